This design comes from an exercise in tuning for small area, a short achievable clock period and few clock cycles per item on the open sky130 flow, not from production work. In this exercise RTL edits were held to simulation tests only and were not proved equivalent to the original. Order is by start time. A run may have started before the one above it ended, and the first run may already hold edits. Some runs may be left out. An edit can pass the tests and still lose a function that they never use. No activity file was given, so power comes from the tool's default toggle rates.

--- flow/config.mk ---
export PLATFORM = sky130hd
export DESIGN_NAME = nmea_decoder
export DESIGN_NICKNAME = nmea_decoder
export VERILOG_FILES = /design/flow/design.v
export SDC_FILE = /design/flow/constraint.sdc
export NUM_CORES = 4
export LEC_CHECK = 0
export CAP_MARGIN = 20
export CORE_MARGIN = 2
export CORE_UTILIZATION = 40
export SLEW_MARGIN = 20
--- flow/constraint.sdc ---
create_clock -name core_clock -period 32.0 [get_ports {clk}]
set_input_delay 6.4000 -clock core_clock [delete_from_list [all_inputs] [get_ports {clk}]]
set_output_delay 6.4000 -clock core_clock [all_outputs]
set_load 0.01 [all_outputs]
--- flow/design.v ---
module nmea_decoder (
    input             clk,
    input             rst,
    input             cmd_valid,
    output            cmd_ready,
    input      [7:0]  cmd_op,
    input      [7:0]  cmd_arg,
    output reg        rsp_valid,
    output reg [7:0]  rsp_status,
    output reg [31:0] rsp_data,
    output            savail
);
    localparam MAXLINE = 120;
    localparam OP_FEED   = 8'h01, OP_HAS    = 8'h02, OP_TAKE  = 8'h03, OP_LREAD = 8'h04;
    localparam OP_FRST   = 8'h30, OP_FNEXT  = 8'h31, OP_FEMPTY = 8'h32;
    localparam OP_TIMED  = 8'h33, OP_DATED  = 8'h34, OP_COORD = 8'h35, OP_RDREG = 8'h36;
    localparam ST_OK = 8'h00, ST_EMPTY = 8'h01, ST_NO_FIELD = 8'h02;
    localparam ST_BAD_FIELD = 8'h20, ST_BAD_HEMI = 8'h21, ST_OUT_OF_RANGE = 8'h22;
    localparam ST_BAD_OPERAND = 8'hFE, ST_ILLEGAL_OP = 8'hFF;
    localparam CH_LF = 8'h0A, CH_COMMA = 8'h2C, CH_STAR = 8'h2A, CH_DOT = 8'h2E;
    localparam S_IDLE = 2'd0, S_FNEXT = 2'd1, S_TOKEN = 2'd2, S_HEMI = 2'd3;
    reg [MAXLINE*8-1:0] buf0, buf1;
    reg        act;
    reg [7:0]  cur;
    reg        newf;
    reg [7:0]  fp;
    reg [7:0]  r_hour, r_min, r_sec, r_day, r_month, r_year;
    reg [15:0] r_ms;
    reg [31:0] r_lat_raw, r_lon_raw;
    reg [31:0] r_lat_fix, r_lon_fix;
    reg [7:0]  r_lat_hemi, r_lon_hemi;
    reg [3:0]  r_valid;
    reg [1:0]  state;
    reg [7:0]  op;
    reg [7:0]  arg;
    reg [7:0]  p;         
    reg [7:0]  tlen;      
    reg        frac;      
    reg        bad;       
    reg [2:0]  ni;        
    reg [2:0]  nf;        
    reg [19:0] iv;        
    reg [19:0] fv;        
    assign cmd_ready = (state == S_IDLE);
    assign savail    = newf;
    wire [MAXLINE*8-1:0] stable = act ? buf0 : buf1;
    reg [7:0] n;
    integer i;
    always @* begin
        n = MAXLINE;
        for (i = MAXLINE - 1; i >= 0; i = i - 1)
            if (stable[i*8 +: 8] == 8'h00) n = i;
    end
    function [7:0] line_at;
        input [7:0] x;
        begin
            if (x < n) line_at = stable[x*8 +: 8];
            else       line_at = 8'h00;
        end
    endfunction
    function is_digit;
        input [7:0] c;
        is_digit = (c >= 8'h30) && (c <= 8'h39);
    endfunction
    wire [7:0] ch      = line_at(p);
    wire       tok_end = (ch == 8'h00) || (ch == CH_COMMA) || (ch == CH_STAR);
    wire [3:0] dig     = ch[3:0];
    wire [7:0] ch_fp   = line_at(fp);
    wire [7:0] lread_b = (cmd_arg < MAXLINE) ? stable[cmd_arg*8 +: 8] : 8'h00;
    reg [19:0] f6;
    always @* begin
        case (nf)
            3'd0:    f6 = 20'd0;
            3'd1:    f6 = fv * 20'd100000;
            3'd2:    f6 = fv * 20'd10000;
            3'd3:    f6 = fv * 20'd1000;
            3'd4:    f6 = fv * 20'd100;
            3'd5:    f6 = fv * 20'd10;
            default: f6 = fv;
        endcase
    end
    wire [7:0]  t_hi  = iv / 20'd10000;
    wire [7:0]  t_mid = (iv / 20'd100) % 20'd100;
    wire [7:0]  t_lo  = iv % 20'd100;
    wire [15:0] t_ms  = f6 / 20'd1000;
    wire [9:0]  c_deg = iv / 20'd100;
    wire [6:0]  c_mm  = iv % 20'd100;
    wire [27:0] c_x   = c_mm * 28'd1000000 + f6;
    wire [24:0] c_q   = (c_x + 28'd3) / 28'd6;
    wire [33:0] c_mag = c_deg * 34'd10000000 + c_q;
    wire [31:0] c_raw = iv * 32'd10000 + f6 / 20'd100;
    wire        c_oor = arg[0] ? (c_mag > 34'd1800000000) : (c_mag > 34'd900000000);
    wire        hemi_ok = (ch == 8'h4E) || (ch == 8'h53) || (ch == 8'h45) || (ch == 8'h57);
    wire        hemi_neg = (ch == 8'h53) || (ch == 8'h57);
    reg        rd_ok;
    reg [31:0] rd_val;
    always @* begin
        rd_ok  = 1'b1;
        rd_val = 32'd0;
        case (cmd_arg)
            8'h00: rd_val = {24'd0, r_hour};
            8'h01: rd_val = {24'd0, r_min};
            8'h02: rd_val = {24'd0, r_sec};
            8'h03: rd_val = {16'd0, r_ms};
            8'h04: rd_val = {24'd0, r_day};
            8'h05: rd_val = {24'd0, r_month};
            8'h06: rd_val = {24'd0, r_year};
            8'h08: rd_val = r_lat_raw;
            8'h09: rd_val = r_lat_fix;
            8'h0A: rd_val = {24'd0, r_lat_hemi};
            8'h0C: rd_val = r_lon_raw;
            8'h0D: rd_val = r_lon_fix;
            8'h0E: rd_val = {24'd0, r_lon_hemi};
            8'h0F: rd_val = {28'd0, r_valid};
            8'h10: rd_val = {24'd0, cur};
            8'h11: rd_val = {31'd0, act};
            8'h12: rd_val = {31'd0, newf};
            8'h13: rd_val = {24'd0, fp};
            default: rd_ok = 1'b0;
        endcase
    end
    wire [7:0] cur_next = (cur == MAXLINE - 1) ? cur : cur + 8'd1;
    always @(posedge clk) begin
        if (rst) begin
            buf0       <= {MAXLINE*8{1'b0}};
            buf1       <= {MAXLINE*8{1'b0}};
            act        <= 1'b0;
            cur        <= 8'd0;
            newf       <= 1'b0;
            fp         <= 8'd0;
            r_hour     <= 8'd0;
            r_min      <= 8'd0;
            r_sec      <= 8'd0;
            r_ms       <= 16'd0;
            r_day      <= 8'd0;
            r_month    <= 8'd0;
            r_year     <= 8'd0;
            r_lat_raw  <= 32'd0;
            r_lat_fix  <= 32'd0;
            r_lat_hemi <= 8'd0;
            r_lon_raw  <= 32'd0;
            r_lon_fix  <= 32'd0;
            r_lon_hemi <= 8'd0;
            r_valid    <= 4'd0;
            state      <= S_IDLE;
            op         <= 8'd0;
            arg        <= 8'd0;
            p          <= 8'd0;
            tlen       <= 8'd0;
            frac       <= 1'b0;
            bad        <= 1'b0;
            ni         <= 3'd0;
            nf         <= 3'd0;
            iv         <= 20'd0;
            fv         <= 20'd0;
            rsp_valid  <= 1'b0;
            rsp_status <= 8'd0;
            rsp_data   <= 32'd0;
        end else begin
            rsp_valid <= 1'b0;
            case (state)
            S_IDLE: if (cmd_valid) begin
                op   <= cmd_op;
                arg  <= cmd_arg;
                p    <= fp;
                tlen <= 8'd0;
                frac <= 1'b0;
                bad  <= 1'b0;
                ni   <= 3'd0;
                nf   <= 3'd0;
                iv   <= 20'd0;
                fv   <= 20'd0;
                rsp_status <= ST_OK;
                rsp_data   <= 32'd0;
                case (cmd_op)
                OP_FEED: begin
                    if (act) begin
                        buf1[cur*8 +: 8] <= cmd_arg;
                        if (cmd_arg == CH_LF) buf1[cur_next*8 +: 8] <= 8'h00;
                    end else begin
                        buf0[cur*8 +: 8] <= cmd_arg;
                        if (cmd_arg == CH_LF) buf0[cur_next*8 +: 8] <= 8'h00;
                    end
                    if (cmd_arg == CH_LF) begin
                        act  <= ~act;
                        cur  <= 8'd0;
                        newf <= 1'b1;
                    end else begin
                        cur <= cur_next;
                    end
                    rsp_valid <= 1'b1;
                end
                OP_HAS: begin
                    rsp_data  <= {31'd0, newf};
                    rsp_valid <= 1'b1;
                end
                OP_TAKE: begin
                    newf      <= 1'b0;
                    fp        <= 8'd0;
                    rsp_data  <= {31'd0, ~act};
                    rsp_valid <= 1'b1;
                end
                OP_LREAD: begin
                    if (cmd_arg < MAXLINE) rsp_data <= {24'd0, lread_b};
                    else                   rsp_status <= ST_BAD_OPERAND;
                    rsp_valid <= 1'b1;
                end
                OP_FRST: begin
                    fp        <= 8'd0;
                    rsp_valid <= 1'b1;
                end
                OP_FEMPTY: begin
                    if (ch_fp == 8'h00 || ch_fp == CH_COMMA || ch_fp == CH_STAR)
                        rsp_data <= 32'd1;
                    rsp_valid <= 1'b1;
                end
                OP_RDREG: begin
                    if (rd_ok) rsp_data <= rd_val;
                    else       rsp_status <= ST_BAD_OPERAND;
                    rsp_valid <= 1'b1;
                end
                OP_FNEXT: state <= S_FNEXT;
                OP_TIMED, OP_DATED: state <= S_TOKEN;
                OP_COORD: begin
                    if (cmd_arg > 8'd1) begin
                        rsp_status <= ST_BAD_OPERAND;
                        rsp_valid  <= 1'b1;
                    end else begin
                        state <= S_TOKEN;
                    end
                end
                default: begin
                    rsp_status <= ST_ILLEGAL_OP;
                    rsp_valid  <= 1'b1;
                end
                endcase
            end
            S_FNEXT: begin
                if (ch == 8'h00 || ch == CH_STAR) begin
                    rsp_status <= ST_NO_FIELD;
                    rsp_valid  <= 1'b1;
                    state      <= S_IDLE;
                end else if (ch == CH_COMMA) begin
                    fp         <= p + 8'd1;
                    rsp_data   <= {24'd0, p + 8'd1};
                    rsp_valid  <= 1'b1;
                    state      <= S_IDLE;
                end else begin
                    p <= p + 8'd1;
                end
            end
            S_TOKEN: begin
                if (!tok_end) begin
                    p    <= p + 8'd1;
                    tlen <= tlen + 8'd1;
                    if (is_digit(ch)) begin
                        if (!frac) begin
                            if (ni != 3'd7) ni <= ni + 3'd1;
                            if (ni < 3'd6)  iv <= iv * 20'd10 + dig;
                        end else begin
                            if (nf != 3'd7) nf <= nf + 3'd1;
                            if (nf < 3'd6)  fv <= fv * 20'd10 + dig;
                        end
                    end else if (ch == CH_DOT && !frac && op != OP_DATED) begin
                        frac <= 1'b1;
                    end else begin
                        bad <= 1'b1;
                    end
                end else begin
                    state     <= S_IDLE;
                    rsp_valid <= 1'b1;
                    if (tlen == 8'd0) begin
                        rsp_status <= ST_EMPTY;
                    end else if (op == OP_TIMED) begin
                        if (bad || ni == 3'd0 || ni == 3'd7) begin
                            rsp_status <= ST_BAD_FIELD;
                        end else begin
                            r_hour     <= t_hi;
                            r_min      <= t_mid;
                            r_sec      <= t_lo;
                            r_ms       <= t_ms;
                            r_valid[0] <= 1'b1;
                        end
                    end else if (op == OP_DATED) begin
                        if (bad || ni == 3'd0 || ni == 3'd7) begin
                            rsp_status <= ST_BAD_FIELD;
                        end else begin
                            r_day      <= t_hi;
                            r_month    <= t_mid;
                            r_year     <= t_lo;
                            r_valid[1] <= 1'b1;
                        end
                    end else begin
                        if (bad || ni == 3'd0 || ni > 3'd5 || !frac) begin
                            rsp_status <= ST_BAD_FIELD;
                        end else if (ch != CH_COMMA) begin
                            rsp_status <= ST_BAD_HEMI;
                        end else begin
                            rsp_valid <= 1'b0;
                            p         <= p + 8'd1;
                            state     <= S_HEMI;
                        end
                    end
                end
            end
            S_HEMI: begin
                state     <= S_IDLE;
                rsp_valid <= 1'b1;
                if (!hemi_ok) begin
                    rsp_status <= ST_BAD_HEMI;
                end else if (c_oor) begin
                    rsp_status <= ST_OUT_OF_RANGE;
                end else if (arg[0] == 1'b0) begin
                    r_lat_raw  <= c_raw;
                    r_lat_fix  <= hemi_neg ? -c_mag[31:0] : c_mag[31:0];
                    r_lat_hemi <= ch;
                    r_valid[2] <= 1'b1;
                end else begin
                    r_lon_raw  <= c_raw;
                    r_lon_fix  <= hemi_neg ? -c_mag[31:0] : c_mag[31:0];
                    r_lon_hemi <= ch;
                    r_valid[3] <= 1'b1;
                end
            end
            endcase
        end
    end
endmodule
--- flow/run.sh ---
#!/bin/bash
# synth_recipe.tcl (not shown) runs the flow's synth.tcl, then flattens the netlist and writes it again
# the make line also repeats each setting of config.mk as NAME=value (left out here)
make -C /OpenROAD-flow-scripts/flow DESIGN_CONFIG=/design/flow/config.mk WORK_HOME=/design/flow/orfs CLKGATE_MAP_FILE= SYNTH_SCRIPT=/design/flow/synth_recipe.tcl finish
==> results.cfg, run 1 <==
[cts]
clkSlewWorstSetupHoldPaths_ps = 50
postCtsHoldBufs = 0
clock-sinks = 2259
tritoncts = done
htree_levels = 5
clk_latency_ps = 980
clockBufferDepth = 4
clockRootBuffer = clkbuf_16
cts_buffers = 271

[pwr]
ir_worst_vdd_mv = 0.0422
pwr-share-clk = 0.488
p_leak_nw = 62.8
internal_power_mw = 4.93
combPwrFrac = 0.088
p_sw_frac = 0.266
pwr-share-seq = 0.424
powerDensity_nw_per_um2 = 37.2
power.switching_mw = 1.79

[critical_path]
crit_required_ps = 32780
cp_max_fo = 22
crit_arrival_ps = 30750
cp-end-kind = register
cpPeakStageDelay_ps = 610
slowest_stage = or4_4
worstReg2RegStart = iv[4]
cpMostUsedCell = a21oi_1
crit_type = reg2reg
ff2ff_setup_slack_ps = 2030
start_kind = register
critical_path_buf_inv_count = 6
r2r-end = rsp_status[3]
path_delay_family = compound AO/OA/AOI/OAI gates
reg2reg_depth = 130

[synth]
netlist.area_leader.share = 0.275
synth_seq_cells = 2259
synth.distinct_cells = 145
avgSynthCellArea_sq_um = 9.26
syn_inst = 17740
yosys.area.top_type = dfxtp_1
ys_seq_area_frac = 0.275
yosysMostFrequentCell = nor2_1
synthesis.nets = 18471
synth_area_leaders = dfxtp_1, mux4_2, a22oi_1
synth_edf_count = 0
synth-main-ff-cell = dfxtp_1
synth_common_cells = nor2_1, dfxtp_1, a22oi_1, mux4_2, clkbuf_1
yosysWarnings = 1
async_flop_share = 0
synth_area_sq_um = 164000

[finish]
drive_gt1_frac = 0.163
finish.net_count = 18022
area_growth_pct = 10.0
fin_cells = 22973
final_core_util = 0.441

[place]
gp_congestion = 1.02
portBuffers = 61
hpwl_microns = 481000
placed_cells_incl_taps = 22443

[global_routing]
antenna_found_initial = 39
grt_overflow = 0
grt_start_max_net_pins = 207
grt_pass1_vias = 140566
grt_use_total = 0.310
grt_pass1_wl_microns = 979000

[floorplan]
core-area_sq_um = 409000
ios = 62
row_count = 235
die-height_microns = 645
die_w_microns = 645
start_util = 0.401
dieArea_sq_um = 416000

[timing]
timing.fmax_mhz = 33.4
post-route-min-period_ps = 29970
hold_viol_final = 0
rsz0062_at_grt = no
relSlewSlack = 0.111
fin_crit_sh = 0.937
worst_hold_slack_ps = 446
worst_pin_slew_ps = 1330
finalMaxSlewViolations = 0
finalSetupViolations = 0
fin_skew_ps = 99.3

[worst_hold_path]
hold_depth = 2
worst_hold_path_type = reg2reg
hold_start = rsp_data[15]
hold_end = rsp_data[15]

[route]
vias_per_cell = 6.66
postRouteWirelength_microns = 670000
vias = 153006
drt-pass1-iter-count = 9
wl_per_cell_microns = 29.2
detail_route.iter0.violations = 20933
drcViolationCount = 0
drtAntennaViolNets = 0

[run]
maxCapViolCount = 0

[status]
status = no timing/DRC/antenna violations
-- repair_timing --
item,in CTS,in global routing
cloned,1,0
setup endpoints to repair,53,154
pin swaps,1,21
setup buffers,1,22
resized for setup,3,90
-- metal layers --
layer	vias to the layer above	wire, microns	global-route usage	part of all wire
met1	75684	258000	0.405	0.39
met4	28	46100	0.175	0.069
met2	9364	288000	0.464	0.43
met3	1779	77200	0.0818	0.12
li1	66151	-	-	-
met5	-	300	0.00104	0.00045
-- worst max path at each step --
| stage | endpoint | from | slack [ps] | depth (start not counted) |
|---|---|---|---|---|
| 6_report | rsp_status[3] | iv[4] | 2030 | 130 |
| 5_1_grt | rsp_status[2] | iv[9] | 20 | 134 |
| 4_1_cts | r_lat_fix[24] | iv[4] | 70 | 129 |
| 3_5_place_dp | r_lat_raw[14] | iv[4] | -440 | 132 |
| 3_3_place_gp | r_lat_fix[19] | iv[4] | -70 | 130 |
| 2_1_floorplan | r_lon_raw[18] | iv[2] | 2750 | 142 |
-- cells by family after synthesis --
group,count (synthesis),share of synthesized area
AND/OR/NAND/NOR,5817,0.157
AO/OA/AOI/OAI,4314,0.186
flip-flops,2259,0.275
multiplexers,2051,0.239
buffers and inverters,1940,0.0450
adder cells (fa/ha/maj),729,0.0638
XOR/XNOR,630,0.0340
-- registers in the layout, summed over array words and instances, names as in the netlist, 11 cells and up --
signal / count
buf1: 960
r_lon_raw: 32
r_ms: 11
rsp_data: 32
iv: 20
r_lat_raw: 32
buf0: 960
fv: 20
r_lon_fix: 32
r_lat_fix: 32
-- final cells by class --
type | instances | area, sq um
fillers | 39642 | 229000
multi-input cells | 13542 | 112000
flip-flops and latches | 2259 | 45300
clock buffers | 374 | 7870
well taps | 5451 | 6820
repair buffers | 520 | 4360
inverters | 697 | 2650
clock inverters | 109 | 1380
diodes | 21 | 52.6
-- power by group through the flow --
stage	sequential (mW)	combinational, mW	clock, mW
after global routing	2.85	0.620	3.41
after detailed placement	2.91	0.582	0
after global placement	2.91	0.583	0
after CTS	2.85	0.582	3.30
after floorplan	2.89	0.414	0
final	2.85	0.588	3.28
-- tightest hold or removal path: stages (launching register included) --
cell	delay, ps
dfxtp_1	300
nand2_1	50
a21oi_1	50
-- cells in the final DEF (no fill, tap or decap), types with 85 or more instances in the layout --
cell type,count
nor2_1,3127
dfxtp_1,2247
a22oi_1,2040
mux4_2,1478
nand2_1,944
inv_1,672
a21oi_1,639
nor3_1,526
ha_1,524
mux2i_1,462
xnor2_1,445
buf_4,438
o21ai_0,380
clkbuf_16,279
nand3_1,221
nor4_1,203
fa_1,185
xor2_1,168
o22ai_1,123
o21bai_1,103
mux2_2,102
a31oi_1,101
a211oi_1,92
nor2b_1,91
a21o_1,85
-- stage by stage --
stage / TNS (ps) / power, mW / setup slack (ps) / cell area [sq um]
2_1_floorplan: 0 / 3.31 / 2750 / 164000
3_3_place_gp: -2520 / 3.49 / -67.4 / 171000
3_5_place_dp: -19400 / 3.49 / -440 / 171000
4_1_cts: 0 / 6.73 / 71.0 / 180000
5_1_grt: 0 / 6.87 / 21.4 / 181000
6_report: 0 / 6.72 / 2030 / 181000
Testbench counts, summed over its fixed seeds: cycles 52,387, ops 28,081.
==> run 2, diff against run 1 <==
==> flow/design.v (replaced) <==
module nmea_decoder (
    input             clk,
    input             rst,
    input             cmd_valid,
    output            cmd_ready,
    input      [7:0]  cmd_op,
    input      [7:0]  cmd_arg,
    output reg        rsp_valid,
    output reg [7:0]  rsp_status,
    output reg [31:0] rsp_data,
    output            savail
);
    localparam MAXLINE = 120;
    localparam NW = 15;                  
    localparam OP_FEED   = 8'h01, OP_HAS    = 8'h02, OP_TAKE  = 8'h03, OP_LREAD = 8'h04;
    localparam OP_FRST   = 8'h30, OP_FNEXT  = 8'h31, OP_FEMPTY = 8'h32;
    localparam OP_TIMED  = 8'h33, OP_DATED  = 8'h34, OP_COORD = 8'h35, OP_RDREG = 8'h36;
    localparam ST_OK = 8'h00, ST_EMPTY = 8'h01, ST_NO_FIELD = 8'h02;
    localparam ST_BAD_FIELD = 8'h20, ST_BAD_HEMI = 8'h21, ST_OUT_OF_RANGE = 8'h22;
    localparam ST_BAD_OPERAND = 8'hFE, ST_ILLEGAL_OP = 8'hFF;
    localparam CH_LF = 8'h0A;
    reg [MAXLINE*8-1:0] buf0, buf1;
    reg        act;
    reg [6:0]  cur;
    reg        newf;
    reg [6:0]  fp;
    reg [7:0]  r_hour, r_min, r_sec, r_day, r_month, r_year;
    reg [9:0]  r_ms;
    reg [29:0] r_lat_raw, r_lon_raw;
    reg [31:0] r_lat_fix, r_lon_fix;
    reg [7:0]  r_lat_hemi, r_lon_hemi;
    reg [3:0]  r_valid;
    reg [6:0]  n;         
    reg        zset;      
    reg [6:0]  zpos;      
    reg        s_idle, s_fn, s_tk, s_hm, s_ev, s_lr, s_rw;
    reg [1:0]  top;       
    reg        kind;      
    reg [3:0]  wp;        
    reg [1:0]  stp;       
    reg [2:0]  lb;        
    reg [4:0]  rarg;      
    reg        bad;       
    reg        dseen;     
    reg [6:0]  dotpos;    
    reg [6:0]  tj;        
    reg        tcomma;    
    reg [7:0]  hemi;      
    reg [47:0] tb;        
    assign cmd_ready = s_idle;
    assign savail    = newf;
    wire fp_ge_n = (fp >= n);
    reg [63:0] rword;
    integer w;
    always @* begin
        rword = 64'd0;
        for (w = 0; w < NW; w = w + 1) begin
            rword = rword | ({64{act  && wp == w}} & buf0[w*64 +: 64])
                          | ({64{!act && wp == w}} & buf1[w*64 +: 64]);
        end
    end
    reg [7:0] c_stop, c_comma, c_dig, c_dot;
    integer m;
    always @* begin
        for (m = 0; m < 8; m = m + 1) begin
            c_comma[m] = (rword[m*8 +: 8] == 8'h2C);
            c_stop[m]  = (rword[m*8 +: 8] == 8'h00) || c_comma[m] || (rword[m*8 +: 8] == 8'h2A);
            c_dig[m]   = (rword[m*8+4 +: 4] == 4'h3) && (rword[m*8 +: 4] <= 4'h9);
            c_dot[m]   = (rword[m*8 +: 8] == 8'h2E);
        end
    end
    wire       first = s_idle;
    wire [2:0] off   = fp[2:0];
    reg  [7:0] msk;
    always @* begin
        for (m = 0; m < 8; m = m + 1)
            msk[m] = !first || (m >= off);
    end
    wire [7:0] st = c_stop & msk;
    wire       found = |st;
    reg  [2:0] fpos;
    reg  [7:0] intok;         
    reg        seen;
    always @* begin
        fpos = 3'd0;
        seen = 1'b0;
        for (m = 0; m < 8; m = m + 1) begin
            if (st[m] && !seen) fpos = m;
            if (st[m]) seen = 1'b1;
            intok[m] = msk[m] && !seen;
        end
    end
    wire       at_end   = (wp == NW - 1);
    wire       done_w   = found || at_end;           
    wire [6:0] j_here   = found ? {wp, fpos} : 7'd120;
    wire       comma_j  = found && c_comma[fpos];
    wire [7:0] jnx      = {1'b0, j_here} + 8'd1;
    wire [7:0] d_in    = intok & c_dot;
    wire [7:0] o_in    = intok & ~c_dig & ~c_dot;
    reg  [2:0] dfirst;
    reg        dmulti, dany;
    always @* begin
        dfirst = 3'd0;
        dany   = 1'b0;
        dmulti = 1'b0;
        for (m = 0; m < 8; m = m + 1) begin
            if (d_in[m] && dany) dmulti = 1'b1;
            if (d_in[m] && !dany) dfirst = m;
            if (d_in[m]) dany = 1'b1;
        end
    end
    wire is_dated_now = s_idle ? (cmd_op == OP_DATED) : (top == 2'd1);
    wire bad_w = (|o_in) || dmulti || (dany && (dseen_in || is_dated_now));
    wire dseen_in = s_idle ? 1'b0 : dseen;
    reg [7:0] hb;
    always @* begin
        hb = 8'd0;
        for (m = 0; m < 7; m = m + 1)
            if (fpos == m) hb = rword[(m+1)*8 +: 8];
    end
    reg [3:0] rnib [0:7];
    reg [7:0] rin;
    always @* begin
        for (m = 0; m < 8; m = m + 1) begin
            rnib[m] = rword[((m + off) % 8)*8 +: 4];
            rin[m]  = intok[(m + off) % 8];
        end
    end
    reg [47:0] tb_next;
    reg [1:0]  sx;
    integer k;
    always @* begin
        sx = s_idle ? 2'd0 : stp;
        for (k = 0; k < 12; k = k + 1) begin
            if ((({1'b0, off} + (k % 8)) >= 4'd8) ? (sx == (k / 8) + 1) : (sx == (k / 8)))
                tb_next[k*4 +: 4] = rin[k % 8] ? rnib[k % 8] : 4'd0;
            else if (s_idle)
                tb_next[k*4 +: 4] = 4'd0;
            else
                tb_next[k*4 +: 4] = tb[k*4 +: 4];
        end
    end
    wire [6:0] tend = dseen ? dotpos : tj;
    wire [6:0] ni   = tend - fp;
    wire       tempty = (tj == fp);
    reg  [3:0] R [0:5];
    reg  [3:0] F [0:5];
    integer a;
    always @* begin
        for (a = 0; a < 6; a = a + 1) begin
            R[a] = 4'd0;
            F[a] = 4'd0;
        end
        for (a = 0; a < 6; a = a + 1) begin
            case (ni[2:0])
            3'd1: begin if (a < 1) R[a] = tb[(0 - a)*4 +: 4]; if (a + 2 < 12) F[a] = tb[(a + 2)*4 +: 4]; end
            3'd2: begin if (a < 2) R[a] = tb[(1 - a)*4 +: 4]; if (a + 3 < 12) F[a] = tb[(a + 3)*4 +: 4]; end
            3'd3: begin if (a < 3) R[a] = tb[(2 - a)*4 +: 4]; if (a + 4 < 12) F[a] = tb[(a + 4)*4 +: 4]; end
            3'd4: begin if (a < 4) R[a] = tb[(3 - a)*4 +: 4]; if (a + 5 < 12) F[a] = tb[(a + 5)*4 +: 4]; end
            3'd5: begin if (a < 5) R[a] = tb[(4 - a)*4 +: 4]; if (a + 6 < 12) F[a] = tb[(a + 6)*4 +: 4]; end
            3'd6: begin if (a < 6) R[a] = tb[(5 - a)*4 +: 4]; if (a + 7 < 12) F[a] = tb[(a + 7)*4 +: 4]; end
            default: ;
            endcase
        end
    end
    wire [6:0] pr54 = R[5] * 7'd10 + R[4];
    wire [6:0] pr32 = R[3] * 7'd10 + R[2];
    wire [6:0] pr10 = R[1] * 7'd10 + R[0];
    wire [9:0] ms3  = F[0] * 10'd100 + F[1] * 10'd10 + F[2];
    wire [9:0] degv = R[4] * 10'd100 + R[3] * 10'd10 + R[2];
    wire [6:0] pf01 = F[0] * 7'd10 + F[1];
    wire [6:0] pf23 = F[2] * 7'd10 + F[3];
    wire [6:0] pf45 = F[4] * 7'd10 + F[5] + 7'd3;
    wire ni_bad6 = (ni == 7'd0) || (ni > 7'd6);
    wire ni_bad5 = (ni == 7'd0) || (ni > 7'd5);
    wire hemi_ok  = (hemi == 8'h4E) || (hemi == 8'h53) || (hemi == 8'h45) || (hemi == 8'h57);
    wire hemi_neg = (hemi == 8'h53) || (hemi == 8'h57);
    wire f6ge3   = (F[0] != 0) || (F[1] != 0) || (F[2] != 0) || (F[3] != 0) || (F[4] != 0) || (F[5] >= 4'd3);
    wire q_gt0   = (R[1] != 0) || (R[0] != 0) || f6ge3;
    wire q_gt1e7 = (R[1] > 4'd6) || (R[1] == 4'd6 && (R[0] != 0 || f6ge3));
    wire d_ge91  = (R[4] != 0) || (R[3] == 4'd9 && R[2] != 0);
    wire d_eq90  = (R[4] == 0) && (R[3] == 4'd9) && (R[2] == 0);
    wire d_eq89  = (R[4] == 0) && (R[3] == 4'd8) && (R[2] == 4'd9);
    wire d_ge181 = (R[4] > 4'd1) || (R[4] == 4'd1 && (R[3] == 4'd9 || (R[3] == 4'd8 && R[2] != 0)));
    wire d_eq180 = (R[4] == 4'd1) && (R[3] == 4'd8) && (R[2] == 0);
    wire d_eq179 = (R[4] == 4'd1) && (R[3] == 4'd7) && (R[2] == 4'd9);
    wire oor = kind ? (d_ge181 || (d_eq180 && q_gt0) || (d_eq179 && q_gt1e7))
                    : (d_ge91  || (d_eq90  && q_gt0) || (d_eq89  && q_gt1e7));
    reg        jb;            
    reg [1:0]  jc;            
    reg        jkind, jneg;
    reg [9:0]  jdeg;
    reg [6:0]  jmm, jp1, jp2, jp3;
    reg [29:0] jA;
    reg [31:0] jQ;
    reg [2:0]  jr;
    wire       jlast = jb && (jc == 2'd3);
    wire [6:0]  jpsel = (jc == 2'd1) ? jp1 : (jc == 2'd2) ? jp2 : jp3;
    wire [9:0]  jv    = jr * 10'd100 + jpsel;
    wire [6:0]  jd    = jv / 10'd6;
    wire [2:0]  jrn   = jv % 10'd6;
    wire [31:0] jQn   = jQ * 32'd100 + (jneg ? -{25'd0, jd} : {25'd0, jd});
    wire [29:0] jAn   = (jc == 2'd0) ? jdeg * 30'd100 + jmm : jA * 30'd100 + ((jc == 2'd1) ? jp1 : jp2);
    wire [13:0] jq0   = jdeg * 14'd10 + jmm / 7'd6;
    wire [2:0]  jr0   = jmm % 7'd6;
    wire conflict_c = jb && (jkind ? (cmd_arg == 8'h0C || cmd_arg == 8'h0D)
                                    : (cmd_arg == 8'h08 || cmd_arg == 8'h09));
    wire conflict_w = jb && (jkind ? (rarg == 5'h0C || rarg == 5'h0D)
                                             : (rarg == 5'h08 || rarg == 5'h09));
    wire [4:0] rsel = s_rw ? rarg : cmd_arg[4:0];
    wire       rhi  = s_rw ? 1'b0 : (cmd_arg[7:5] != 3'd0);
    reg        rd_ok;
    reg [31:0] rd_val;
    always @* begin
        rd_ok  = !rhi;
        rd_val = 32'd0;
        case (rsel)
            5'h00: rd_val = {24'd0, r_hour};
            5'h01: rd_val = {24'd0, r_min};
            5'h02: rd_val = {24'd0, r_sec};
            5'h03: rd_val = {22'd0, r_ms};
            5'h04: rd_val = {24'd0, r_day};
            5'h05: rd_val = {24'd0, r_month};
            5'h06: rd_val = {24'd0, r_year};
            5'h08: rd_val = {2'd0, r_lat_raw};
            5'h09: rd_val = r_lat_fix;
            5'h0A: rd_val = {24'd0, r_lat_hemi};
            5'h0C: rd_val = {2'd0, r_lon_raw};
            5'h0D: rd_val = r_lon_fix;
            5'h0E: rd_val = {24'd0, r_lon_hemi};
            5'h0F: rd_val = {28'd0, r_valid};
            5'h10: rd_val = {25'd0, cur};
            5'h11: rd_val = {31'd0, act};
            5'h12: rd_val = {31'd0, newf};
            5'h13: rd_val = {25'd0, fp};
            default: rd_ok = 1'b0;
        endcase
        if (!rd_ok) rd_val = 32'd0;
    end
    wire       is_feed  = s_idle && cmd_valid && (cmd_op == OP_FEED);
    wire       is_lf    = (cmd_arg == CH_LF);
    wire [6:0] cur_next = (cur == MAXLINE - 1) ? cur : cur + 7'd1;
    genvar gi;
    generate
        for (gi = 0; gi < MAXLINE; gi = gi + 1) begin : g_byte
            wire hit  = (cur == gi);
            wire hitn = is_lf && (cur_next == gi);
            wire wa   = is_feed && hit && !(gi == MAXLINE - 1 && is_lf);
            wire wz   = is_feed && hitn;
            always @(posedge clk) begin
                if (rst || (!act && wz))      buf0[gi*8 +: 8] <= 8'd0;
                else if (!act && wa)          buf0[gi*8 +: 8] <= cmd_arg;
                if (rst || (act && wz))       buf1[gi*8 +: 8] <= 8'd0;
                else if (act && wa)           buf1[gi*8 +: 8] <= cmd_arg;
            end
        end
    endgenerate
    always @(posedge clk) begin
        if (rst) begin
            act        <= 1'b0;
            cur        <= 7'd0;
            newf       <= 1'b0;
            fp         <= 7'd0;
            n          <= 7'd0;
            zset       <= 1'b0;
            zpos       <= 7'd0;
            r_hour     <= 8'd0;
            r_min      <= 8'd0;
            r_sec      <= 8'd0;
            r_ms       <= 10'd0;
            r_day      <= 8'd0;
            r_month    <= 8'd0;
            r_year     <= 8'd0;
            r_lat_raw  <= 30'd0;
            r_lat_fix  <= 32'd0;
            r_lat_hemi <= 8'd0;
            r_lon_raw  <= 30'd0;
            r_lon_fix  <= 32'd0;
            r_lon_hemi <= 8'd0;
            r_valid    <= 4'd0;
            s_idle     <= 1'b1;
            s_fn       <= 1'b0;
            s_tk       <= 1'b0;
            s_hm       <= 1'b0;
            s_ev       <= 1'b0;
            s_lr       <= 1'b0;
            s_rw       <= 1'b0;
            top        <= 2'd0;
            kind       <= 1'b0;
            wp         <= 4'd0;
            stp        <= 2'd0;
            lb         <= 3'd0;
            rarg       <= 5'd0;
            bad        <= 1'b0;
            dseen      <= 1'b0;
            dotpos     <= 7'd0;
            tj         <= 7'd0;
            tcomma     <= 1'b0;
            hemi       <= 8'd0;
            tb         <= 48'd0;
            jb         <= 1'b0;
            jc         <= 2'd0;
            jkind      <= 1'b0;
            jneg       <= 1'b0;
            jdeg       <= 10'd0;
            jmm        <= 7'd0;
            jp1        <= 7'd0;
            jp2        <= 7'd0;
            jp3        <= 7'd0;
            jA         <= 30'd0;
            jQ         <= 32'd0;
            jr         <= 3'd0;
            rsp_valid  <= 1'b0;
            rsp_status <= 8'd0;
            rsp_data   <= 32'd0;
        end else begin
            rsp_valid <= 1'b0;
            if (jb) begin
                jc <= jc + 2'd1;
                jA <= jAn;
                if (jc == 2'd0) begin
                    jQ <= jneg ? -{18'd0, jq0} : {18'd0, jq0};
                    jr <= jr0;
                end else begin
                    jQ <= jQn;
                    jr <= jrn;
                end
                if (jlast) begin
                    jb <= 1'b0;
                    if (jkind) begin
                        r_lon_raw <= jA;
                        r_lon_fix <= jQn;
                    end else begin
                        r_lat_raw <= jA;
                        r_lat_fix <= jQn;
                    end
                end
            end
            if (s_idle) begin
                if (cmd_valid) begin
                    rsp_status <= ST_OK;
                    rsp_data   <= 32'd0;
                    rsp_valid  <= 1'b1;
                    rarg       <= cmd_arg[4:0];
                    kind       <= cmd_arg[0];
                    bad        <= bad_w;
                    dseen      <= dany;
                    dotpos     <= {wp, dfirst};
                    tj         <= j_here;
                    tcomma     <= comma_j;
                    hemi       <= hb;
                    tb         <= tb_next;
                    stp        <= 2'd1;
                    case (cmd_op)
                    OP_FEED: begin
                        if (is_lf) begin
                            act  <= ~act;
                            cur  <= 7'd0;
                            newf <= 1'b1;
                            n    <= zset ? zpos : cur_next;
                            zset <= 1'b0;
                        end else begin
                            cur <= cur_next;
                            if (cmd_arg == 8'h00 && !zset) begin
                                zset <= 1'b1;
                                zpos <= cur;
                            end
                        end
                    end
                    OP_HAS: rsp_data <= {31'd0, newf};
                    OP_TAKE: begin
                        newf     <= 1'b0;
                        fp       <= 7'd0;
                        wp       <= 4'd0;
                        rsp_data <= {31'd0, ~act};
                    end
                    OP_LREAD: begin
                        if (cmd_arg < MAXLINE) begin
                            rsp_valid <= 1'b0;
                            s_idle    <= 1'b0;
                            s_lr      <= 1'b1;
                            wp        <= cmd_arg[6:3];
                            lb        <= cmd_arg[2:0];
                        end else begin
                            rsp_status <= ST_BAD_OPERAND;
                        end
                    end
                    OP_FRST: begin
                        fp <= 7'd0;
                        wp <= 4'd0;
                    end
                    OP_FEMPTY: rsp_data <= {31'd0, fp_ge_n || c_stop[off]};
                    OP_RDREG: begin
                        if (conflict_c) begin
                            rsp_valid <= 1'b0;
                            s_idle    <= 1'b0;
                            s_rw      <= 1'b1;
                        end else if (rd_ok) begin
                            rsp_data <= rd_val;
                        end else begin
                            rsp_status <= ST_BAD_OPERAND;
                        end
                    end
                    OP_FNEXT: begin
                        if (fp_ge_n) begin
                            rsp_status <= ST_NO_FIELD;
                        end else if (done_w) begin
                            if (comma_j) begin
                                fp       <= jnx[6:0];
                                wp       <= jnx[6:3];
                                rsp_data <= {24'd0, jnx};
                            end else begin
                                rsp_status <= ST_NO_FIELD;
                            end
                        end else begin
                            rsp_valid <= 1'b0;
                            s_idle    <= 1'b0;
                            s_fn      <= 1'b1;
                            wp        <= wp + 4'd1;
                        end
                    end
                    OP_TIMED, OP_DATED, OP_COORD: begin
                        top <= (cmd_op == OP_TIMED) ? 2'd0 : (cmd_op == OP_DATED) ? 2'd1 : 2'd2;
                        if (cmd_op == OP_COORD && cmd_arg > 8'd1) begin
                            rsp_status <= ST_BAD_OPERAND;
                        end else if (fp_ge_n) begin
                            rsp_status <= ST_EMPTY;
                        end else begin
                            rsp_valid <= 1'b0;
                            s_idle    <= 1'b0;
                            if (!done_w) begin
                                s_tk <= 1'b1;
                                wp   <= wp + 4'd1;
                            end else if (cmd_op == OP_COORD && comma_j && fpos == 3'd7 && !at_end) begin
                                s_hm <= 1'b1;
                                wp   <= wp + 4'd1;
                            end else begin
                                s_ev <= 1'b1;
                            end
                        end
                    end
                    default: rsp_status <= ST_ILLEGAL_OP;
                    endcase
                end
            end
            if (s_fn) begin
                if (done_w) begin
                    s_fn      <= 1'b0;
                    s_idle    <= 1'b1;
                    rsp_valid <= 1'b1;
                    rsp_data  <= 32'd0;
                    if (comma_j) begin
                        rsp_status <= ST_OK;
                        fp         <= jnx[6:0];
                        wp         <= jnx[6:3];
                        rsp_data   <= {24'd0, jnx};
                    end else begin
                        rsp_status <= ST_NO_FIELD;
                        wp         <= fp[6:3];
                    end
                end else begin
                    wp <= wp + 4'd1;
                end
            end
            if (s_tk) begin
                tb  <= tb_next;
                stp <= (stp == 2'd3) ? stp : stp + 2'd1;
                if (bad_w) bad <= 1'b1;
                if (!dseen && dany) begin
                    dseen  <= 1'b1;
                    dotpos <= {wp, dfirst};
                end
                if (done_w) begin
                    tj     <= j_here;
                    tcomma <= comma_j;
                    hemi   <= hb;
                    s_tk   <= 1'b0;
                    if (top == 2'd2 && comma_j && fpos == 3'd7 && !at_end) begin
                        s_hm <= 1'b1;
                        wp   <= wp + 4'd1;
                    end else begin
                        s_ev <= 1'b1;
                        wp   <= fp[6:3];
                    end
                end else begin
                    wp <= wp + 4'd1;
                end
            end
            if (s_hm) begin
                hemi <= rword[7:0];
                s_hm <= 1'b0;
                s_ev <= 1'b1;
                wp   <= fp[6:3];
            end
            if (s_ev) begin
                rsp_data <= 32'd0;
                if (tempty) begin
                    rsp_status <= ST_EMPTY;
                    rsp_valid  <= 1'b1;
                    s_ev       <= 1'b0;
                    s_idle     <= 1'b1;
                end else if (top == 2'd0) begin
                    rsp_valid <= 1'b1;
                    s_ev      <= 1'b0;
                    s_idle    <= 1'b1;
                    if (bad || ni_bad6) begin
                        rsp_status <= ST_BAD_FIELD;
                    end else begin
                        rsp_status <= ST_OK;
                        r_hour     <= {1'b0, pr54};
                        r_min      <= {1'b0, pr32};
                        r_sec      <= {1'b0, pr10};
                        r_ms       <= ms3;
                        r_valid[0] <= 1'b1;
                    end
                end else if (top == 2'd1) begin
                    rsp_valid <= 1'b1;
                    s_ev      <= 1'b0;
                    s_idle    <= 1'b1;
                    if (bad || ni_bad6) begin
                        rsp_status <= ST_BAD_FIELD;
                    end else begin
                        rsp_status <= ST_OK;
                        r_day      <= {1'b0, pr54};
                        r_month    <= {1'b0, pr32};
                        r_year     <= {1'b0, pr10};
                        r_valid[1] <= 1'b1;
                    end
                end else begin
                    if (bad || ni_bad5 || !dseen) begin
                        rsp_status <= ST_BAD_FIELD;
                        rsp_valid  <= 1'b1;
                        s_ev       <= 1'b0;
                        s_idle     <= 1'b1;
                    end else if (!tcomma || !hemi_ok) begin
                        rsp_status <= ST_BAD_HEMI;
                        rsp_valid  <= 1'b1;
                        s_ev       <= 1'b0;
                        s_idle     <= 1'b1;
                    end else if (oor) begin
                        rsp_status <= ST_OUT_OF_RANGE;
                        rsp_valid  <= 1'b1;
                        s_ev       <= 1'b0;
                        s_idle     <= 1'b1;
                    end else if (!jb || jlast) begin
                        rsp_status <= ST_OK;
                        rsp_valid  <= 1'b1;
                        s_ev       <= 1'b0;
                        s_idle     <= 1'b1;
                        if (kind) begin
                            r_lon_hemi <= hemi;
                            r_valid[3] <= 1'b1;
                        end else begin
                            r_lat_hemi <= hemi;
                            r_valid[2] <= 1'b1;
                        end
                        jb    <= 1'b1;
                        jc    <= 2'd0;
                        jkind <= kind;
                        jneg  <= hemi_neg;
                        jdeg  <= degv;
                        jmm   <= pr10;
                        jp1   <= pf01;
                        jp2   <= pf23;
                        jp3   <= pf45;
                    end
                end
            end
            if (s_lr) begin
                s_lr       <= 1'b0;
                s_idle     <= 1'b1;
                rsp_valid  <= 1'b1;
                rsp_status <= ST_OK;
                rsp_data   <= {24'd0, rword[lb*8 +: 8]};
                wp         <= fp[6:3];
            end
            if (s_rw && !conflict_w) begin
                s_rw       <= 1'b0;
                s_idle     <= 1'b1;
                rsp_valid  <= 1'b1;
                rsp_status <= ST_OK;
                rsp_data   <= rd_val;
            end
        end
    end
endmodule
==> run 2 against run 1 <==
Non-clock buffer count decreased by 113. Routed wire length decreased by 1.2%. Total power decreased by 3.2%. Critical path depth decreased by 119. Sequential share of layout area increased by 9.5 points. Clock power increased by 2%. Via count decreased by 14%. Clock skew decreased by 14 ps. Critical endpoint is now buf1[742]. Largest cell class unchanged.
==> results.cfg, run 2 <==
[route]
drtAntennaViolNets = 0
vias_per_cell = 6.48
drcViolationCount = 0
vias = 132171
postRouteWirelength_microns = 662000
detail_route.iter0.violations = 22201
drt-pass1-iter-count = 10
wl_per_cell_microns = 32.5

[synth]
synth_edf_count = 0
async_flop_share = 0
syn_inst = 16141
synth-main-ff-cell = dfxtp_1
synth_common_cells = nand2_1, a21oi_1, dfxtp_1, nor2_1, clkbuf_1
yosysMostFrequentCell = nand2_1
netlist.area_leader.share = 0.387
yosys.area.top_type = dfxtp_1
synthesis.nets = 16620
ys_seq_area_frac = 0.387
yosysWarnings = 4
synth_seq_cells = 2390
synth_area_sq_um = 124000
avgSynthCellArea_sq_um = 7.67
synth_area_leaders = dfxtp_1, nand2_1, a21oi_1
synth.distinct_cells = 122

[timing]
timing.fmax_mhz = 91.2
fin_skew_ps = 85.4
setup_ws_ps = 21040
fin_crit_sh = 0.343
finalSetupTns_ps = 0
finalMaxSlewViolations = 0
relSlewSlack = 0.0748
post-route-min-period_ps = 10960
worst_pin_slew_ps = 1390
hold_viol_final = 0
rsz0062_at_grt = no
finalSetupViolations = 0

[pwr]
powerDensity_nw_per_um2 = 46.9
p_leak_nw = 47.6
power_mw = 6.50
ir_worst_vdd_mv = 0.0382

[run]
maxCapViolCount = 0

[critical_path]
slowest_stage = nand3_2
cpMostUsedCell = nor2_1
crit_required_ps = 32840
cp_max_fo = 17
critical_path_buf_inv_count = 2
crit_chain = clkdlybuf4s50_1, or2_2, nor2_1, and3_1, nand2b_1, nor3b_1, nand3_2, buf_4, nor2_1, nand2_1, a21oi_1
path_delay_family = simple AND/OR/NAND/NOR gates
start_kind = primary input
cpPeakStageDelay_ps = 970
crit_type = in2reg
crit_arrival_ps = 11800
cp-end-kind = register

[cts]
cts_buffers = 278
clk_latency_ps = 960
clockBufferDepth = 4
clkSlewWorstSetupHoldPaths_ps = 60
clock-sinks = 2390
clockRootBuffer = clkbuf_16
cts_setup_buffers = 0
htree_levels = 5
postCtsHoldBufs = 0
cts_resized = 0
tritoncts = done

[global_routing]
grt_use_total = 0.400
antenna_found_initial = 105
grt_start_max_net_pins = 125
grt_pass1_wl_microns = 905000
grt_pass1_vias = 114435
grt_overflow = 0

[finish]
final_common_cell = nand2_1
area_growth_pct = 12.0
reg.largest.list = buf0 (960), buf1 (960), tb (48)
fin_cells = 20383
drive_gt1_frac = 0.0714
finish.net_count = 16407
final_cell_mix = nand2_1, a21oi_1, dfxtp_1, nor2_1, mux2i_1

[place]
placed_cells_incl_taps = 19765
portBuffers = 61
dp_slack_ps = 20520
gp_congestion = 1.06
hpwl_microns = 442000

[floorplan]
die-height_microns = 560
ios = 62
die_w_microns = 560
dieArea_sq_um = 314000
start_util = 0.401
row_count = 204
core-area_sq_um = 308000

[status]
status = no timing/DRC/antenna violations

[worst_hold_path]
worst_hold_path_type = reg2reg
==> run 2: where the power goes <==
part	total, mW	switching (mW)	internal, mW
Sequential	2.98	0.00283	2.98
Combinational	0.198	0.167	0.0307
Clock	3.33	1.42	1.91
==> run 2: through the flow <==
stage	cell area [sq um]	util	hold WS, ps
final	139000	0.450	448
after global routing	138000	0.449	463
after CTS	138000	0.448	447
after detailed placement	129000	0.419	438
after global placement	129000	0.419	433
after floorplan	124000	-	425
==> run 2: kinds of logic (layout without fill, tap and decap cells) <==
group | Yosys count | after routing | synth area share
mux | 610 | 610 | 0.0536
simple gates | 6588 | 6588 | 0.223
fa+ha+maj | 463 | 463 | 0.0515
buf+inv | 1340 | 1335 | 0.0453
flops | 2390 | 2390 | 0.387
compound gates | 4506 | 4506 | 0.222
other cells | 0 | 127 | 0
xor+xnor | 244 | 244 | 0.0174
==> run 2: cell type report <==
cell class / instances / area (sq um)
Multi-Input combinational cell: 12411 / 71100
Antenna cell: 127 / 318
Tap cell: 4120 / 5150
Timing Repair Buffer: 407 / 3390
Inverter: 440 / 1650
Sequential cell: 2390 / 47900
Clock inverter: 84 / 1020
Clock buffer: 404 / 8150
Fill cell: 31350 / 170000
==> run 2: final timing paths <==
path,cells after the start,slack (ps),end,startpoint
worst max-delay path,11,21040,buf1[742],cmd_op[2]
worst min-delay path,2,450,buf0[824],buf0[824]
worst max register to register,38,21780,r_lon_fix[31],jc[1]
worst min register to register,2,450,buf0[824],buf0[824]
==> run 2: worst min-delay path: stages (launching register included) <==
cell and delay, ps:
dfxtp_1 300, nand2_1 50, a21oi_1 50
==> run 2: per-layer routing <==
layer  GRT usage  wire [microns]  vias to the layer above
li1            -               -                    55730
met4       0.269           51100                       42
met5     0.00979            1050                        -
met1       0.521          255000                    62789
met2       0.515          249000                    10905
met3       0.187          106000                     2705
Testbench counts for the RTL of run 2, summed over its fixed seeds: cycles 32,028, ops 28,081.
==> run 3, diff against run 2 <==
==> flow/design.v (replaced) <==
module nmea_decoder (
    input             clk,
    input             rst,
    input             cmd_valid,
    output            cmd_ready,
    input      [7:0]  cmd_op,
    input      [7:0]  cmd_arg,
    output reg        rsp_valid,
    output reg [7:0]  rsp_status,
    output reg [31:0] rsp_data,
    output            savail
);
    localparam MAXLINE = 120;
    localparam NW = 15;                  
    localparam OP_FEED   = 8'h01, OP_HAS    = 8'h02, OP_TAKE  = 8'h03, OP_LREAD = 8'h04;
    localparam OP_FRST   = 8'h30, OP_FNEXT  = 8'h31, OP_FEMPTY = 8'h32;
    localparam OP_TIMED  = 8'h33, OP_DATED  = 8'h34, OP_COORD = 8'h35, OP_RDREG = 8'h36;
    localparam ST_OK = 8'h00, ST_EMPTY = 8'h01, ST_NO_FIELD = 8'h02;
    localparam ST_BAD_FIELD = 8'h20, ST_BAD_HEMI = 8'h21, ST_OUT_OF_RANGE = 8'h22;
    localparam ST_BAD_OPERAND = 8'hFE, ST_ILLEGAL_OP = 8'hFF;
    localparam CH_LF = 8'h0A;
    reg [MAXLINE*8-1:0] buf0, buf1;
    reg        act;
    reg [6:0]  cur;
    reg        newf;
    reg [6:0]  fp;
    reg [7:0]  r_hour, r_min, r_sec, r_day, r_month, r_year;
    reg [9:0]  r_ms;
    reg [29:0] r_lat_raw, r_lon_raw;
    reg [31:0] r_lat_fix, r_lon_fix;
    reg [7:0]  r_lat_hemi, r_lon_hemi;
    reg [3:0]  r_valid;
    reg [6:0]  n;         
    reg        zset;      
    reg [6:0]  zpos;      
    reg        s_idle, s_fn, s_tk, s_hm, s_ev, s_lr, s_rw;
    reg [1:0]  top;       
    reg        kind;      
    reg [3:0]  wp;        
    reg [1:0]  stp;       
    reg [2:0]  lb;        
    reg [4:0]  rarg;      
    reg        bad;       
    reg        dseen;     
    reg [6:0]  dotpos;    
    reg [6:0]  tj;        
    reg        tcomma;    
    reg [7:0]  hemi;      
    reg [47:0] tb;        
    reg        rr;
    reg        pw_v, pw_buf, pw_lf;
    reg [6:0]  pw_idx;
    reg [7:0]  pw_arg;
    reg        rdy, sav;
    assign cmd_ready = rdy;
    assign savail    = sav;
    wire fp_ge_n = (fp >= n);
    reg [63:0] rword;
    integer w;
    reg [NW-1:0] rs0, rs1;
    reg [63:0] rraw;
    always @* begin
        rraw = 64'd0;
        for (w = 0; w < NW; w = w + 1) begin
            rraw = rraw | ({64{rs0[w]}} & buf0[w*64 +: 64])
                        | ({64{rs1[w]}} & buf1[w*64 +: 64]);
        end
    end
    wire [6:0] pw_nx = (pw_idx == MAXLINE - 1) ? pw_idx : pw_idx + 7'd1;
    wire       pw_sl = pw_v && pw_lf;
    integer mb;
    always @* begin
        for (mb = 0; mb < 8; mb = mb + 1) begin
            if (pw_sl && {wp, mb[2:0]} == pw_nx)
                rword[mb*8 +: 8] = 8'h00;
            else if (pw_sl && {wp, mb[2:0]} == pw_idx)
                rword[mb*8 +: 8] = CH_LF;
            else
                rword[mb*8 +: 8] = rraw[mb*8 +: 8];
        end
    end
    reg [7:0] c_stop, c_comma, c_dig, c_dot;
    integer m;
    always @* begin
        for (m = 0; m < 8; m = m + 1) begin
            c_comma[m] = (rword[m*8 +: 8] == 8'h2C);
            c_stop[m]  = (rword[m*8 +: 8] == 8'h00) || c_comma[m] || (rword[m*8 +: 8] == 8'h2A);
            c_dig[m]   = (rword[m*8+4 +: 4] == 4'h3) && (rword[m*8 +: 4] <= 4'h9);
            c_dot[m]   = (rword[m*8 +: 8] == 8'h2E);
        end
    end
    wire       first = s_idle;
    wire [2:0] off   = fp[2:0];
    reg  [7:0] msk;
    always @* begin
        for (m = 0; m < 8; m = m + 1)
            msk[m] = !first || (m >= off);
    end
    wire [7:0] st = c_stop & msk;
    wire       found = |st;
    reg  [2:0] fpos;
    reg  [7:0] intok;         
    reg        seen;
    always @* begin
        fpos = 3'd0;
        seen = 1'b0;
        for (m = 0; m < 8; m = m + 1) begin
            if (st[m] && !seen) fpos = m;
            if (st[m]) seen = 1'b1;
            intok[m] = msk[m] && !seen;
        end
    end
    wire       at_end   = (wp == NW - 1);
    wire       done_w   = found || at_end;           
    wire [6:0] j_here   = found ? {wp, fpos} : 7'd120;
    wire       comma_j  = found && c_comma[fpos];
    wire [7:0] jnx      = {1'b0, j_here} + 8'd1;
    wire [7:0] d_in    = intok & c_dot;
    wire [7:0] o_in    = intok & ~c_dig & ~c_dot;
    reg  [2:0] dfirst;
    reg        dmulti, dany;
    always @* begin
        dfirst = 3'd0;
        dany   = 1'b0;
        dmulti = 1'b0;
        for (m = 0; m < 8; m = m + 1) begin
            if (d_in[m] && dany) dmulti = 1'b1;
            if (d_in[m] && !dany) dfirst = m;
            if (d_in[m]) dany = 1'b1;
        end
    end
    wire is_dated_now = s_idle ? (cmd_op == OP_DATED) : (top == 2'd1);
    wire bad_w = (|o_in) || dmulti || (dany && (dseen_in || is_dated_now));
    wire dseen_in = s_idle ? 1'b0 : dseen;
    reg [7:0] hb;
    always @* begin
        hb = 8'd0;
        for (m = 0; m < 7; m = m + 1)
            if (fpos == m) hb = rword[(m+1)*8 +: 8];
    end
    reg [3:0] rnib [0:7];
    reg [7:0] rin;
    always @* begin
        for (m = 0; m < 8; m = m + 1) begin
            rnib[m] = rword[((m + off) % 8)*8 +: 4];
            rin[m]  = intok[(m + off) % 8];
        end
    end
    reg [47:0] tb_next;
    reg [1:0]  sx;
    integer k;
    always @* begin
        sx = s_idle ? 2'd0 : stp;
        for (k = 0; k < 12; k = k + 1) begin
            if ((({1'b0, off} + (k % 8)) >= 4'd8) ? (sx == (k / 8) + 1) : (sx == (k / 8)))
                tb_next[k*4 +: 4] = rin[k % 8] ? rnib[k % 8] : 4'd0;
            else if (s_idle)
                tb_next[k*4 +: 4] = 4'd0;
            else
                tb_next[k*4 +: 4] = tb[k*4 +: 4];
        end
    end
    wire [6:0] tend = dseen ? dotpos : tj;
    wire [6:0] ni   = tend - fp;
    wire       tempty = (tj == fp);
    reg  [3:0] R [0:5];
    reg  [3:0] F [0:5];
    integer a;
    always @* begin
        for (a = 0; a < 6; a = a + 1) begin
            R[a] = 4'd0;
            F[a] = 4'd0;
        end
        for (a = 0; a < 6; a = a + 1) begin
            case (ni[2:0])
            3'd1: begin if (a < 1) R[a] = tb[(0 - a)*4 +: 4]; if (a + 2 < 12) F[a] = tb[(a + 2)*4 +: 4]; end
            3'd2: begin if (a < 2) R[a] = tb[(1 - a)*4 +: 4]; if (a + 3 < 12) F[a] = tb[(a + 3)*4 +: 4]; end
            3'd3: begin if (a < 3) R[a] = tb[(2 - a)*4 +: 4]; if (a + 4 < 12) F[a] = tb[(a + 4)*4 +: 4]; end
            3'd4: begin if (a < 4) R[a] = tb[(3 - a)*4 +: 4]; if (a + 5 < 12) F[a] = tb[(a + 5)*4 +: 4]; end
            3'd5: begin if (a < 5) R[a] = tb[(4 - a)*4 +: 4]; if (a + 6 < 12) F[a] = tb[(a + 6)*4 +: 4]; end
            3'd6: begin if (a < 6) R[a] = tb[(5 - a)*4 +: 4]; if (a + 7 < 12) F[a] = tb[(a + 7)*4 +: 4]; end
            default: ;
            endcase
        end
    end
    wire [6:0] pr54 = R[5] * 7'd10 + R[4];
    wire [6:0] pr32 = R[3] * 7'd10 + R[2];
    wire [6:0] pr10 = R[1] * 7'd10 + R[0];
    wire [9:0] ms3  = F[0] * 10'd100 + F[1] * 10'd10 + F[2];
    wire [9:0] degv = R[4] * 10'd100 + R[3] * 10'd10 + R[2];
    wire [6:0] pf01 = F[0] * 7'd10 + F[1];
    wire [6:0] pf23 = F[2] * 7'd10 + F[3];
    wire [6:0] pf45 = F[4] * 7'd10 + F[5] + 7'd3;
    wire ni_bad6 = (ni == 7'd0) || (ni > 7'd6);
    wire ni_bad5 = (ni == 7'd0) || (ni > 7'd5);
    wire hemi_ok  = (hemi == 8'h4E) || (hemi == 8'h53) || (hemi == 8'h45) || (hemi == 8'h57);
    wire hemi_neg = (hemi == 8'h53) || (hemi == 8'h57);
    wire f6ge3   = (F[0] != 0) || (F[1] != 0) || (F[2] != 0) || (F[3] != 0) || (F[4] != 0) || (F[5] >= 4'd3);
    wire q_gt0   = (R[1] != 0) || (R[0] != 0) || f6ge3;
    wire q_gt1e7 = (R[1] > 4'd6) || (R[1] == 4'd6 && (R[0] != 0 || f6ge3));
    wire d_ge91  = (R[4] != 0) || (R[3] == 4'd9 && R[2] != 0);
    wire d_eq90  = (R[4] == 0) && (R[3] == 4'd9) && (R[2] == 0);
    wire d_eq89  = (R[4] == 0) && (R[3] == 4'd8) && (R[2] == 4'd9);
    wire d_ge181 = (R[4] > 4'd1) || (R[4] == 4'd1 && (R[3] == 4'd9 || (R[3] == 4'd8 && R[2] != 0)));
    wire d_eq180 = (R[4] == 4'd1) && (R[3] == 4'd8) && (R[2] == 0);
    wire d_eq179 = (R[4] == 4'd1) && (R[3] == 4'd7) && (R[2] == 4'd9);
    wire oor = kind ? (d_ge181 || (d_eq180 && q_gt0) || (d_eq179 && q_gt1e7))
                    : (d_ge91  || (d_eq90  && q_gt0) || (d_eq89  && q_gt1e7));
    reg        jb;            
    reg [1:0]  jc;            
    reg        jkind, jneg;
    reg [9:0]  jdeg;
    reg [6:0]  jmm, jp1, jp2, jp3;
    reg [2:0]  jr;            
    reg [7:0]  jsd;           
    wire       jlast = jb && (jc == 2'd3);
    wire [2:0]  jrs   = (jc == 2'd0) ? jmm % 7'd6 : jr;
    wire [6:0]  jpsel = (jc == 2'd0) ? jp1 : (jc == 2'd1) ? jp2 : jp3;
    wire [6:0]  jt    = {2'd0, jrs, 2'd0} + jpsel;
    wire [4:0]  jtq   = jt / 7'd6;
    wire [2:0]  jrn   = jt % 7'd6;
    wire [6:0]  jd    = {jrs, 4'd0} + jtq;
    wire [7:0]  jsdn  = jneg ? -{1'b0, jd} : {1'b0, jd};
    wire [29:0] jAb   = (jc == 2'd0) ? {20'd0, jdeg} : (jkind ? r_lon_raw : r_lat_raw);
    wire [6:0]  jAp   = (jc == 2'd0) ? jmm : (jc == 2'd1) ? jp1 : jp2;
    wire [29:0] jAn   = {jAb[23:0], 6'd0} + {jAb[24:0], 5'd0} + {jAb[27:0], 2'd0} + {23'd0, jAp};
    wire [31:0] jQb   = jkind ? r_lon_fix : r_lat_fix;
    wire [31:0] jQn   = {jQb[25:0], 6'd0} + {jQb[26:0], 5'd0} + {jQb[29:0], 2'd0} + {{24{jsd[7]}}, jsd};
    wire [13:0] jq0   = {jdeg, 3'd0} + {jdeg, 1'd0} + jmm / 7'd6;
    wire [31:0] jq0s  = jneg ? -{18'd0, jq0} : {18'd0, jq0};
    wire [31:0] jQw   = (jc == 2'd0) ? jq0s : jQn;
    reg        tdj;           
    wire conflict_c = (jb && (jkind ? (cmd_arg == 8'h0C || cmd_arg == 8'h0D)
                                    : (cmd_arg == 8'h08 || cmd_arg == 8'h09)))
                   || (tdj && cmd_arg < 8'd7);
    wire conflict_w = (jb && (jkind ? (rarg == 5'h0C || rarg == 5'h0D)
                                    : (rarg == 5'h08 || rarg == 5'h09)))
                   || tdj;
    wire [4:0] rsel = s_rw ? rarg : cmd_arg[4:0];
    wire       rhi  = s_rw ? 1'b0 : (cmd_arg[7:5] != 3'd0);
    reg        rd_ok;
    reg [31:0] rd_val;
    always @* begin
        rd_ok  = !rhi;
        rd_val = 32'd0;
        case (rsel)
            5'h00: rd_val = {24'd0, r_hour};
            5'h01: rd_val = {24'd0, r_min};
            5'h02: rd_val = {24'd0, r_sec};
            5'h03: rd_val = {22'd0, r_ms};
            5'h04: rd_val = {24'd0, r_day};
            5'h05: rd_val = {24'd0, r_month};
            5'h06: rd_val = {24'd0, r_year};
            5'h08: rd_val = {2'd0, r_lat_raw};
            5'h09: rd_val = r_lat_fix;
            5'h0A: rd_val = {24'd0, r_lat_hemi};
            5'h0C: rd_val = {2'd0, r_lon_raw};
            5'h0D: rd_val = r_lon_fix;
            5'h0E: rd_val = {24'd0, r_lon_hemi};
            5'h0F: rd_val = {28'd0, r_valid};
            5'h10: rd_val = {25'd0, cur};
            5'h11: rd_val = {31'd0, act};
            5'h12: rd_val = {31'd0, newf};
            5'h13: rd_val = {25'd0, fp};
            default: rd_ok = 1'b0;
        endcase
        if (!rd_ok) rd_val = 32'd0;
    end
    wire       take   = s_idle && cmd_valid;
    wire       o_feed = (cmd_op == OP_FEED);
    wire       o_has  = (cmd_op == OP_HAS);
    wire       o_take = (cmd_op == OP_TAKE);
    wire       o_lrd  = (cmd_op == OP_LREAD);
    wire       o_frst = (cmd_op == OP_FRST);
    wire       o_fnx  = (cmd_op == OP_FNEXT);
    wire       o_femp = (cmd_op == OP_FEMPTY);
    wire       o_tim  = (cmd_op == OP_TIMED);
    wire       o_dat  = (cmd_op == OP_DATED);
    wire       o_crd  = (cmd_op == OP_COORD);
    wire       o_rdr  = (cmd_op == OP_RDREG);
    wire       o_tok  = o_tim || o_dat || o_crd;
    wire       o_ill  = !(o_feed || o_has || o_take || o_lrd || o_frst || o_fnx || o_femp || o_tok || o_rdr);
    wire       is_lf  = (cmd_arg == CH_LF);
    wire       lrd_ok = (cmd_arg < MAXLINE);
    wire       crd_bad = (cmd_arg > 8'd1);
    wire [6:0] cur_next = (cur == MAXLINE - 1) ? cur : cur + 7'd1;
    reg        cv, cc;
    reg  [6:0] cj;
    wire [7:0] cjn     = {1'b0, cj} + 8'd1;
    wire       fn_now  = fp_ge_n || cv || done_w;        
    wire       fn_ok   = !fp_ge_n && (cv ? cc : comma_j);  
    wire [7:0] fn_j1   = cv ? cjn : jnx;                 
    wire       tk_hm   = comma_j && fpos == 3'd7 && !at_end;
    wire go_fn = o_fnx && !fn_now;
    wire go_tk = o_crd ? (!crd_bad && !fp_ge_n) : (o_tok && !fp_ge_n && !done_w);
    wire       bad_f    = (s_idle ? 1'b0 : bad) || bad_w;
    wire       dseen_f  = dseen_in || dany;
    wire [6:0] dotpos_f = dseen_in ? dotpos : {wp, dfirst};
    wire [6:0] ni_f     = (dseen_f ? dotpos_f : j_here) - fp;
    wire       empty_f  = (j_here == fp);
    wire       td_badf  = bad_f || (ni_f == 7'd0) || (ni_f > 7'd6);
    wire       td_okf   = !empty_f && !td_badf;
    wire [7:0] st_td    = empty_f ? ST_EMPTY : td_badf ? ST_BAD_FIELD : ST_OK;
    wire       td_now   = take && o_tok && !o_crd && !fp_ge_n && done_w;
    wire go_lr = o_lrd && lrd_ok;
    wire go_rw = o_rdr && conflict_c;
    wire stay  = go_fn || go_tk || go_lr || go_rw;
    reg [7:0]  st_i;
    reg [31:0] dt_i;
    always @* begin
        st_i = ST_OK;
        if (o_ill) st_i = ST_ILLEGAL_OP;
        else if (o_lrd && !lrd_ok) st_i = ST_BAD_OPERAND;
        else if (o_rdr && !rd_ok) st_i = ST_BAD_OPERAND;
        else if (o_fnx && !fn_ok) st_i = ST_NO_FIELD;
        else if (o_crd && crd_bad) st_i = ST_BAD_OPERAND;
        else if (o_tok && fp_ge_n) st_i = ST_EMPTY;
        else if (o_tok && !o_crd) st_i = st_td;
        dt_i = ({32{o_rdr}} & rd_val)
             | {31'd0, (o_has && newf) || (o_take && !act) || (o_femp && (fp_ge_n || c_stop[off]))}
             | ({32{o_fnx && fn_ok}} & {24'd0, fn_j1});
    end
    wire ev_bad_t = bad || ni_bad6;
    wire ev_bad_c = bad || ni_bad5 || !dseen;
    wire ev_hemi  = !tcomma || !hemi_ok;
    wire ev_wait  = (top == 2'd2) && !tempty && !ev_bad_c && !ev_hemi && !oor && jb && !jlast;
    wire ev_go    = (top == 2'd2) && !tempty && !ev_bad_c && !ev_hemi && !oor && !(jb && !jlast);
    reg  [7:0] st_e;
    always @* begin
        if (tempty) st_e = ST_EMPTY;
        else if (top != 2'd2) st_e = ev_bad_t ? ST_BAD_FIELD : ST_OK;
        else if (ev_bad_c) st_e = ST_BAD_FIELD;
        else if (ev_hemi) st_e = ST_BAD_HEMI;
        else if (oor) st_e = ST_OUT_OF_RANGE;
        else st_e = ST_OK;
    end
    wire fn_end = s_fn && done_w;
    wire tk_end = s_tk && done_w;
    wire td_end = tk_end && (top != 2'd2);
    wire cd_end = tk_end && (top == 2'd2);
    wire rw_end = s_rw && !conflict_w;
    always @(posedge clk) begin
        rsp_valid <= !rst && !rr && ((take && !stay) || fn_end || td_end || s_lr || rw_end || (s_ev && !ev_wait));
        rsp_status <= s_idle ? st_i
                    : s_fn   ? (comma_j ? ST_OK : ST_NO_FIELD)
                    : s_ev   ? st_e
                    : s_tk   ? st_td
                    : ST_OK;
        rsp_data   <= s_idle ? dt_i
                    : s_fn   ? (comma_j ? {24'd0, jnx} : 32'd0)
                    : s_lr   ? {24'd0, rword[lb*8 +: 8]}
                    : s_rw   ? rd_val
                    : 32'd0;
    end
    always @(posedge clk) begin
        if (rst) begin
            s_idle <= 1'b0;
            s_fn   <= 1'b0;
            s_tk   <= 1'b0;
            s_hm   <= 1'b0;
            s_ev   <= 1'b0;
            s_lr   <= 1'b0;
            s_rw   <= 1'b0;
            jb     <= 1'b0;
            tdj    <= 1'b0;
            rdy    <= 1'b0;
        end else if (rr) begin
            s_idle <= 1'b1;
            rdy    <= 1'b1;
        end else begin
            rdy    <= (rdy && !(cmd_valid && stay)) || fn_end || td_end || s_lr || rw_end || (s_ev && !ev_wait);
            s_idle <= (s_idle && !(cmd_valid && stay)) || fn_end || td_end || s_lr || rw_end || (s_ev && !ev_wait);
            s_fn   <= (take && go_fn) || (s_fn && !done_w);
            s_tk   <= (take && go_tk && !done_w) || (s_tk && !done_w);
            s_hm   <= (take && go_tk && done_w && o_crd && tk_hm) || (cd_end && tk_hm);
            s_ev   <= (take && go_tk && done_w && o_crd && !tk_hm) || (cd_end && !tk_hm)
                   || s_hm || (s_ev && ev_wait);
            s_lr   <= take && go_lr;
            s_rw   <= (take && go_rw) || (s_rw && conflict_w);
            jb     <= (jb && !jlast) || (s_ev && ev_go);
            tdj    <= (td_now || td_end) && td_okf;
        end
    end
    function [NW-1:0] dec_w;
        input [3:0] x;
        integer q;
        begin
            for (q = 0; q < NW; q = q + 1) dec_w[q] = (x == q);
        end
    endfunction
    wire [NW-1:0] oh    = rs0 | rs1;
    wire [NW-1:0] oh_up = {oh[NW-2:0], 1'b0};
    wire [NW-1:0] oh_j  = (fpos == 3'd7) ? oh_up : oh;     
    reg  [NW-1:0] oh_n;
    always @* begin
        if (take && go_lr)                          oh_n = dec_w(cmd_arg[6:3]);
        else if (take && (o_take || o_frst))        oh_n = {{(NW-1){1'b0}}, 1'b1};
        else if (take && o_fnx && fn_ok)            oh_n = cv ? dec_w(cjn[6:3]) : oh_j;
        else if (take && (go_fn || (go_tk && (!done_w || (o_crd && tk_hm))))) oh_n = oh_up;
        else if (s_fn || s_tk) begin
            if (!done_w)                            oh_n = oh_up;
            else if (s_fn && comma_j)               oh_n = oh_j;
            else if (s_tk && top == 2'd2 && tk_hm)  oh_n = oh_up;
            else                                    oh_n = dec_w(fp[6:3]);
        end
        else if (s_hm || s_lr)                      oh_n = dec_w(fp[6:3]);
        else                                        oh_n = oh;
    end
    wire act_n = act ^ (take && o_feed && is_lf);
    always @(posedge clk) begin
        if (rr) begin
            rs0 <= {NW{1'b0}};
            rs1 <= {{(NW-1){1'b0}}, 1'b1};
        end else begin
            rs0 <= act_n ? oh_n : {NW{1'b0}};
            rs1 <= act_n ? {NW{1'b0}} : oh_n;
        end
    end
    always @(posedge clk) begin
        if (rr) begin
            top    <= 2'd0;
            kind   <= 1'b0;
            wp     <= 4'd0;
            stp    <= 2'd0;
            lb     <= 3'd0;
            rarg   <= 5'd0;
            bad    <= 1'b0;
            dseen  <= 1'b0;
            dotpos <= 7'd0;
            tj     <= 7'd0;
            tcomma <= 1'b0;
            hemi   <= 8'd0;
            tb     <= 48'd0;
            jc     <= 2'd0;
            jkind  <= 1'b0;
            jneg   <= 1'b0;
            jdeg   <= 10'd0;
            jmm    <= 7'd0;
            jp1    <= 7'd0;
            jp2    <= 7'd0;
            jp3    <= 7'd0;
            jr     <= 3'd0;
            jsd    <= 8'd0;
            cv     <= 1'b0;
            cc     <= 1'b0;
            cj     <= 7'd0;
        end else begin
            if (s_idle) begin
                top    <= o_tim ? 2'd0 : o_dat ? 2'd1 : 2'd2;
                kind   <= cmd_arg[0];
                rarg   <= cmd_arg[4:0];
                lb     <= cmd_arg[2:0];
                bad    <= bad_w;
                dseen  <= dany;
                dotpos <= {wp, dfirst};
                tj     <= j_here;
                tcomma <= comma_j;
                hemi   <= hb;
                tb     <= tb_next;
                stp    <= 2'd1;
            end
            if (s_tk) begin
                tb  <= tb_next;
                stp <= (stp == 2'd3) ? stp : stp + 2'd1;
                if (bad_w) bad <= 1'b1;
                if (!dseen && dany) begin
                    dseen  <= 1'b1;
                    dotpos <= {wp, dfirst};
                end
                if (done_w) begin
                    tj     <= j_here;
                    tcomma <= comma_j;
                    hemi   <= hb;
                end
            end
            if (s_hm) hemi <= rword[7:0];
            if ((take && go_tk && done_w) || td_now || tk_end) begin
                cv <= 1'b1;
                cj <= j_here;
                cc <= comma_j;
            end else if ((take && ((o_feed && is_lf) || o_take || o_frst || (o_fnx && fn_ok))) || (fn_end && comma_j)) begin
                cv <= 1'b0;
            end
            if (take && go_lr)                          wp <= cmd_arg[6:3];
            else if (take && (o_take || o_frst))        wp <= 4'd0;
            else if (take && o_fnx && fn_ok)            wp <= fn_j1[6:3];
            else if (take && (go_fn || (go_tk && (!done_w || (o_crd && tk_hm))))) wp <= wp + 4'd1;
            else if (s_fn || s_tk) begin
                if (!done_w)                            wp <= wp + 4'd1;
                else if (s_fn && comma_j)               wp <= jnx[6:3];
                else if (s_tk && top == 2'd2 && tk_hm)  wp <= wp + 4'd1;
                else                                    wp <= fp[6:3];
            end
            else if (s_hm || s_lr)                      wp <= fp[6:3];
            if (s_ev && ev_go) begin
                jc    <= 2'd0;
                jkind <= kind;
                jneg  <= hemi_neg;
                jdeg  <= degv;
                jmm   <= pr10;
                jp1   <= pf01;
                jp2   <= pf23;
                jp3   <= pf45;
            end else if (jb) begin
                jc  <= jc + 2'd1;
                jr  <= jrn;
                jsd <= jsdn;
            end
        end
    end
    always @(posedge clk) begin
        if (rr) begin
            act        <= 1'b0;
            cur        <= 7'd0;
            newf       <= 1'b0;
            sav        <= 1'b0;
            fp         <= 7'd0;
            n          <= 7'd0;
            zset       <= 1'b0;
            zpos       <= 7'd0;
            r_hour     <= 8'd0;
            r_min      <= 8'd0;
            r_sec      <= 8'd0;
            r_ms       <= 10'd0;
            r_day      <= 8'd0;
            r_month    <= 8'd0;
            r_year     <= 8'd0;
            r_lat_raw  <= 30'd0;
            r_lat_fix  <= 32'd0;
            r_lat_hemi <= 8'd0;
            r_lon_raw  <= 30'd0;
            r_lon_fix  <= 32'd0;
            r_lon_hemi <= 8'd0;
            r_valid    <= 4'd0;
        end else begin
            if (take && o_feed) begin
                if (is_lf) begin
                    act  <= ~act;
                    cur  <= 7'd0;
                    n    <= zset ? zpos : cur_next;
                    zset <= 1'b0;
                end else begin
                    cur <= cur_next;
                    if (cmd_arg == 8'h00 && !zset) begin
                        zset <= 1'b1;
                        zpos <= cur;
                    end
                end
            end
            newf <= (newf && !(take && o_take)) || (take && o_feed && is_lf);
            sav  <= (sav && !(take && o_take)) || (take && o_feed && is_lf);
            if (take && (o_take || o_frst))      fp <= 7'd0;
            else if (take && o_fnx && fn_ok)     fp <= fn_j1[6:0];
            else if (fn_end && comma_j)          fp <= jnx[6:0];
            if (td_okf && ((td_now && o_tim) || (td_end && top == 2'd0))) r_valid[0] <= 1'b1;
            if (td_okf && ((td_now && o_dat) || (td_end && top == 2'd1))) r_valid[1] <= 1'b1;
            if (tdj) begin
                if (top == 2'd0) begin
                    r_hour     <= {1'b0, pr54};
                    r_min      <= {1'b0, pr32};
                    r_sec      <= {1'b0, pr10};
                    r_ms       <= ms3;
                end else begin
                    r_day      <= {1'b0, pr54};
                    r_month    <= {1'b0, pr32};
                    r_year     <= {1'b0, pr10};
                end
            end
            if (s_ev && ev_go) begin
                if (kind) begin
                    r_lon_hemi <= hemi;
                    r_valid[3] <= 1'b1;
                end else begin
                    r_lat_hemi <= hemi;
                    r_valid[2] <= 1'b1;
                end
            end
            if (jb && !jkind) begin
                if (jc != 2'd3) r_lat_raw <= jAn;
                r_lat_fix <= jQw;
            end
            if (jb && jkind) begin
                if (jc != 2'd3) r_lon_raw <= jAn;
                r_lon_fix <= jQw;
            end
        end
    end
    genvar gi;
    generate
        for (gi = 0; gi < MAXLINE; gi = gi + 1) begin : g_byte
            wire hit = (pw_idx == gi) && !(gi == MAXLINE - 1 && pw_lf);
            wire hz  = pw_lf && (pw_nx == gi);
            wire l0  = !rr && pw_v && !pw_buf && hit;
            wire h0  = !rr && !(pw_v && !pw_buf && (hit || hz));
            wire l1  = !rr && pw_v && pw_buf && hit;
            wire h1  = !rr && !(pw_v && pw_buf && (hit || hz));
            always @(posedge clk) begin
                buf0[gi*8 +: 8] <= ({8{l0}} & pw_arg) | ({8{h0}} & buf0[gi*8 +: 8]);
                buf1[gi*8 +: 8] <= ({8{l1}} & pw_arg) | ({8{h1}} & buf1[gi*8 +: 8]);
            end
        end
    endgenerate
    always @(posedge clk) begin
        rr     <= rst;
        pw_v   <= !rst && take && o_feed;
        pw_buf <= act;
        pw_lf  <= is_lf;
        pw_idx <= cur;
        pw_arg <= cmd_arg;
    end
endmodule
==> flow/flow/run.sh (new file) <==
#!/bin/bash
# Standard layout, with timing repair asked to leave margin against the
# (unchanged) clock period so that the achieved period shrinks.
set -euo pipefail
export SETUP_SLACK_MARGIN=25
bash standard.sh > standard.log 2>&1
==> flow/standard.sh (new file) <==
#!/bin/bash
# synth_recipe.tcl (not shown) runs the flow's synth.tcl, then flattens the netlist and writes it again
# the make line also repeats each setting of config.mk as NAME=value (left out here)
make -C /OpenROAD-flow-scripts/flow DESIGN_CONFIG=/design/flow/config.mk WORK_HOME=/design/flow/orfs CLKGATE_MAP_FILE= SYNTH_SCRIPT=/design/flow/synth_recipe.tcl "${@:-finish}"
--- a/flow/config.mk
+++ b/flow/config.mk
@@ -9,3 +9,4 @@
 export CORE_MARGIN = 2
-export CORE_UTILIZATION = 40
+export CORE_UTILIZATION = 60
+export CTS_CLUSTER_SIZE = 25
 export SLEW_MARGIN = 20
removed: flow/run.sh
==> run 3 against run 2 <==
Clock-buffer cell count down 73. Sequential cell count grew 2. Critical endpoint is now rs1[1]. Clock power shrank 9.0%. Still clean on timing, DRC and antenna. Critical path depth did not move. Critical path type unchanged. First-iteration DRC count decreased by 21%. Non-clock buffer count increased by 51. Worst setup slack improved by 2900 ps. Utilization increased by 24 points. Clock skew shrank 11 ps. Sequential share of layout area increased by 4.2 points. Highest routed layer unchanged. Cell area is 10% lower.
==> results.cfg, run 3 <==
[cts]
tritoncts = done
clkSlewWorstSetupHoldPaths_ps = 60
clock-sinks = 2392
htree_levels = 4
clockRootBuffer = clkbuf_16
clk_latency_ps = 960
postCtsHoldBufs = 0
cts_buffers = 235
clockBufferDepth = 3

[route]
vias_per_cell = 7.72
wl_per_cell_microns = 34.9
vias = 106624
drtAntennaViolNets = 0
postRouteWirelength_microns = 482000
drt-pass1-iter-count = 13
detail_route.iter0.violations = 17615
drcViolationCount = 0

[finish]
drive_gt1_frac = 0.128
multi_input_area_sq_um = 59100
finish.net_count = 11588
reg.largest.list = buf0 (960), buf1 (960), tb (48)
design_area_sq_um = 124000
final_cell_mix = dfxtp_1, a22o_1, a22oi_1, nor2_1, a21oi_1
area_growth_pct = 13.6
fin_cells = 13814
seq_area_sq_um = 48100
fillers = 13943
final_common_cell = dfxtp_1

[synth]
yosysMostFrequentCell = dfxtp_1
synth_edf_count = 0
synth_seq_cells = 2392
yosys.area.top_type = dfxtp_1
synth_area_sq_um = 109000
avgSynthCellArea_sq_um = 9.61
synth_common_cells = dfxtp_1, a22o_1, a22oi_1, nor2_1, a21oi_1
netlist.area_leader.share = 0.438
synth_area_leaders = dfxtp_1, a22o_1, a22oi_1
ys_seq_area_frac = 0.438
synth.distinct_cells = 126
synth-main-ff-cell = dfxtp_1
async_flop_share = 0
yosysWarnings = 4
syn_inst = 11376
synthesis.nets = 11742

[pwr]
internal_power_mw = 4.75
combPwrFrac = 0.030
powerDensity_nw_per_um2 = 50.1
pwr-share-clk = 0.488
p_leak_nw = 46.8
power_mw = 6.22
pwr-share-seq = 0.482
p_sw_frac = 0.236
power.switching_mw = 1.47
ir_worst_vdd_mv = 0.0652

[timing]
rsz0062_at_grt = yes
finalSetupViolations = 0
timing.fmax_mhz = 124
finalMaxSlewViolations = 0
post-route-min-period_ps = 8070
fin_crit_sh = 0.252
relSlewSlack = 0.0528
hold_viol_final = 0
finalSetupTns_ps = 0
fin_skew_ps = 74.4
worst_pin_slew_ps = 1420

[critical_path]
crit_type = in2reg
crit_arrival_ps = 8850
crit_required_ps = 32790
start_kind = primary input
cp_max_fo = 6
cp-end-kind = register

[floorplan]
die-height_microns = 431
dieArea_sq_um = 186000
core-area_sq_um = 181000
ios = 62
start_util = 0.604
die_w_microns = 431
row_count = 156

[global_routing]
grt_start_max_net_pins = 171
grt_overflow = 0
antenna_found_initial = 14
grt_pass1_vias = 99948
grt_pass1_wl_microns = 686000
grt_use_total = 0.493

[place]
gp_congestion = 1.05
portBuffers = 61
placed_cells_incl_taps = 13141
hpwl_microns = 314000
placed_cell_area_sq_um = 111000

[run]
maxCapViolCount = 0

[status]
status = no timing/DRC/antenna violations

[worst_hold_path]
worst_hold_path_type = reg2reg
==> run 3: power groups by stage <==
stage	clock, mW	combinational [mW]	sequential [mW]
2_1_floorplan	0	0.0978	3.05
4_1_cts	3.00	0.171	2.99
3_5_place_dp	0	0.159	3.06
3_3_place_gp	0	0.158	3.06
6_report	3.03	0.189	2.99
5_1_grt	3.13	0.187	2.99
==> run 3: cell families after synthesis <==
kind of cell               share of synthesized area
xor gates and xnor gates                      0.0152
DFF                                            0.438
adders and majority gates                     0.0472
AOI/OAI and AO/OA                              0.322
muxes                                         0.0311
buffers and inverters                         0.0405
and+or+nand+nor                                0.106
==> run 3: critical path, cell delays in order <==
cell      delay, ps
buf_2           160
or3_4           380
or4_4           460
nor2_4          190
nand3_2         110
a211oi_4        310
o21ai_4         120
nand3_4         150
a211oi_2         60
or3_1           350
and2_1          160
==> run 3: per-layer routing <==
metal	GRT usage	vias to the layer above	wire (microns)
li1	-	43466	-
met1	0.639	51420	176000
met2	0.683	9355	191000
met3	0.192	2363	76000
met4	0.310	20	38300
met5	0	-	300
==> run 3: area by class of cell <==
cell class	count	area share
timing repair buffer	458	0.0384
clock inverter	108	0.0128
timing repair inverter	1	0.0000605
inverter	175	0.00545
multi-input combinational	7959	0.476
sequential	2392	0.388
clock buffer	331	0.0552
tap	2370	0.0239
antenna	20	0.000403
==> run 3: stage by stage <==
stage          hold WS [ps]  setup slack [ps]  utilization
2_1_floorplan           329             23200            -
3_5_place_dp            445             21410        0.615
5_1_grt                 482             23890        0.686
3_3_place_gp            441             21460        0.615
6_report                453             23930        0.686
4_1_cts                 452             23980        0.675
==> run 3: worst paths after layout <==
path	startpoint	to	slack, ps	depth (start not counted)
worst max-delay path	cmd_arg[7]	rs1[1]	23930	11
worst min-delay path	jr[1]	jr[1]	450	2
worst max register to register	rs0[12]	r_valid[0]	24300	28
worst min register to register	jr[1]	jr[1]	450	2
==> run 3: timing repair <==
action                     CTS  global route
setup endpoints to repair  257           230
setup buffers              117            82
cloned                      11             2
pin swaps                   95           110
gates resized for setup    635           235
Testbench counts for the RTL of run 3, summed over its fixed seeds: cycles 30,572, ops 28,081.
==> run 4, diff against run 3 <==
--- a/flow/flow/run.sh
+++ b/flow/flow/run.sh
@@ -4,3 +4,3 @@
 set -euo pipefail
-export SETUP_SLACK_MARGIN=25
+export SETUP_SLACK_MARGIN=24.5
 bash standard.sh > standard.log 2>&1
--- a/flow/config.mk
+++ b/flow/config.mk
@@ -10,3 +10,4 @@
 export CORE_UTILIZATION = 60
-export CTS_CLUSTER_SIZE = 25
+export CTS_CLUSTER_DIAMETER = 120
+export CTS_CLUSTER_SIZE = 20
 export SLEW_MARGIN = 20
==> run 4 against run 3 <==
Critical endpoint unchanged. Cell area down 4.5%. Still clean on timing, DRC and antenna. Combinational power about the same. Via count down 1.4%. Worst setup slack better by 30 ps. First-iteration DRC count down 0.88%. Sequential power about the same. Routed wire length down 2.1%.
==> results.cfg, run 4 <==
[timing]
timing.fmax_mhz = 124
worst_pin_slew_ps = 1450
finalMaxSlewViolations = 0
hold_viol_final = 0
finalSetupTns_ps = 0
setup_ws_ps = 23960
post-route-min-period_ps = 8040
fin_crit_sh = 0.251
finalSetupViolations = 0
rsz0062_at_grt = yes
relSlewSlack = 0.0339
fin_skew_ps = 70.2
worst_hold_slack_ps = 456

[floorplan]
core-area_sq_um = 181000
dieArea_sq_um = 186000
die_w_microns = 431
start_util = 0.604
ios = 62
die-height_microns = 431
row_count = 156

[pwr]
power.switching_mw = 1.24
ir_worst_vdd_mv = 0.0520
pwr-share-clk = 0.371
powerDensity_nw_per_um2 = 42.6
internal_power_mw = 3.82
pwr-share-seq = 0.591
combPwrFrac = 0.038
p_sw_frac = 0.245
power_mw = 5.05
p_leak_nw = 44.3

[critical_path]
critical_path_buf_inv_count = 2
crit_arrival_ps = 8790
crit_required_ps = 32760
crit_type = in2reg
slowest_stage = or4_4
cp-end-kind = register
path_delay_family = simple AND/OR/NAND/NOR gates
start_kind = primary input
crit_chain = buf_8, buf_12, or2_4, or4_4, nor2_4, nand3_2, a211oi_4, o21ai_4, nand3_4, a211oi_2, or3_1, and2_1
cpPeakStageDelay_ps = 510
cp_max_fo = 6

[cts]
clk_latency_ps = 900
clkSlewWorstSetupHoldPaths_ps = 90
clockBufferDepth = 3
cts_buffers = 137
htree_levels = 4
clockRootBuffer = clkbuf_16
tritoncts = done
clock-sinks = 2392

[synth]
synth-main-ff-cell = dfxtp_1
yosysMostFrequentCell = dfxtp_1
synth_area_sq_um = 109000
avgSynthCellArea_sq_um = 9.61
async_flop_share = 0
synth_edf_count = 0
synthesis.nets = 11742
synth.distinct_cells = 126
synth_common_cells = dfxtp_1, a22o_1, a22oi_1, nor2_1, a21oi_1
yosysWarnings = 4
ys_seq_area_frac = 0.438
netlist.area_leader.share = 0.438
syn_inst = 11376
synth_area_leaders = dfxtp_1, a22o_1, a22oi_1
yosys.area.top_type = dfxtp_1
synth_seq_cells = 2392

[global_routing]
grt_pass1_vias = 97290
grt_pass1_wl_microns = 671000
grt_overflow = 0
antenna_found_initial = 21
grt_start_max_net_pins = 183
grt_use_total = 0.482

[route]
detail_route.iter0.violations = 17460
wl_per_cell_microns = 34.9
drcViolationCount = 0
vias_per_cell = 7.79
drtAntennaViolNets = 0
vias = 105081
drt-pass1-iter-count = 9
postRouteWirelength_microns = 471000

[place]
hpwl_microns = 311000
placed_cell_area_sq_um = 111000
gp_congestion = 1.04
dp_slack_ps = 21320
portBuffers = 61

[finish]
drive_gt1_frac = 0.101
reg.largest.list = buf0 (960), buf1 (960), tb (48)
area_growth_pct = 8.51
finish.net_count = 11450
design_area_sq_um = 119000
final_cell_mix = dfxtp_1, a22o_1, a22oi_1, nor2_1, a21oi_1
final_common_cell = dfxtp_1

[run]
maxCapViolCount = 0

[status]
status = no timing/DRC/antenna violations

[worst_hold_path]
worst_hold_path_type = reg2reg
[run 4: cell counts after synthesis]
No cell type changed its count.
[run 4: through the flow]
stage / cells / utilization
3_5_place_dp: 13147 / 0.615
2_1_floorplan: 11376 / -
4_1_cts: 13407 / 0.647
3_3_place_gp: 13145 / 0.615
6_report: 13493 / 0.655
5_1_grt: 13481 / 0.655
[run 4: power by group through the flow]
stage               combinational [mW]  clock [mW]  sequential, mW
floorplan                       0.0977           0            3.05
global placement                 0.161           0            3.06
detailed placement               0.164           0            3.06
CTS                              0.175        1.85            2.99
global route                     0.190        1.95            2.99
finish                           0.192        1.88            2.99
[run 4: kinds of logic after synthesis]
kind of cell,count (synthesis),share of synthesized area
AOI/OAI and AO/OA,4646,0.322
xor gates and xnor gates,185,0.0152
DFF,2392,0.438
muxes,305,0.0311
adders and majority gates,350,0.0472
buffers and inverters,1028,0.0405
and+or+nand+nor,2470,0.106
[run 4: routing by layer]
| layer | up-vias | wire [microns] | GRT usage |
|---|---|---|---|
| li1 | 42972 | - | - |
| met3 | 2117 | 74300 | 0.179 |
| met1 | 50960 | 174000 | 0.635 |
| met4 | 23 | 34700 | 0.289 |
| met5 | - | 324 | 0.00546 |
| met2 | 9009 | 188000 | 0.667 |
[run 4: repair_timing]
action	in CTS	in global routing
pin swaps	78	67
setup buffers	89	67
hold buffers	0	0
resized for setup	521	189
gates cloned	7	2
setup endpoints to repair	219	196
[run 4: area by class of cell]
class | count | area, sq um
antenna | 14 | 35.0
sequential | 2392 | 48100
multi-input combinational | 7958 | 58700
inverter | 175 | 668
tap | 2370 | 2970
timing repair buffer | 420 | 4220
clock buffer | 152 | 3590
fill | 14666 | 62400
clock inverter | 12 | 278
[run 4: final timing paths]
check                                start         end  slack, ps  cells after the start
worst min register to register       jr[2]       jr[2]        460                      2
worst max-delay path            cmd_arg[4]      rs1[1]      23960                     12
worst min-delay path                 jr[2]       jr[2]        460                      2
worst max register to register      rs0[9]  r_valid[0]      24190                     31
[run 4: worst register-to-register path: cells and delay by family (launching register included)]
family | cells | cell delay, ps
AO/OA/AOI/OAI | 13 | 2750
AND/OR/NAND/NOR | 10 | 2740
buffers and inverters | 4 | 960
adder cells (fa/ha/maj) | 2 | 550
flip-flops | 1 | 430
XOR/XNOR | 2 | 290
==> run 5, diff against run 4 <==
--- a/flow/design.v
+++ b/flow/design.v
@@ -36,2 +36,5 @@
     reg        s_idle, s_fn, s_tk, s_hm, s_ev, s_lr, s_rw;
+    reg        s_la, s_fx;    
+    reg [3:0]  la;            
+    reg        lok;           
     reg [1:0]  top;       
@@ -304,3 +307,4 @@
     wire       td_now   = take && o_tok && !o_crd && !fp_ge_n && done_w;
-    wire go_lr = o_lrd && lrd_ok;
+    wire go_lr = o_lrd;
+    wire go_fx = o_crd && crd_bad;
     wire go_rw = o_rdr && conflict_c;
@@ -312,3 +316,2 @@
         if (o_ill) st_i = ST_ILLEGAL_OP;
-        else if (o_lrd && !lrd_ok) st_i = ST_BAD_OPERAND;
         else if (o_rdr && !rd_ok) st_i = ST_BAD_OPERAND;
@@ -342,3 +345,3 @@
     always @(posedge clk) begin
-        rsp_valid <= !rst && !rr && ((take && !stay) || fn_end || td_end || s_lr || rw_end || (s_ev && !ev_wait));
+        rsp_valid <= !rst && !rr && ((take && !stay) || fn_end || td_end || s_lr || (s_la && !lok) || rw_end || (s_ev && !ev_wait));
         rsp_status <= s_idle ? st_i
@@ -346,2 +349,3 @@
                     : s_ev   ? st_e
+                    : s_la   ? ST_BAD_OPERAND
                     : s_tk   ? st_td
@@ -351,2 +355,3 @@
                     : s_lr   ? {24'd0, rword[lb*8 +: 8]}
+                    : s_la   ? 32'd0
                     : s_rw   ? rd_val
@@ -362,2 +367,4 @@
             s_lr   <= 1'b0;
+            s_la   <= 1'b0;
+            s_fx   <= 1'b0;
             s_rw   <= 1'b0;
@@ -370,4 +377,4 @@
         end else begin
-            rdy    <= (rdy && !(cmd_valid && stay)) || fn_end || td_end || s_lr || rw_end || (s_ev && !ev_wait);
-            s_idle <= (s_idle && !(cmd_valid && stay)) || fn_end || td_end || s_lr || rw_end || (s_ev && !ev_wait);
+            rdy    <= (rdy && !(cmd_valid && (stay || go_fx))) || fn_end || td_end || s_lr || (s_la && !lok) || s_fx || rw_end || (s_ev && !ev_wait);
+            s_idle <= (s_idle && !(cmd_valid && (stay || go_fx))) || fn_end || td_end || s_lr || (s_la && !lok) || s_fx || rw_end || (s_ev && !ev_wait);
             s_fn   <= (take && go_fn) || (s_fn && !done_w);
@@ -377,3 +384,5 @@
                    || s_hm || (s_ev && ev_wait);
-            s_lr   <= take && go_lr;
+            s_la   <= take && go_lr;
+            s_lr   <= s_la && lok;
+            s_fx   <= take && go_fx;
             s_rw   <= (take && go_rw) || (s_rw && conflict_w);
@@ -393,18 +402,36 @@
     wire [NW-1:0] oh_j  = (fpos == 3'd7) ? oh_up : oh;     
-    reg  [NW-1:0] oh_n;
-    always @* begin
-        if (take && go_lr)                          oh_n = dec_w(cmd_arg[6:3]);
-        else if (take && (o_take || o_frst))        oh_n = {{(NW-1){1'b0}}, 1'b1};
-        else if (take && o_fnx && fn_ok)            oh_n = cv ? dec_w(cjn[6:3]) : oh_j;
-        else if (take && (go_fn || (go_tk && (!done_w || (o_crd && tk_hm))))) oh_n = oh_up;
-        else if (s_fn || s_tk) begin
-            if (!done_w)                            oh_n = oh_up;
-            else if (s_fn && comma_j)               oh_n = oh_j;
-            else if (s_tk && top == 2'd2 && tk_hm)  oh_n = oh_up;
-            else                                    oh_n = dec_w(fp[6:3]);
-        end
-        else if (s_hm || s_lr)                      oh_n = dec_w(fp[6:3]);
-        else                                        oh_n = oh;
-    end
-    wire act_n = act ^ (take && o_feed && is_lf);
+    wire          up_fn = !fn_now;
+    wire          up_td = !fp_ge_n && !done_w;
+    wire          up_cd = !fp_ge_n && (!done_w || tk_hm);
+    wire [NW-1:0] oh_fn = fn_ok ? (cv ? dec_w(cjn[6:3]) : oh_j) : (up_fn ? oh_up : oh);
+    wire [NW-1:0] oh_td = up_td ? oh_up : oh;
+    wire [NW-1:0] oh_cd = up_cd ? oh_up : oh;
+    wire [NW-1:0] oh_cmd = (o_take || o_frst)  ? {{(NW-1){1'b0}}, 1'b1}
+                         : o_fnx               ? oh_fn
+                         : (o_tim || o_dat)    ? oh_td
+                         : o_crd               ? oh_cd
+                         : oh;
+    wire [NW-1:0] oh_st  = (s_fn || s_tk) ? (!done_w ? oh_up
+                                            : (s_fn && comma_j) ? oh_j
+                                            : (s_tk && top == 2'd2 && tk_hm) ? oh_up
+                                            : dec_w(fp[6:3]))
+                         : (s_hm || s_lr || s_fx) ? dec_w(fp[6:3])
+                         : (s_la && lok) ? dec_w(la)
+                         : oh;
+    wire [NW-1:0] oh_n   = take ? oh_cmd : oh_st;
+    wire          flip   = take && o_feed && is_lf;       
+    wire [3:0]    wp_up  = wp + 4'd1;
+    wire [3:0]    wp_fn  = fn_ok ? fn_j1[6:3] : (up_fn ? wp_up : wp);
+    wire [3:0]    wp_cmd = (o_take || o_frst)  ? 4'd0
+                         : o_fnx               ? wp_fn
+                         : (o_tim || o_dat)    ? (up_td ? wp_up : wp)
+                         : o_crd               ? (up_cd ? wp_up : wp)
+                         : wp;
+    wire [3:0]    wp_st  = (s_fn || s_tk) ? (!done_w ? wp_up
+                                            : (s_fn && comma_j) ? jnx[6:3]
+                                            : (s_tk && top == 2'd2 && tk_hm) ? wp_up
+                                            : fp[6:3])
+                         : (s_hm || s_lr || s_fx) ? fp[6:3]
+                         : (s_la && lok) ? la
+                         : wp;
     always @(posedge clk) begin
@@ -414,4 +441,4 @@
         end else begin
-            rs0 <= act_n ? oh_n : {NW{1'b0}};
-            rs1 <= act_n ? {NW{1'b0}} : oh_n;
+            rs0 <= flip ? rs1 : (act ? oh_n : {NW{1'b0}});
+            rs1 <= flip ? rs0 : (act ? {NW{1'b0}} : oh_n);
         end
@@ -425,2 +452,4 @@
             lb     <= 3'd0;
+            la     <= 4'd0;
+            lok    <= 1'b0;
             rarg   <= 5'd0;
@@ -452,2 +481,4 @@
                 lb     <= cmd_arg[2:0];
+                la     <= cmd_arg[6:3];
+                lok    <= lrd_ok;
                 bad    <= bad_w;
@@ -483,13 +514,3 @@
             end
-            if (take && go_lr)                          wp <= cmd_arg[6:3];
-            else if (take && (o_take || o_frst))        wp <= 4'd0;
-            else if (take && o_fnx && fn_ok)            wp <= fn_j1[6:3];
-            else if (take && (go_fn || (go_tk && (!done_w || (o_crd && tk_hm))))) wp <= wp + 4'd1;
-            else if (s_fn || s_tk) begin
-                if (!done_w)                            wp <= wp + 4'd1;
-                else if (s_fn && comma_j)               wp <= jnx[6:3];
-                else if (s_tk && top == 2'd2 && tk_hm)  wp <= wp + 4'd1;
-                else                                    wp <= fp[6:3];
-            end
-            else if (s_hm || s_lr)                      wp <= fp[6:3];
+            wp <= take ? wp_cmd : wp_st;
             if (s_ev && ev_go) begin
--- a/flow/flow/run.sh
+++ b/flow/flow/run.sh
@@ -4,3 +4,3 @@
 set -euo pipefail
-export SETUP_SLACK_MARGIN=24.5
+export SETUP_SLACK_MARGIN=24.3
 bash standard.sh > standard.log 2>&1
==> run 5 against run 4 <==
The layout now fails its checks (slew limit). Total power decreased by 0.39%. Synthesized cell count rose by 1.6%. Synthesized area is 0.81% higher. Critical path type unchanged. Fmax up 1.8%. Clock power is 2% lower. Clock-buffer cell count decreased by 4. Sequential cell count increased by 5. Non-clock buffer count rose by 16. Critical path depth down 1.
==> results.cfg, run 5 <==
[status]
status = finished with violations
violatedChecks = slew limit

[synth]
synth.distinct_cells = 119
synth_area_leaders = dfxtp_1, a22o_1, a22oi_1
synth-main-ff-cell = dfxtp_1
synth_seq_cells = 2397
async_flop_share = 0
synth_edf_count = 0
yosysMostFrequentCell = dfxtp_1
yosysWarnings = 4
yosys.area.top_type = dfxtp_1
synth_area_sq_um = 110000
avgSynthCellArea_sq_um = 9.53
ys_seq_area_frac = 0.436
synth_common_cells = dfxtp_1, a22o_1, a22oi_1, nor2_1, a21oi_1
netlist.area_leader.share = 0.436
synthesis.nets = 11925
syn_inst = 11556

[critical_path]
cp_max_fo = 8
start_kind = primary input
worstReg2RegStart = rs1[0]
crit_chain = buf_12, nand2_4, nor2_4, a21oi_4, nor3_4, or4b_4, or2_4, or4_1, and3_1, a32oi_2, o21ai_1
cpPeakStageDelay_ps = 500
r2r-end = tdj
crit_arrival_ps = 8630
reg2reg_depth = 26
ff2ff_setup_slack_ps = 24300
slowest_stage = or4b_4
crit_type = in2reg
path_delay_family = simple AND/OR/NAND/NOR gates
cp-end-kind = register
critical_path_buf_inv_count = 1
crit_required_ps = 32730

[finish]
reg.largest.list = buf0 (960), buf1 (960), tb (48)
finish.net_count = 11632
design_area_sq_um = 120000
final_common_cell = dfxtp_1
final_cell_mix = dfxtp_1, a22o_1, a22oi_1, nor2_1, a21oi_1
drive_gt1_frac = 0.0987
area_growth_pct = 8.83
fillers = 14790

[global_routing]
grt_use_total = 0.488
grt_overflow = 0
antenna_found_initial = 23
grt_pass1_wl_microns = 684000
grt_start_max_net_pins = 205
grt_pass1_vias = 99410

[floorplan]
core-area_sq_um = 183000
row_count = 157
die_w_microns = 432
ios = 62
start_util = 0.603
die-height_microns = 432
dieArea_sq_um = 187000

[place]
hpwl_microns = 314000
placed_cell_area_sq_um = 113000
gp_congestion = 1.03
portBuffers = 61

[run]
maxCapViolCount = 0

[cts]
clock-sinks = 2397
htree_levels = 4
clk_latency_ps = 880
cts_buffers = 138
postCtsHoldBufs = 0
clkSlewWorstSetupHoldPaths_ps = 90
clockBufferDepth = 3
clockRootBuffer = clkbuf_16
tritoncts = done

[route]
drcViolationCount = 0
wl_per_cell_microns = 35.2
drt-pass1-iter-count = 10
vias_per_cell = 7.84
postRouteWirelength_microns = 481000
drtAntennaViolNets = 0
vias = 107288
detail_route.iter0.violations = 18762

[timing]
finalSetupTns_ps = 0
hold_viol_final = 0
finalSetupViolations = 0
timing.fmax_mhz = 127
worst_pin_slew_ps = 1520
finalMaxSlewViolations = 19
relSlewSlack = -0.0103
fin_crit_sh = 0.247
post-route-min-period_ps = 7900
rsz0062_at_grt = yes
fin_skew_ps = 45.5

[pwr]
powerDensity_nw_per_um2 = 42.0
ir_worst_vdd_mv = 0.0505
p_leak_nw = 44.6

[worst_hold_path]
hold_start = r_lat_hemi[6]
hold_depth = 2
worst_hold_path_type = reg2reg
hold_end = r_lat_hemi[6]
[run 5: logic make-up (layout without fill, tap and decap cells)]
family,Yosys count,count (layout),share of synthesized area
compound gates,4751,4751,0.326
xor+xnor,191,191,0.0154
fa+ha+maj,352,352,0.0471
buf+inv,1040,762,0.0371
flops,2397,2397,0.436
mux,308,308,0.0311
other cells,0,16,0
simple gates,2517,2521,0.108
[run 5: per-layer routing]
layer  wire (microns)  up-vias  GRT usage  part of all wire
li1                 -    43940          -                 -
met1           175000    51694      0.634              0.36
met2           192000     9290      0.686              0.40
met3            74100     2326      0.174              0.15
met4            38600       38      0.306             0.080
met5              730        -     0.0130            0.0015
[run 5: per-stage QoR]
step	cells	setup slack [ps]	hold WS [ps]	power [mW]	util
finish	13683	24100	456	5.04	0.656
CTS	13574	24150	456	4.99	0.646
global route	13668	24080	476	5.11	0.656
global placement	13327	22190	441	3.24	0.616
floorplan	11556	23370	329	3.16	-
detailed placement	13330	22200	443	3.24	0.617
[run 5: final cells by class]
class / instances / area [sq um] / share of cell area
Timing Repair Buffer: 436 / 4340 / 0.0362
Antenna cell: 16 / 40.0 / 0.000334
Tap cell: 2385 / 2980 / 0.0249
Inverter: 167 / 629 / 0.00525
Sequential cell: 2397 / 48200 / 0.402
Clock buffer: 148 / 3530 / 0.0295
Clock inverter: 11 / 155 / 0.00129
Multi-Input combinational cell: 8123 / 60000 / 0.500
[run 5: power by group]
| part | switching [mW] | internal (mW) |
|---|---|---|
| clock | 1.04 | 0.800 |
| sequential | 0.0170 | 2.98 |
| combinational | 0.164 | 0.0337 |
[run 5: how the worst max path moves through the flow]
stage | startpoint | slack [ps] | cells after the start | end
after detailed placement | cmd_op[1] | 22200 | 10 | rs1[2]
after global placement | cmd_op[1] | 22190 | 10 | rs0[2]
final | cmd_op[1] | 24100 | 11 | rs1[2]
after CTS | cmd_op[1] | 24150 | 11 | rs1[2]
after global routing | cmd_op[1] | 24080 | 11 | rs1[2]
after floorplan | cmd_op[0] | 23370 | 12 | rs0[2]
[run 5: worst min-delay path, cell delays in order (launching register included)]
cell	delay, ps
dfxtp_1	320
inv_1	50
a21oi_1	50
[run 5: repair_timing]
| action | in CTS | in global routing |
|---|---|---|
| endpoints found under the setup margin | 179 | 130 |
| setup buffers | 80 | 88 |
| gates cloned | 5 | 3 |
| pin swaps | 56 | 93 |
| resized for setup | 496 | 251 |
Testbench counts for the RTL of run 5, summed over its fixed seeds: cycles 30,572, ops 28,081.
==> run 6, diff against run 5 <==
--- a/flow/config.mk
+++ b/flow/config.mk
@@ -12,2 +12,2 @@
 export CTS_CLUSTER_SIZE = 20
-export SLEW_MARGIN = 20
+export SLEW_MARGIN = 30
==> run 6 against run 5 <==
Critical path depth stayed put. Clock skew is 28 ps higher. Largest cell class unchanged. Worst hold slack worse by 1.3 ps. Synthesized area stayed put. Clock power is 2% higher. Highest routed layer unchanged. Largest power group unchanged. Now clean on timing, DRC and antenna.
==> results.cfg, run 6 <==
[finish]
drive_gt1_frac = 0.105
fin_cells = 13720
final_common_cell = dfxtp_1
final_cell_mix = dfxtp_1, a22o_1, a22oi_1, nor2_1, a21oi_1
area_growth_pct = 9.50
finish.net_count = 11665
reg.largest.list = buf0 (960), buf1 (960), tb (48)

[timing]
fin_crit_sh = 0.248
finalSetupViolations = 0
finalMaxSlewViolations = 0
hold_viol_final = 0
fin_skew_ps = 73.7
worst_pin_slew_ps = 1430
timing.fmax_mhz = 126
rsz0062_at_grt = yes
post-route-min-period_ps = 7930
relSlewSlack = 0.0452
finalSetupTns_ps = 0

[cts]
tritoncts = done
clkSlewWorstSetupHoldPaths_ps = 90
clockBufferDepth = 3
htree_levels = 4
clk_latency_ps = 890
clockRootBuffer = clkbuf_16
cts_buffers = 138
clock-sinks = 2397

[global_routing]
grt_overflow = 0
antenna_found_initial = 25
grt_start_max_net_pins = 205
grt_use_total = 0.489
grt_pass1_vias = 99787
grt_pass1_wl_microns = 685000

[synth]
synth_seq_cells = 2397
synth-main-ff-cell = dfxtp_1
synth_comb_area_leader = compound AO/OA/AOI/OAI gates
yosys.area.top_type = dfxtp_1
yosysWarnings = 4
syn_inst = 11556
netlist.area_leader.share = 0.436
synth_xor_area_frac = 0.0154
synth.distinct_cells = 119
avgSynthCellArea_sq_um = 9.53
synth_area_sq_um = 110000
synth_common_cells = dfxtp_1, a22o_1, a22oi_1, nor2_1, a21oi_1
ys_seq_area_frac = 0.436
synth_compound_area_frac = 0.326
synthesis.nets = 11925
synth_fa_ha_area_frac = 0.0471
synth_edf_count = 0
synth_area_leaders = dfxtp_1, a22o_1, a22oi_1
synthMuxAreaShare = 0.0311
async_flop_share = 0
yosys.area_share.simple = 0.108
yosysMostFrequentCell = dfxtp_1

[worst_hold_path]
worst_hold_path_type = reg2reg
hold_depth = 2

[floorplan]
core-area_sq_um = 183000
die-height_microns = 432
die_w_microns = 432
start_util = 0.603
row_count = 157
ios = 62
dieArea_sq_um = 187000

[place]
portBuffers = 61
placed_cells_incl_taps = 13330
gp_congestion = 1.03
hpwl_microns = 314000

[run]
maxCapViolCount = 0

[route]
drt-pass1-iter-count = 10
drtAntennaViolNets = 0
postRouteWirelength_microns = 483000
detail_route.iter0.violations = 18317
drcViolationCount = 0
wl_per_cell_microns = 35.2
vias = 107490
vias_per_cell = 7.83

[critical_path]
crit_arrival_ps = 8640
reg2reg_depth = 26
cpPeakStageDelay_ps = 540
cp.depth = 11
critical_path_buf_inv_count = 1
cp-end-kind = register
slowest_stage = or4b_4
path_delay_family = simple AND/OR/NAND/NOR gates
crit_required_ps = 32720
cp_max_fo = 7
start_kind = primary input
crit_chain = buf_12, nand2_4, nor2_2, a21oi_2, nor3_4, or4b_4, or2_4, or4_1, and3_4, a32oi_4, o21ai_1
crit_type = in2reg

[pwr]
ir_worst_vdd_mv = 0.0525
power_mw = 5.08
powerDensity_nw_per_um2 = 42.1
p_leak_nw = 44.9

[status]
status = no timing/DRC/antenna violations
==> run 6: timing repair <==
action,in CTS,in global routing
gates cloned,7,2
setup buffers,97,100
pin swaps,65,86
hold buffers,0,0
endpoints found under the setup margin,182,137
resized for setup,496,241
==> run 6: through the flow <==
| stage | util | hold slack [ps] | worst slack (ps) | instance area [sq um] |
|---|---|---|---|---|
| 2_1_floorplan | - | 329 | 23370 | 111000 |
| 3_3_place_gp | 0.616 | 441 | 22190 | 113000 |
| 3_5_place_dp | 0.618 | 440 | 22180 | 113000 |
| 4_1_cts | 0.649 | 453 | 24130 | 119000 |
| 5_1_grt | 0.660 | 476 | 24010 | 121000 |
| 6_report | 0.660 | 454 | 24070 | 121000 |
==> run 6: tightest hold or removal path, cell delays in order (launching register included) <==
cell	delay [ps]
dfxtp_1	320
inv_1	50
a21oi_1	50
==> run 6: routing by layer <==
layer,track usage,share of wire
met4,0.316,0.083
met2,0.687,0.40
met3,0.175,0.15
met1,0.631,0.36
met5,0,0.0011
==> run 6: final timing paths <==
kind / slack (ps) / to / from
worst min register to register: 450 / r_lat_hemi[6] / r_lat_hemi[6]
worst max register to register: 24300 / tdj / rs0[7]
worst max-delay path: 24070 / rs1[2] / cmd_op[1]
worst min-delay path: 450 / r_lat_hemi[6] / r_lat_hemi[6]
==> run 6: final cells by class <==
cell class	count	area, sq um
Antenna cell	15	37.5
Timing Repair Buffer	469	4770
Clock inverter	16	328
Fill cell	14672	62100
Inverter	167	629
Clock buffer	148	3530
Tap cell	2385	2980
Multi-Input combinational cell	8123	60100
Sequential cell	2397	48200
==> run 6: kinds of logic after synthesis <==
| family | after synthesis |
|---|---|
| and+or+nand+nor | 2517 |
| AOI/OAI and AO/OA | 4751 |
| muxes | 308 |
| buffers and inverters | 1040 |
| xor gates and xnor gates | 191 |
| DFF | 2397 |
| adders and majority gates | 352 |
==> run 6: power by group <==
group | total (mW) | internal [mW] | switching (mW)
Clock | 1.88 | 0.811 | 1.07
Combinational | 0.204 | 0.0369 | 0.167
Sequential | 3.00 | 2.98 | 0.0158
==> run 7, diff against run 6 <==
--- a/flow/config.mk
+++ b/flow/config.mk
@@ -12,2 +12,3 @@
 export CTS_CLUSTER_SIZE = 20
+export GPL_ROUTABILITY_DRIVEN = 0
 export SLEW_MARGIN = 30
==> run 7 against run 6 <==
Still clean. Clock-buffer cell count down 1. Synthesized cell count unchanged. Cell count decreased by 0.45%. Utilization is 0.44 points lower. Sequential cell count unchanged. Global-route usage shrank 0.48 points. Sequential power about the same. Largest power group unchanged.
==> results.cfg, run 7 <==
[pwr]
p_leak_nw = 44.4
ir_worst_vdd_mv = 0.0543
powerDensity_nw_per_um2 = 42.3

[synth]
synth_area_sq_um = 110000
synth_area_leaders = dfxtp_1, a22o_1, a22oi_1
yosysWarnings = 4
avgSynthCellArea_sq_um = 9.53
yosysMostFrequentCell = dfxtp_1
synth-main-ff-cell = dfxtp_1
yosys.area.top_type = dfxtp_1
syn_inst = 11556
async_flop_share = 0
ys_seq_area_frac = 0.436
synthesis.nets = 11925
synth_common_cells = dfxtp_1, a22o_1, a22oi_1, nor2_1, a21oi_1
synth_edf_count = 0
synth_seq_cells = 2397
netlist.area_leader.share = 0.436
synth.distinct_cells = 119

[critical_path]
crit_required_ps = 32720
crit_arrival_ps = 8580
crit_type = in2reg
cp_max_fo = 6
start_kind = primary input
cp-end-kind = register

[floorplan]
die_w_microns = 432
core-area_sq_um = 183000
start_util = 0.603
die-height_microns = 432
row_count = 157
dieArea_sq_um = 187000
ios = 62

[route]
detail_route.iter0.violations = 18336
postRouteWirelength_microns = 472000
wl_per_cell_microns = 34.5
vias = 106545
drt-pass1-iter-count = 14
drtAntennaViolNets = 0
drcViolationCount = 0
vias_per_cell = 7.80

[place]
placed_cell_area_sq_um = 113000
hpwl_microns = 308000
portBuffers = 61
placed_cells_incl_taps = 13338

[timing]
timing.fmax_mhz = 127
finalSetupTns_ps = 0
finalSetupViolations = 0
hold_viol_final = 0
finalMaxSlewViolations = 0
fin_crit_sh = 0.246
fin_skew_ps = 51.4
worst_pin_slew_ps = 1220
post-route-min-period_ps = 7860
worst_hold_slack_ps = 457
rsz0062_at_grt = yes
relSlewSlack = 0.184

[run]
maxCapViolCount = 0

[cts]
clk_latency_ps = 890
cts_buffers = 138
postCtsHoldBufs = 0
clockRootBuffer = clkbuf_16
clkSlewWorstSetupHoldPaths_ps = 90
htree_levels = 4
tritoncts = done
clock-sinks = 2397
clockBufferDepth = 3

[finish]
final_common_cell = dfxtp_1
design_area_sq_um = 120000
reg.largest.list = buf0 (960), buf1 (960), tb (48)
area_growth_pct = 8.76
fillers = 14732
finish.net_count = 11608
final_cell_mix = dfxtp_1, a22o_1, a22oi_1, nor2_1, a21oi_1
drive_gt1_frac = 0.101
fin_cells = 13658

[global_routing]
grt_overflow = 0
grt_use_total = 0.484
grt_pass1_wl_microns = 679000
grt_pass1_vias = 98838
grt_start_max_net_pins = 149
antenna_found_initial = 23

[status]
status = no timing/DRC/antenna violations

[worst_hold_path]
worst_hold_path_type = reg2reg
run 7: cell count changes in the layout (fill, tap and decap cells not counted), sizes merged:
cell           change
dlygate4sd2        +1
clkdlybuf4s15      +1
inv                +1
buf               -55
dlymetal6s2s       -1
clkbuf             -4
diode              -5
run 7: metal layers:
| metal | wire length, microns | share of wire | vias up | global-route usage |
|---|---|---|---|---|
| met3 | 74200 | 0.16 | 2234 | 0.185 |
| li1 | - | - | 43842 | - |
| met1 | 171000 | 0.36 | 51292 | 0.623 |
| met5 | 229 | 0.00049 | - | 0.00468 |
| met4 | 39300 | 0.083 | 20 | 0.324 |
| met2 | 187000 | 0.40 | 9157 | 0.667 |
run 7: worst paths after layout:
check,cells after the start,slack [ps],from,endpoint
setup / recovery,14,24140,cmd_arg[0],rsp_data[0]
hold / removal,2,460,jr[0],jr[0]
setup reg to reg,26,24290,rs0[7],tdj
hold reg to reg,2,460,jr[0],jr[0]
run 7: worst max-delay path: stages:
cell	delay, ps
buf_6	90
buf_8	130
mux2i_4	290
inv_2	140
nand3_4	170
nor2_4	70
buf_12	140
a22oi_2	140
nand4_1	160
nor2_1	180
a21oi_2	90
a221o_1	360
a21oi_2	140
a31oi_1	50
run 7: final cells by class:
cell class	count	area, sq um	area share
clock inverter	17	348	0.00290
timing repair buffer	412	3960	0.0331
inverter	167	629	0.00525
tap	2385	2980	0.0249
sequential	2397	48200	0.403
clock buffer	147	3520	0.0294
antenna	10	25.0	0.000209
multi-input combinational	8123	60100	0.502
run 7: power by group:
part,leakage (nW),internal [mW],switching [mW]
logic,23.2,0.0335,0.162
clock network,1.87,0.808,1.07
registers,19.4,2.98,0.0197
run 7: cells by family after synthesis:
| kind of cell | synth area share |
|---|---|
| AOI/OAI and AO/OA | 0.326 |
| xor gates and xnor gates | 0.0154 |
| adders and majority gates | 0.0471 |
| buffers and inverters | 0.0371 |
| DFF | 0.436 |
| muxes | 0.0311 |
| and+or+nand+nor | 0.108 |
run 7: stage by stage:
step	power, mW	utilization	worst slack (ps)
floorplan	3.16	-	23370
global placement	3.24	0.617	22160
detailed placement	3.24	0.618	22100
CTS	5.03	0.649	24140
global route	5.16	0.656	24110
finish	5.07	0.656	24140
run 7: repair_timing:
item / CTS / global route
setup buffers: 89 / 46
hold endpoints to repair: 0 / 0
cloned: 7 / 1
pin swaps: 59 / 71
resized for setup: 506 / 176
setup endpoints to repair: 182 / 175

afterwards: timing with drivers on the ports:
The flow's constraints put no driver on any port. The routed layouts listed below were extracted and timed again, unchanged, in two steps.
Step 1 assumes that a clkbuf_16 drives the clock port and a buf_2 every other input.
Step 2 moves the port delays by t, midway between the first and last clock arrival at a register: inputs arrive t later, outputs are due t later. That takes back most of the time a late clock gives input paths.
a / b / c = no drivers / after step 1 / after step 2; a / b = the first two.
run | shift t [ns] | setup WS [ns] | worst setup path after step 2
run 1 | 1.038 | 2.029 / 2.029 / 2.029 | register to register
run 2 | 1.014 | 21.035 / 21.112 / 20.098 | input to register
run 3 | 1.016 | 23.933 / 23.957 / 22.941 | input to register
run 4 | 0.955 | 23.963 / 23.998 / 23.043 | input to register
run 5 | 0.942 | 24.103 / 24.103 / 23.196 | input to register
run 6 | 0.945 | 24.074 / 24.107 / 23.162 | input to register
run 7 | 0.948 | 24.140 / 24.077 / 23.230 | input to register
For run 3, which loses most, drivers alone change the setup slack by +0.024 ns; drivers and shift together by -0.992 ns.
